From an optimization exercise on the open Yosys and OpenROAD flow, aimed at small area, a short achievable clock period and few clock cycles per item; shortcuts taken in it are not production practice. In this exercise RTL edits were held to simulation tests only and were not proved equivalent to the original. Runs are listed by start time; runs that overlapped did not see each other's results, and the first one shown may already differ from the original design. Not every run is shown, and edits may drop behaviour that the tests do not exercise.

[design/flow/config.mk]
export PLATFORM = sky130hd
export DESIGN_NAME = dtl_fec_tx
export DESIGN_NICKNAME = dtl_fec_tx
export VERILOG_FILES = /design/flow/design.v
export SDC_FILE = /design/flow/constraint.sdc
export NUM_CORES = 4
export LEC_CHECK = 0
export CAP_MARGIN = 20
export CORE_MARGIN = 2
export CORE_UTILIZATION = 40
export SLEW_MARGIN = 20
[design/flow/constraint.sdc]
create_clock -name core_clock -period 7.0 [get_ports {clk}]
set_input_delay 1.4000 -clock core_clock [delete_from_list [all_inputs] [get_ports {clk}]]
set_output_delay 1.4000 -clock core_clock [all_outputs]
set_load 0.01 [all_outputs]
[design/flow/design.v]
module dtl_fec_tx (
    input  wire        clk,
    input  wire        rst,
    input  wire        cmd_valid,
    output wire        cmd_ready,
    input  wire        cmd_op,          
    input  wire [7:0]  push_data,       
    input  wire [3:0]  push_cnt,        
    input  wire [3:0]  bld_mod,         
    input  wire [3:0]  bld_fec,         
    input  wire [7:0]  bld_flen,        
    input  wire [15:0] cfg_floor,
    input  wire [15:0] cfg_maxempty,
    output reg         pay_valid,
    output reg  [15:0] pay_data,        
    output reg         frm_valid,
    output reg  [11:0] frm_plen,
    output reg  [11:0] frm_seq,
    output reg  [3:0]  frm_fec,
    output reg  [7:0]  frm_cwid,
    output wire [13:0] frm_off,
    output wire [13:0] frm_short,
    output reg         frm_stop,
    output reg         frm_rem_pend
);
    localparam CAP = 128;
    localparam S_IDLE  = 3'd0,
               S_REM   = 3'd1,
               S_NEW   = 3'd2,
               S_CW    = 3'd3,
               S_FILL  = 3'd4,
               S_FLUSH = 3'd5,
               S_DONE  = 3'd6;
    reg [2:0] state;
    assign cmd_ready = (state == S_IDLE);
    reg [CAP-1:0] q;             
    reg [7:0]     level;
    reg           rem_pend;
    reg [9:0]     rem_bits;      
    reg [3:0]     rem_len;
    reg [3:0]     rem_off;
    reg [7:0]     rem_id;
    reg [3:0]     rem_fec;
    reg [7:0]     next_cw;
    reg [11:0]    frame_no;
    reg [15:0]    empty_cnt;
    reg [2:0]     bps;           
    reg [3:0]     fnow;          
    reg [3:0]     code;          
    reg [11:0]    cap_c;         
    reg [11:0]    out_len;       
    reg [11:0]    p_cnt;         
    reg [2:0]     bis;           
    reg           is_empty;
    reg [15:0]    maxempty;
    reg [3:0]     off_h;
    reg [3:0]     short_h;
    reg [9:0]     cw;            
    reg [3:0]     cw_len;        
    reg [3:0]     cw_pos;        
    reg [7:0]     cw_id;
    reg [15:0]    word;
    reg [3:0]     wcnt;
    assign frm_off   = {10'd0, off_h};
    assign frm_short = {10'd0, short_h};
    reg [7:0] push_bits;
    integer i;
    always @* begin
        for (i = 0; i < 8; i = i + 1)
            push_bits[i] = (i < push_cnt) ? push_data[7 - i] : 1'b0;
    end
    wire push_ok = (push_cnt >= 4'd1) && (push_cnt <= 4'd8) &&
                   ({1'b0, level} + {5'd0, push_cnt} <= CAP);
    wire [3:0] k_now = (code == 4'd1) ? 4'd4 : 4'd6;
    wire [3:0] n_now = (code == 4'd1) ? 4'd8 : 4'd10;
    wire [3:0] take  = (level < {4'd0, k_now}) ? level[3:0] : k_now;
    reg  [5:0] info;
    reg  [9:0] enc;
    always @* begin
        for (i = 0; i < 6; i = i + 1)
            info[i] = (i < take) ? q[i] : 1'b0;
        if (code == 4'd1)
            enc = {2'b00, ~info[3:0], info[3:0]};
        else
            enc = {info[0] ^ info[2] ^ info[4], info[4] ^ info[5],
                   info[2] ^ info[3], info[0] ^ info[1], info[5:0]};
    end
    wire allow_new = !rem_pend && (code == fnow);
    wire room      = (cap_c - out_len) >= {9'd0, bps};
    wire start_cw  = allow_new && room && (level != 8'd0);
    reg emit, ebit;
    always @* begin
        emit = 1'b0;
        ebit = 1'b0;
        case (state)
            S_REM:  begin emit = 1'b1; ebit = rem_bits[0]; end
            S_CW:   begin emit = 1'b1; ebit = cw[0];       end
            S_FILL: begin emit = (bis != 3'd0); ebit = 1'b0; end
            default: ;
        endcase
    end
    wire [15:0] empty_next = is_empty ? ((empty_cnt == 16'hFFFF) ? 16'hFFFF : empty_cnt + 16'd1)
                                      : 16'd0;
    always @(posedge clk) begin
        pay_valid <= 1'b0;
        frm_valid <= 1'b0;
        if (emit) begin
            if (bis == bps - 3'd1) begin
                bis   <= 3'd0;
                p_cnt <= p_cnt + 12'd1;
            end else begin
                bis <= bis + 3'd1;
            end
            out_len <= out_len + 12'd1;
            word[wcnt] <= ebit;
            if (wcnt == 4'd15) begin
                pay_valid <= 1'b1;
                pay_data  <= {ebit, word[14:0]};
                wcnt      <= 4'd0;
                word      <= 16'd0;
            end else begin
                wcnt <= wcnt + 4'd1;
            end
        end
        case (state)
            S_IDLE: begin
                if (cmd_valid) begin
                    if (!cmd_op) begin
                        if (push_ok) begin
                            q     <= q | ({{(CAP-8){1'b0}}, push_bits} << level);
                            level <= level + {4'd0, push_cnt};
                        end
                    end else begin
                        bps      <= bld_mod[2:0];
                        fnow     <= bld_fec;
                        cap_c    <= {2'b00, bld_flen, 2'b00} * {9'd0, bld_mod[2:0]};
                        out_len  <= 12'd0;
                        p_cnt    <= 12'd0;
                        bis      <= 3'd0;
                        word     <= 16'd0;
                        wcnt     <= 4'd0;
                        is_empty <= ({8'd0, level} < cfg_floor);
                        maxempty <= cfg_maxempty;
                        short_h  <= 4'd0;
                        if (rem_pend) begin
                            frm_cwid <= rem_id;
                            off_h    <= rem_off;
                            code     <= rem_fec;
                            state    <= S_REM;
                        end else begin
                            frm_cwid <= next_cw;
                            off_h    <= 4'd0;
                            code     <= bld_fec;
                            state    <= S_NEW;
                        end
                    end
                end
            end
            S_REM: begin
                rem_bits <= {1'b0, rem_bits[9:1]};
                rem_len  <= rem_len - 4'd1;
                rem_off  <= rem_off + 4'd1;
                if (rem_len == 4'd1) begin
                    rem_pend <= 1'b0;
                    state    <= S_NEW;
                end else if (out_len + 12'd1 == cap_c) begin
                    state    <= S_NEW;
                end
            end
            S_NEW: begin
                if (start_cw) begin
                    q       <= q >> take;
                    level   <= level - {4'd0, take};
                    cw      <= enc;
                    cw_len  <= n_now;
                    cw_pos  <= 4'd0;
                    cw_id   <= next_cw;
                    next_cw <= next_cw + 8'd1;
                    short_h <= k_now - take;
                    state   <= S_CW;
                end else begin
                    state   <= S_FILL;
                end
            end
            S_CW: begin
                cw     <= {1'b0, cw[9:1]};
                cw_len <= cw_len - 4'd1;
                cw_pos <= cw_pos + 4'd1;
                if (cw_len == 4'd1) begin
                    state <= S_NEW;
                end else if (out_len + 12'd1 == cap_c) begin
                    rem_pend <= 1'b1;
                    rem_bits <= {1'b0, cw[9:1]};
                    rem_len  <= cw_len - 4'd1;
                    rem_off  <= cw_pos + 4'd1;
                    rem_id   <= cw_id;
                    rem_fec  <= code;
                    state    <= S_NEW;
                end
            end
            S_FILL: begin
                if (bis == 3'd0 || bis == bps - 3'd1)
                    state <= S_FLUSH;
            end
            S_FLUSH: begin
                if (wcnt != 4'd0) begin
                    pay_valid <= 1'b1;
                    pay_data  <= word;
                    wcnt      <= 4'd0;
                    word      <= 16'd0;
                end
                state <= S_DONE;
            end
            S_DONE: begin
                frm_valid    <= 1'b1;
                frm_plen     <= p_cnt;
                frm_seq      <= frame_no;
                frm_fec      <= code;
                frm_stop     <= (maxempty != 16'hFFFF) && (empty_next > maxempty);
                frm_rem_pend <= rem_pend;
                frame_no     <= frame_no + 12'd1;
                empty_cnt    <= empty_next;
                state        <= S_IDLE;
            end
            default: state <= S_IDLE;
        endcase
        if (rst) begin
            state     <= S_IDLE;
            pay_valid <= 1'b0;
            frm_valid <= 1'b0;
            q         <= {CAP{1'b0}};
            level     <= 8'd0;
            rem_pend  <= 1'b0;
            next_cw   <= 8'd0;
            frame_no  <= 12'd0;
            empty_cnt <= 16'd0;
        end
    end
endmodule
[design/flow/run.sh]
#!/bin/bash
# synth_recipe.tcl (not shown) runs the flow's synth.tcl, then flattens the netlist and writes it again
# the make line also repeats each setting of config.mk as NAME=value (left out here)
make -C /OpenROAD-flow-scripts/flow DESIGN_CONFIG=/design/flow/config.mk WORK_HOME=/design/flow/orfs CLKGATE_MAP_FILE= SYNTH_SCRIPT=/design/flow/synth_recipe.tcl finish
==> results of run 1 <==
[final timing paths]
path / from / to / slack (ns) / cells after the start
setup reg to reg: level[4] / level[7] / 2.38 / 16
hold reg to reg: cw_id[0] / rem_id[0] / 0.41 / 0
setup / recovery: push_cnt[0] / q[70] / 2.23 / 13
hold / removal: cw_id[0] / rem_id[0] / 0.41 / 0
[worst max-delay path: stages]
cell and delay (ns):
clkdlybuf4s50_1 0.63, ha_1 0.23, inv_1 0.06, fa_1 0.37, nand2b_1 0.17, a21oi_1 0.23
nand3_1 0.11, a211oi_1 0.35, o21a_2 0.56, a21o_1 0.14, buf_4 0.49, o21ai_0 0.18
a221oi_1 0.31
[cell usage after synthesis, types with 27 or more instances]
library cell,instances,area (sq um)
inv_1,89,334
nand3_1,53,265
mux2i_1,301,3010
dfxtp_1,241,4820
nand2_1,342,1280
buf_4,32,240
edfxtp_1,139,4170
a31oi_1,27,169
a21oi_1,145,726
a211oi_1,134,1010
nor2_1,157,589
xnor2_1,48,420
nor4_1,56,350
and2_1,32,200
a21o_1,29,218
clkbuf_1,128,480
and3_1,71,444
xor2_1,36,315
nor3_1,105,526
ha_1,80,1000
mux2_2,31,349
o21ai_0,98,490
[metal layers]
layer	global-route usage [%]	up-vias	share of wire [%]
met4	10.8	0	4.5
met5	0	-	0
met2	36.6	826	45
li1	-	9995	-
met1	29.7	10211	44
met3	4.63	194	7.2
[final cells by class]
class | instances | area (sq um)
clock buffer | 68 | 1290
clock inverter | 15 | 171
fill | 5662 | 32000
inverter | 94 | 363
multi-input combinational | 2060 | 13900
sequential | 380 | 9000
tap | 773 | 967
timing repair buffer | 163 | 1540
[per-stage QoR]
| stage | worst slack (ns) | cell area, sq um |
|---|---|---|
| floorplan | 3.00 | 24100 |
| global placement | 1.77 | 25800 |
| detailed placement | 1.75 | 25800 |
| CTS | 2.34 | 27200 |
| global route | 1.97 | 27200 |
| finish | 2.23 | 27200 |
[logic make-up after synthesis]
logic type	count (synthesis)	share of synthesized area, %
AOI/OAI and AO/OA	592	16.4
xor gates and xnor gates	84	3.06
adders and majority gates	90	5.00
buffers and inverters	295	5.33
DFF	380	37.4
muxes	332	14.0
other	1	0.0156
and+or+nand+nor	942	18.8
[state kept, by name, indices dropped and copies added (netlist names), 9 cells and up]
register	flops
cap_c	10
p_cnt	12
rem_bits	9
frame_no	12
cw	10
word	16
q	128
pay_data	16
frm_seq	12
out_len	12
frm_plen	12
maxempty	16
empty_cnt	16
==> results.cfg, run 1 <==
[run_status]
outcome = finished clean

[cells_and_area]
diodes = 0
final_common_cell = nand2_1
fin_util_pct = 46.0
final_cells = 3553
finalNetCount = 2898
final_cell_mix = nand2_1, mux2i_1, dfxtp_1
drive_gt1_share_pct = 6.29
area_growth_pct = 13.3

[detailed_routing]
drcViolationCount = 0
viasPerCell = 5.97
routedWlPerCell_microns = 20.8
firstDrtPassIters = 5
postRouteAntennaNets = 0
vias = 21226
wirelength_microns = 73700
drtIter0Drc = 1717

[logic_synthesis]
synthesis.area_sq_um = 24000
synth_flop_cell = dfxtp_1
syn_inst = 2716
synth_edf_count = 139
ys_warn_count = 1
synth_cell_type_count = 81
synthArstFlopShare_pct = 0
ys_seq_area_share_pct = 37.4
synth_area_per_cell_sq_um = 8.85
ys_ff_latch = 380

[timing]
min_period_ns = 4.77
tightest_slew_ns = 1.18
setup-violations-final = 0
holdWs_ns = 0.414
drv_slew = 0
tns_ns = 0
hold_viol = 0
rsz0062_at_grt = no
final.setup_skew_ns = 0.0142
period_share_pct = 68.2
relSlewSlack_pct = 21.4
fmax_ghz = 0.210

[floorplan]
core-area_sq_um = 59200
rows = 89
fp.dieH_microns = 249
ios = 149
start_util_pct = 40.6
design.die.area_sq_um = 62100
chipWidth_microns = 249

[clock_tree]
postCtsSetupRepairBufs = 0
clkTransAtPathRegs_ns = 0.06
cts_tree = built
h-tree-depth = 2
clk_path_buf_depth = 3
cts_buffers = 45
cts.root.buffer_cell = clkbuf_16
cts_sinks = 380
clock_latency_ns = 0.59
cts_resized = 0
cts_hold_buf = 0

[place]
dpl.cell_count = 3470
hpwl_microns = 49200
place.gp.congestion = 0.908
port-buffer-count = 127

[grt]
grt_pass1_vias = 20754
grt_antenna_before_repair = 1
grt_max_degree = 92
grt_pass1_wl_microns = 115000
track_usage_pct = 22.9
grt_overflow = 0

[worst_setup_path]
worst-setup-path-type = primary input to flop
cp_max_fo = 38
required_ns = 7.49
end_kind = flop
arrival_ns = 5.26
worst_setup_path_start_kind = primary input

[hold_path]
hold_class = flop to flop

[flow_run]
cap_violations = 0
Testbench counts, summed over its fixed seeds: cycles 21,517, frames 618.
Power of run 1 is not shown: the default activity estimate is doubtful for this run.
==> run 2, diff against run 1 <==
==> design/flow/design.v (replaced) <==
module dtl_fec_tx (
    input  wire        clk,
    input  wire        rst,
    input  wire        cmd_valid,
    output wire        cmd_ready,
    input  wire        cmd_op,          
    input  wire [7:0]  push_data,       
    input  wire [3:0]  push_cnt,        
    input  wire [3:0]  bld_mod,         
    input  wire [3:0]  bld_fec,         
    input  wire [7:0]  bld_flen,        
    input  wire [15:0] cfg_floor,
    input  wire [15:0] cfg_maxempty,
    output reg         pay_valid,
    output reg  [15:0] pay_data,        
    output reg         frm_valid,
    output wire [11:0] frm_plen,
    output wire [11:0] frm_seq,
    output wire [3:0]  frm_fec,
    output reg  [7:0]  frm_cwid,
    output wire [13:0] frm_off,
    output wire [13:0] frm_short,
    output reg         frm_stop,
    output wire        frm_rem_pend
);
    reg [127:0] q;               
    reg [7:0]   level;
    reg         rem_pend;
    reg [8:0]   rem_bits;        
    reg [3:0]   rem_len;
    reg [3:0]   rem_off;
    reg         rem_c2;          
    reg [7:0]   next_cw;         
    reg [11:0]  frame_no;
    reg [15:0]  empty_cnt;
    reg         busy;            
    reg         flush;           
    reg [1:0]   bm1;             
    reg         c2;              
    reg [9:0]   fsym;            
    reg [1:0]   rfree;           
    reg [9:0]   psym;            
    reg [15:0]  acc;             
    reg [3:0]   wcnt;
    reg [3:0]   off_h;
    reg [2:0]   short_h;
    assign cmd_ready    = !busy && !flush;
    assign frm_plen     = {2'b00, psym};
    assign frm_seq      = frame_no;
    assign frm_fec      = c2 ? 4'd2 : 4'd1;
    assign frm_off      = {10'd0, off_h};
    assign frm_short    = {11'd0, short_h};
    assign frm_rem_pend = rem_pend;
    wire acc_cmd  = cmd_valid && cmd_ready;
    wire do_push  = acc_cmd && !cmd_op;
    wire do_build = acc_cmd && cmd_op;
    reg [7:0] pb;
    integer i;
    always @* begin
        for (i = 0; i < 8; i = i + 1)
            pb[i] = (i < push_cnt) ? push_data[7 - i] : 1'b0;
    end
    wire push_ok = (push_cnt != 4'd0) && (push_cnt <= 4'd8) &&
                   ({1'b0, level} + {5'd0, push_cnt} <= 9'd128);
    wire ins_en  = do_push && push_ok && !rst;
    wire [15:0] pch = {8'd0, pb & {8{ins_en}}} << level[2:0];
    reg  [127:0] ins;
    always @* begin
        for (i = 0; i < 128; i = i + 1)
            ins[i] = ((level[6:3] == (i >> 3)) & pch[i & 7]) |
                     (((i >> 3) != 0) && (level[6:3] == (i >> 3) - 1) & pch[8 + (i & 7)]);
    end
    wire [1:0] b_m1  = busy ? bm1 : (bld_mod[1:0] - 2'd1);
    wire [2:0] b     = {1'b0, b_m1} + 3'd1;
    wire [9:0] f0    = busy ? fsym : {bld_flen, 2'b00};
    wire [1:0] r0    = busy ? rfree : 2'd0;
    wire [9:0] p0    = busy ? psym : 10'd0;
    wire       fnow2 = bld_fec[1];
    wire       rem_chunk = !busy && rem_pend;
    wire       cw_c2 = busy ? c2 : fnow2;        
    wire       do_cw = busy || (do_build && !rem_pend && level != 8'd0);
    wire       f_small = (fsym_small_chk(f0));
    function fsym_small_chk(input [9:0] f);
        fsym_small_chk = (f[9:4] == 6'd0);
    endfunction
    wire [6:0] space_s = {3'd0, f0[3:0]} * {4'd0, b} + {5'd0, r0};
    wire [3:0] n_cw  = cw_c2 ? 4'd10 : 4'd8;
    wire [3:0] k_cw  = cw_c2 ? 4'd6 : 4'd4;
    wire [9:0] enc   = cw_c2 ? {q[0] ^ q[2] ^ q[4], q[4] ^ q[5], q[2] ^ q[3], q[0] ^ q[1], q[5:0]}
                             : {2'b00, ~q[3:0], q[3:0]};
    wire       split = f_small && (space_s < {3'd0, n_cw});
    wire [3:0] take  = (level < {4'd0, k_cw}) ? level[3:0] : k_cw;
    wire c_is4 = (bld_flen == 8'd1) && (bld_mod[2:0] == 3'd1);
    wire c_is8 = ((bld_flen == 8'd1) && (bld_mod[2:0] == 3'd2)) ||
                 ((bld_flen == 8'd2) && (bld_mod[2:0] == 3'd1));
    wire rem_part = (c_is4 && rem_len > 4'd4) || (c_is8 && rem_len > 4'd8);
    wire [3:0] t_rem = c_is4 ? (rem_part ? 4'd4 : rem_len)
                             : (c_is8 && rem_part) ? 4'd8 : rem_len;
    reg  [9:0] cbits;
    reg  [3:0] clen;
    reg  [9:0] cmask;
    always @* begin
        for (i = 0; i < 10; i = i + 1)
            cmask[i] = (i < space_s);
        if (rem_chunk) begin
            cbits = {1'b0, rem_bits & (c_is4 && rem_part ? 9'h00F : c_is8 && rem_part ? 9'h0FF : 9'h1FF)};
            clen  = t_rem;
        end else if (do_cw) begin
            cbits = split ? (enc & cmask) : enc;
            clen  = split ? space_s[3:0] : n_cw;
        end else begin
            cbits = 10'd0;
            clen  = 4'd0;
        end
    end
    wire [3:0] nx = clen - {2'b00, r0};
    reg  [3:0] u;
    reg  [1:0] rnew;
    always @* begin
        case (b_m1)
            2'd0: u = nx;
            2'd1: u = (nx + 4'd1) >> 1;
            2'd2: u = (nx + 4'd2) / 3;
            default: u = (nx + 4'd3) >> 2;
        endcase
        rnew = u * b - nx;
        if (clen == 4'd0) begin
            u = 4'd0;
            rnew = r0;
        end
        if (do_cw && split) begin
            u = f0[3:0];
            rnew = 2'd0;
        end
    end
    wire [9:0] f1 = f0 - {6'd0, u};
    wire [9:0] p1 = p0 + {6'd0, u};
    wire [7:0] lvl1 = do_cw ? level - {4'd0, take} : level;
    wire cont = f1 != 10'd0 && lvl1 != 8'd0 &&
                (do_cw ? !split : (!rem_pend || (!rem_part && rem_c2 == fnow2)));
    wire last = !cont;
    wire [25:0] comb = {10'd0, acc} | ({16'd0, cbits} << wcnt);
    wire [5:0]  tw   = {2'b00, wcnt} + {2'b00, clen} + (last ? {4'd0, rnew} : 6'd0);
    wire        wfull = tw[4];    
    wire        empty  = ({8'd0, level} < cfg_floor);
    wire [15:0] ecnt_inc = (empty_cnt == 16'hFFFF) ? 16'hFFFF : empty_cnt + 16'd1;
    wire [15:0] ecnt_nx  = empty ? ecnt_inc : 16'd0;
    wire step = do_build || busy;
    always @(posedge clk) begin
        pay_valid <= 1'b0;
        frm_valid <= 1'b0;
        pay_data  <= comb[15:0];
        q <= ({q[127:0]} & {128{!rst && !(step && do_cw)}}) |
             ({4'd0, q[127:4]} & {128{!rst && step && do_cw && !cw_c2}}) |
             ({6'd0, q[127:6]} & {128{!rst && step && do_cw && cw_c2}}) |
             ins;
        if (frm_valid)
            frame_no <= frame_no + 12'd1;
        if (do_push && push_ok)
            level <= level + {4'd0, push_cnt};
        if (do_build) begin
            bm1      <= bld_mod[1:0] - 2'd1;
            c2       <= rem_pend ? rem_c2 : fnow2;
            frm_cwid <= next_cw - {7'd0, rem_pend};
            off_h    <= rem_pend ? rem_off : 4'd0;
            empty_cnt <= ecnt_nx;
            frm_stop <= (cfg_maxempty != 16'hFFFF) && (ecnt_nx > cfg_maxempty);
            short_h  <= 3'd0;
            if (rem_pend) begin
                if (rem_part) begin
                    rem_bits <= c_is4 ? {4'd0, rem_bits[8:4]} : {8'd0, rem_bits[8]};
                    rem_len  <= rem_len - (c_is4 ? 4'd4 : 4'd8);
                    rem_off  <= rem_off + (c_is4 ? 4'd4 : 4'd8);
                end else begin
                    rem_pend <= 1'b0;
                end
            end
        end
        if (step) begin
            fsym <= f1;
            rfree <= rnew;
            psym <= p1;
            if (do_cw) begin
                level   <= lvl1;
                next_cw <= next_cw + 8'd1;
                short_h <= (level < {4'd0, k_cw}) ? k_cw[2:0] - level[2:0] : 3'd0;
                if (split) begin
                    rem_pend <= 1'b1;
                    rem_bits <= enc[9:1] >> (space_s[3:0] - 4'd1);
                    rem_len  <= n_cw - space_s[3:0];
                    rem_off  <= space_s[3:0];
                    rem_c2   <= cw_c2;
                end
            end
            busy <= cont;
            if (wfull) begin
                pay_valid <= 1'b1;
                acc  <= comb[25:16];
                wcnt <= tw[3:0];
                if (last) begin
                    if (tw[3:0] != 4'd0) flush <= 1'b1;
                    else begin
                        frm_valid <= 1'b1;
                        acc  <= 16'd0;
                    end
                end
            end else if (last) begin
                pay_valid <= (tw != 6'd0);
                frm_valid <= 1'b1;
                acc  <= 16'd0;
                wcnt <= 4'd0;
            end else begin
                acc  <= comb[15:0];
                wcnt <= tw[3:0];
            end
        end
        if (flush) begin
            pay_valid <= 1'b1;
            pay_data  <= acc;
            frm_valid <= 1'b1;
            flush <= 1'b0;
            acc  <= 16'd0;
            wcnt <= 4'd0;
        end
        if (rst) begin
            busy      <= 1'b0;
            flush     <= 1'b0;
            pay_valid <= 1'b0;
            frm_valid <= 1'b0;
            level     <= 8'd0;
            rem_pend  <= 1'b0;
            next_cw   <= 8'd0;
            frame_no  <= 12'd0;
            empty_cnt <= 16'd0;
            acc       <= 16'd0;
            wcnt      <= 4'd0;
        end
    end
endmodule
==> results.cfg, run 2 <==
[place]
place_area_sq_um = 21100
port-buffer-count = 119
place.gp.congestion = 0.888
hpwl_microns = 37800

[timing]
relSlewSlack_pct = 25.9
final.setup_skew_ns = 0.0173
drv_slew = 0
setup-violations-final = 46
rsz0062_at_grt = yes
hold_viol = 0
tightest_slew_ns = 1.11
period_share_pct = 188
min_period_ns = 13.15
layout_setup_ws_ns = -6.15
fmax_ghz = 0.0760

[cells_and_area]
final_cell_mix = nand2_1, dfxtp_1, buf_4
finalNetCount = 2770
fillers = 4147
largest_register_ffs = 128
diodes = 0
register_area_sq_um = 5850
postLayoutCellArea_sq_um = 23300
drive_gt1_share_pct = 17.9
multi_input_area_sq_um = 12000
top_register = q
final_common_cell = nand2_1
area_growth_pct = 29.5

[clock_tree]
clkTransAtPathRegs_ns = 0.06
cts_buffers = 34
cts_tree = built
cts.root.buffer_cell = clkbuf_16
h-tree-depth = 2
cts_sinks = 271
clock_latency_ns = 0.54
clk_path_buf_depth = 3

[worst_setup_path]
cp_max_fo = 6
worst_setup_path_start_kind = primary input
cp.buffers_inverters = 12
arrival_ns = 13.56
crit_top_cell = ha_4
critical_path.slowest_cell = fa_2
end_kind = flop
required_ns = 7.40
max_stage_delay_ns = 0.57
worst-setup-path-type = primary input to flop
critPathTopFamily = adder cells

[logic_synthesis]
ys_ff_latch = 271
synthesis.area_sq_um = 18000
synth_common_cells = nand2_1, dfxtp_1, nor2_1, o21ai_0, a21oi_1
synth_most_common_cell = nand2_1
synth_top_cell_area_share_pct = 25.5
ys_warn_count = 1
synth_flop_cell = dfxtp_1
synth_cell_type_count = 80
yosys.area.top_type = dfxtp_1
syn_inst = 2357
ys_seq_area_share_pct = 32.5
synthArstFlopShare_pct = 0
synth_area_leaders = dfxtp_1, nand2_1, edfxtp_1
synth_edf_count = 42
synth_area_per_cell_sq_um = 7.63

[grt]
grt_overflow = 0
track_usage_pct = 23.4
grt_pass1_wl_microns = 90400
grt_max_degree = 128
grt_antenna_before_repair = 0
grt_pass1_vias = 17679

[detailed_routing]
drcViolationCount = 0
viasPerCell = 5.68
postRouteAntennaNets = 0
firstDrtPassIters = 6
vias = 18312
drtIter0Drc = 1407
wirelength_microns = 56700
routedWlPerCell_microns = 17.6

[hold_path]
hold_class = flop to flop

[flow_run]
cap_violations = 0

[floorplan]
rows = 77
ios = 149
fp.dieH_microns = 216
start_util_pct = 40.6
design.die.area_sq_um = 46700
chipWidth_microns = 216
core-area_sq_um = 44300

[run_status]
so.violations = negative setup slack
outcome = finished with violations
-- run 2: cell count changes after synthesis, moves of 42 or more --
cell	delta
nor3_1	-60
a211oi_1	-126
nor2_1	+64
o221ai_1	+42
edfxtp_1	-97
and3_1	-48
mux2i_1	-268
nand3_1	+42
nand2_1	+85
o21ai_0	+76
a311oi_1	+55
-- run 2: worst register-to-register path, delay by kind of cell, from the launching register on --
family | cells | cell delay, ns
compound gates | 19 | 2.95
xor+xnor | 3 | 0.76
fa+ha+maj | 13 | 3.94
buf+inv | 11 | 1.00
flops | 1 | 0.45
mux | 1 | 0.28
simple gates | 13 | 3.08
-- run 2: what timing repair did --
item / 4_1_cts / 5_1_grt
setup buffers: 35 / 15
pin swaps: 64 / 81
endpoints found under the hold margin: 0 / 0
hold buffers: 0 / 0
gates resized for setup: 80 / 75
endpoints found under the setup margin: 46 / 46
-- run 2: stage by stage --
step | setup WS [ns] | hold slack, ns | setup TNS [ns] | instances | util [%]
floorplan | -6.67 | 0.405 | -220.10 | 2382 | -
global placement | -7.29 | 0.423 | -250.25 | 3132 | 47.6
detailed placement | -7.66 | 0.416 | -264.08 | 3132 | 47.6
CTS | -6.11 | 0.433 | -202.04 | 3214 | 51.6
global route | -6.63 | 0.471 | -216.24 | 3224 | 52.6
finish | -6.15 | 0.436 | -196.64 | 3224 | 52.6
-- run 2: final cells by class --
cell class,count,area share [%]
clock inverters,9,0.559
well taps,592,3.18
clock buffers,51,4.65
repair buffers,365,13.4
multi-input cells,1845,51.6
inverters,91,1.58
flip-flops and latches,271,25.1
-- run 2: worst paths after layout --
check | startpoint | cells after the start | end | slack [ns]
worst max-delay path | bld_mod[0] | 62 | acc[7] | -6.15
worst min register to register | acc[14] | 1 | pay_data[14] | 0.44
worst min-delay path | acc[14] | 1 | pay_data[14] | 0.44
worst max register to register | busy | 60 | acc[7] | -5.58
-- run 2: kinds of logic after synthesis --
kind of cell | count (synthesis) | share of synthesized area (%)
buf+inv | 266 | 6.14
mux | 46 | 2.78
flops | 271 | 32.5
xor+xnor | 93 | 4.61
simple gates | 953 | 23.5
compound gates | 629 | 23.1
other cells | 1 | 0.0208
fa+ha+maj | 98 | 7.36
-- run 2: routing by layer --
metal / vias up / share of wire (%) / wire length, microns / GRT usage [%]
met5: - / 0 / 0 / 0
met2: 603 / 48 / 27300 / 40.4
met1: 8713 / 42 / 24000 / 29.2
li1: 8872 / - / - / -
met3: 124 / 5.9 / 3330 / 3.30
met4: 0 / 3.7 / 2080 / 10.1
Testbench counts for the RTL of run 2, summed over its fixed seeds: cycles 4,531, frames 618.
Power of run 2 is not shown: the default activity estimate is doubtful for this run.
==> run 3, diff against run 2 <==
==> design/flow/design.v (replaced) <==
module dtl_fec_tx (
    input  wire        clk,
    input  wire        rst,
    input  wire        cmd_valid,
    output wire        cmd_ready,
    input  wire        cmd_op,          
    input  wire [7:0]  push_data,       
    input  wire [3:0]  push_cnt,        
    input  wire [3:0]  bld_mod,         
    input  wire [3:0]  bld_fec,         
    input  wire [7:0]  bld_flen,        
    input  wire [15:0] cfg_floor,
    input  wire [15:0] cfg_maxempty,
    output reg         pay_valid,
    output reg  [15:0] pay_data,        
    output reg         frm_valid,
    output wire [11:0] frm_plen,
    output wire [11:0] frm_seq,
    output wire [3:0]  frm_fec,
    output reg  [7:0]  frm_cwid,
    output wire [13:0] frm_off,
    output wire [13:0] frm_short,
    output reg         frm_stop,
    output wire        frm_rem_pend
);
    integer i, j;
    function [3:0] f_u(input [1:0] bm1, input [3:0] t);
        begin
            f_u = 4'd0;
            for (j = 0; j < 64; j = j + 1)
                if ({bm1, t} == j[5:0]) f_u = ((j % 16) + (j / 16)) / ((j / 16) + 1);
        end
    endfunction
    function [1:0] f_r(input [1:0] bm1, input [3:0] t);
        begin
            f_r = 2'd0;
            for (j = 0; j < 64; j = j + 1)
                if ({bm1, t} == j[5:0])
                    f_r = (((j % 16) + (j / 16)) / ((j / 16) + 1)) * ((j / 16) + 1) - (j % 16);
        end
    endfunction
    function [5:0] f_cw(input cc2, input [1:0] r, input [1:0] bm1);
        begin
            f_cw = 6'd0;
            for (j = 0; j < 32; j = j + 1)
                if ({cc2, r, bm1} == j[4:0])
                    f_cw = {4'(((((j / 16) ? 10 : 8) - ((j / 4) % 4)) + (j % 4)) / ((j % 4) + 1)),
                            2'((((((j / 16) ? 10 : 8) - ((j / 4) % 4)) + (j % 4)) / ((j % 4) + 1)) * ((j % 4) + 1)
                               - (((j / 16) ? 10 : 8) - ((j / 4) % 4)))};
        end
    endfunction
    reg [127:0] q;               
    reg [7:0]   level;
    reg         rem_pend;
    reg [8:0]   rem_bits;        
    reg [3:0]   rem_len;
    reg [3:0]   rem_off;
    reg         rem_c2;          
    reg [7:0]   next_cw;         
    reg [11:0]  frame_no;
    reg [15:0]  empty_cnt;
    reg         busy;            
    reg         flush;           
    reg [1:0]   bm1;             
    reg [3:0]   need;            
    reg         c2;              
    reg [11:0]  sp;              
    reg         sp_ltn;          
    reg         sp_ltneed;       
    reg [1:0]   rfree;           
    reg [9:0]   psym;            
    reg [7:0]   flen4;           
    reg [15:0]  acc;             
    reg [3:0]   wcnt;
    reg [3:0]   off_h;
    reg [2:0]   short_h;
    assign cmd_ready    = !busy && !flush;
    assign frm_plen     = {2'b00, psym};
    assign frm_seq      = frame_no;
    assign frm_fec      = c2 ? 4'd2 : 4'd1;
    assign frm_off      = {10'd0, off_h};
    assign frm_short    = {11'd0, short_h};
    assign frm_rem_pend = rem_pend;
    wire acc_cmd  = cmd_valid && cmd_ready;
    wire do_push  = acc_cmd && !cmd_op;
    wire do_build = acc_cmd && cmd_op;
    reg [7:0] pb;
    always @* begin
        for (i = 0; i < 8; i = i + 1)
            pb[i] = (i < push_cnt) ? push_data[7 - i] : 1'b0;
    end
    wire push_ok = (push_cnt != 4'd0) && (push_cnt <= 4'd8) &&
                   ({1'b0, level} + {5'd0, push_cnt} <= 9'd128);
    wire ins_en  = do_push && push_ok && !rst;
    wire [15:0] pch = {8'd0, pb & {8{ins_en}}} << level[2:0];
    reg  [15:0] bsel;            
    always @* begin
        for (i = 0; i < 16; i = i + 1)
            bsel[i] = (level[6:3] == i);
    end
    reg  [127:0] ins;
    always @* begin
        for (i = 0; i < 128; i = i + 1)
            ins[i] = (bsel[i >> 3] & pch[i & 7]) |
                     (((i >> 3) != 0) ? (bsel[(i >> 3) - 1] & pch[8 + (i & 7)]) : 1'b0);
    end
    function [9:0] f_enc(input cc2, input [5:0] x);
        f_enc = cc2 ? {x[0] ^ x[2] ^ x[4], x[4] ^ x[5], x[2] ^ x[3], x[0] ^ x[1], x[5:0]}
                    : {2'b00, ~x[3:0], x[3:0]};
    endfunction
    wire [1:0] a_bm1 = bld_mod[1:0] - 2'd1;
    wire       a_c2f = bld_fec[1];                   
    wire       fl1   = (bld_flen == 8'd1);
    wire       fl2   = (bld_flen == 8'd2);
    wire       c_is4 = fl1 && (a_bm1 == 2'd0);
    wire       c_is8 = (fl1 && (a_bm1 == 2'd1)) || (fl2 && (a_bm1 == 2'd0));
    reg  [11:0] cap;                                 
    always @* begin
        case (a_bm1)
            2'd0: cap = {2'b00, bld_flen, 2'b00};
            2'd1: cap = {1'b0, bld_flen, 3'b000};
            2'd2: cap = {2'b00, bld_flen, 2'b00} + {1'b0, bld_flen, 3'b000};
            default: cap = {bld_flen, 4'b0000};
        endcase
    end
    wire       a_lvl0  = (level == 8'd0);
    wire       a_rpart = (c_is4 && rem_len > 4'd4) || (c_is8 && rem_len > 4'd8);
    wire [3:0] a_t     = a_rpart ? (c_is4 ? 4'd4 : 4'd8) : rem_len;
    wire [3:0] a_n     = a_c2f ? 4'd10 : 4'd8;
    wire [3:0] a_k     = a_c2f ? 4'd6 : 4'd4;
    wire       a_split = c_is4 || (c_is8 && a_c2f);
    wire [9:0] a_enc   = f_enc(a_c2f, q[5:0]);
    wire       a_short = (level < {4'd0, a_k});
    function f_room(input l1, input l2, input [1:0] bm, input [3:0] t);
        f_room = l1 ? (t <= 3 * (bm + 1)) : l2 ? (t <= 7 * (bm + 1)) : 1'b1;
    endfunction
    reg  [9:0] a_bits;
    reg  [3:0] a_len;
    reg        a_last;
    always @* begin
        if (rem_pend) begin
            a_bits = {1'b0, rem_bits & (a_rpart ? (c_is4 ? 9'h00F : 9'h0FF) : 9'h1FF)};
            a_len  = a_t;
            a_last = a_rpart || (rem_c2 != a_c2f) || a_lvl0 || !f_room(fl1, fl2, a_bm1, a_t);
        end else if (!a_lvl0) begin
            a_bits = a_split ? (a_enc & (c_is4 ? 10'h00F : 10'h0FF)) : a_enc;
            a_len  = a_split ? (c_is4 ? 4'd4 : 4'd8) : a_n;
            a_last = a_split || (level <= {4'd0, a_k}) || !f_room(fl1, fl2, a_bm1, a_n);
        end else begin
            a_bits = 10'd0;
            a_len  = 4'd0;
            a_last = 1'b1;
        end
    end
    wire        a_cw = !rem_pend && !a_lvl0;
    wire [3:0]  a_u  = f_u(a_bm1, a_len);
    wire [1:0]  a_r  = f_r(a_bm1, a_len);
    wire [11:0] a_sp = cap - {8'd0, a_len};
    wire [3:0]  a_nf = (rem_pend ? rem_c2 : a_c2f) ? 4'd10 : 4'd8;    
    wire [3:0]  a_need = a_nf + {2'b00, a_bm1} + 4'd1;
    wire [3:0] b_n     = c2 ? 4'd10 : 4'd8;
    wire [3:0] b_k     = c2 ? 4'd6 : 4'd4;
    wire       sp_hi   = (sp[11:4] != 8'd0);
    wire       b_split = sp_ltn;
    wire [9:0] b_enc   = f_enc(c2, q[5:0]);
    reg  [9:0] b_mask;
    always @* begin
        for (i = 0; i < 10; i = i + 1)
            b_mask[i] = (i < sp[3:0]);
    end
    wire [3:0] b_len   = b_split ? sp[3:0] : b_n;
    wire       b_last  = b_split || (level <= {4'd0, b_k}) ||
                         sp_ltneed;
    wire [5:0] b_ur    = f_cw(c2, rfree, bm1);
    wire [3:0] b_u     = b_ur[5:2];
    wire [1:0] b_r     = b_split ? 2'd0 : b_ur[1:0];
    wire       b_short = (level < {4'd0, b_k});
    wire [11:0] b_sp   = sp - {8'd0, b_n};
    wire [9:0]  cbits = b_split ? (b_enc & b_mask) : b_enc;
    wire [25:0] comb  = {10'd0, acc} | ({16'd0, cbits} << wcnt);
    wire [5:0]  tw0   = {2'b00, wcnt} + {2'b00, b_len};
    wire [5:0]  tw1   = {2'b00, wcnt} + {2'b00, b_len} + {4'd0, b_r};
    wire [5:0]  tw    = b_last ? tw1 : tw0;
    wire        wfull = tw[4];    
    wire        empty    = ({8'd0, level} < cfg_floor);
    wire [15:0] ecnt_inc = empty_cnt + {15'd0, (empty_cnt != 16'hFFFF)};
    wire        stop_e   = (cfg_maxempty != 16'hFFFF) && (empty_cnt >= cfg_maxempty);
    wire sh_cw = busy || (do_build && a_cw);
    wire sh_c2 = busy ? c2 : a_c2f;
    always @(posedge clk) begin
        pay_valid <= 1'b0;
        frm_valid <= 1'b0;
        q <= (q & {128{!rst && !sh_cw}}) |
             ({4'd0, q[127:4]} & {128{!rst && sh_cw && !sh_c2}}) |
             ({6'd0, q[127:6]} & {128{!rst && sh_cw && sh_c2}}) |
             ins;
        if (frm_valid)
            frame_no <= frame_no + 12'd1;
        if (do_push && push_ok)
            level <= level + {4'd0, push_cnt};
        if (do_build) begin
            bm1       <= a_bm1;
            need      <= a_need;
            sp_ltn    <= (a_sp < {8'd0, a_nf});
            sp_ltneed <= (a_sp < {8'd0, a_need});
            flen4     <= bld_flen;
            c2        <= rem_pend ? rem_c2 : a_c2f;
            frm_cwid  <= next_cw - {7'd0, rem_pend};
            off_h     <= rem_pend ? rem_off : 4'd0;
            empty_cnt <= empty ? ecnt_inc : 16'd0;
            frm_stop  <= empty && stop_e;
            short_h   <= (a_cw && a_short) ? a_k[2:0] - level[2:0] : 3'd0;
            sp        <= a_sp;
            rfree     <= a_r;
            psym      <= {6'd0, a_u};
            if (rem_pend) begin
                if (a_rpart) begin
                    rem_bits <= c_is4 ? {4'd0, rem_bits[8:4]} : {8'd0, rem_bits[8]};
                    rem_len  <= rem_len - (c_is4 ? 4'd4 : 4'd8);
                    rem_off  <= rem_off + (c_is4 ? 4'd4 : 4'd8);
                end else begin
                    rem_pend <= 1'b0;
                end
            end else if (a_cw) begin
                level   <= a_short ? 8'd0 : level - {4'd0, a_k};
                next_cw <= next_cw + 8'd1;
                if (a_split) begin
                    rem_pend <= 1'b1;
                    rem_bits <= c_is4 ? a_enc[9:4] : {7'd0, a_enc[9:8]};
                    rem_len  <= a_n - (c_is4 ? 4'd4 : 4'd8);
                    rem_off  <= c_is4 ? 4'd4 : 4'd8;
                    rem_c2   <= a_c2f;
                end
            end
        end
        if (busy) begin
            sp      <= b_sp;
            sp_ltn    <= (b_sp < {8'd0, b_n});
            sp_ltneed <= (b_sp < {8'd0, need});
            rfree   <= b_r;
            psym    <= b_split ? {flen4, 2'b00} : psym + {6'd0, b_u};
            level   <= b_short ? 8'd0 : level - {4'd0, b_k};
            next_cw <= next_cw + 8'd1;
            short_h <= b_short ? b_k[2:0] - level[2:0] : 3'd0;
            if (b_split) begin
                rem_pend <= 1'b1;
                rem_bits <= b_enc[9:1] >> (sp[3:0] - 4'd1);
                rem_len  <= b_n - sp[3:0];
                rem_off  <= sp[3:0];
                rem_c2   <= c2;
            end
        end
        if (busy) begin
            busy <= !b_last;
            pay_data <= comb[15:0];
            if (wfull) begin
                pay_valid <= 1'b1;
                acc  <= comb[25:16];
                wcnt <= tw[3:0];
                if (b_last) begin
                    if (tw[3:0] != 4'd0) flush <= 1'b1;
                    else begin
                        frm_valid <= 1'b1;
                        acc  <= 16'd0;
                    end
                end
            end else if (b_last) begin
                pay_valid <= (tw != 6'd0);
                frm_valid <= 1'b1;
                acc  <= 16'd0;
                wcnt <= 4'd0;
            end else begin
                acc  <= comb[15:0];
                wcnt <= tw[3:0];
            end
        end else if (do_build) begin
            busy     <= !a_last;
            pay_data <= {6'd0, a_bits};
            if (a_last) begin
                pay_valid <= (a_len != 4'd0);
                frm_valid <= 1'b1;
            end else begin
                acc  <= {6'd0, a_bits};
                wcnt <= a_len;
            end
        end
        if (flush) begin
            pay_valid <= 1'b1;
            pay_data  <= acc;
            frm_valid <= 1'b1;
            flush <= 1'b0;
            acc  <= 16'd0;
            wcnt <= 4'd0;
        end
        if (rst) begin
            busy      <= 1'b0;
            flush     <= 1'b0;
            pay_valid <= 1'b0;
            frm_valid <= 1'b0;
            level     <= 8'd0;
            rem_pend  <= 1'b0;
            next_cw   <= 8'd0;
            frame_no  <= 12'd0;
            empty_cnt <= 16'd0;
            acc       <= 16'd0;
            wcnt      <= 4'd0;
        end
    end
endmodule
==> results.cfg, run 3 <==
[logic_synthesis]
ys_warn_count = 1
synth_flop_cell = dfxtp_1
synth_compound_area_share_pct = 28.9
synth_top_cell_area_share_pct = 22.2
synth_edf_count = 72
synth-xor-area-share_pct = 4.36
synth_comb_area_leader = compound AO/OA/AOI/OAI gates
synth_common_cells = dfxtp_1, nor2_1, nand2_1, o21ai_0, clkbuf_1
ys_seq_area_share_pct = 33.3
synthSimpleGateAreaFrac_pct = 17.5
synthesis.area_sq_um = 19400
synth_area_leaders = dfxtp_1, edfxtp_1, ha_1
muxShareOfSynthArea_pct = 2.42
yosys.area.top_type = dfxtp_1
synth_area_per_cell_sq_um = 8.47
synthAdderAreaFrac_pct = 6.82
synthArstFlopShare_pct = 0
synth_cell_type_count = 92
synth_most_common_cell = dfxtp_1
syn_inst = 2292
ys_ff_latch = 287

[cells_and_area]
finalNetCount = 2475
fillers = 4665
top_register = q
area_growth_pct = 14.1
final_cell_mix = dfxtp_1, nor2_1, nand2_1
drive_gt1_share_pct = 7.01
largest_register_ffs = 128
multi_input_area_sq_um = 11800
diodes = 0
final_common_cell = dfxtp_1
register_area_sq_um = 6470

[worst_setup_path]
arrival_ns = 5.93
r2r_cells = 13
max_stage_delay_ns = 0.60
crit_start = bld_mod[1]
endpoint = psym[0]
worst_setup_path_start_kind = primary input
path_cells = clkdlybuf4s50_1, inv_1, ha_1, o2111ai_1, and3_1, a21oi_1, inv_1, ha_1, nor2_1, buf_4, nand2_1, a311o_1, a2111oi_0, a21oi_1
worst-setup-path-type = primary input to flop
r2r-start = flush
r2r_slack_ns = 2.44
required_ns = 7.28
r2r-end = q[64]
end_kind = flop
cp_max_fo = 17
critical_path.slowest_cell = ha_1

[timing]
min_period_ns = 5.64
tightest_slew_ns = 1.14
relSlewSlack_pct = 24.2
fmax_ghz = 0.177
tns_ns = 0
hold_viol = 0
drv_slew = 0
rsz0062_at_grt = no
setup-violations-final = 0
final.setup_skew_ns = 0.0203
period_share_pct = 80.6

[clock_tree]
cts_tree = built
postCtsSetupRepairBufs = 0
clk_path_buf_depth = 3
cts_resized = 0
h-tree-depth = 2
clock_latency_ns = 0.56
clkTransAtPathRegs_ns = 0.05
cts_buffers = 36
cts_sinks = 287
cts.root.buffer_cell = clkbuf_16
cts_hold_buf = 0

[place]
hpwl_microns = 41500
port-buffer-count = 118
place.gp.congestion = 0.958

[detailed_routing]
drtIter0Drc = 2280
drcViolationCount = 0
routedWlPerCell_microns = 20.6
wirelength_microns = 60900
firstDrtPassIters = 14
viasPerCell = 6.34
vias = 18716
postRouteAntennaNets = 0

[floorplan]
chipWidth_microns = 224
design.die.area_sq_um = 50300
rows = 80
ios = 149
core-area_sq_um = 47800
start_util_pct = 40.6
fp.dieH_microns = 224

[hold_path]
hold_class = flop to flop

[grt]
globalRoute.busiestLayer = met2
grt_antenna_before_repair = 0
grt_overflow = 0
grt_max_degree = 123
grtUsageMet3_pct = 4.08
track_usage_pct = 23.6
grt_pass1_wl_microns = 96800
grtUsageMet1_pct = 32.1
met2_usage_pct = 37.9
grt_pass1_vias = 17688

[flow_run]
cap_violations = 0

[run_status]
outcome = finished clean
==> run 3: changes by cell type after synthesis, moves of 15 or more <==
| cell | delta |
|---|---|
| a211oi_1 | +16 |
| a21boi_0 | +33 |
| a21oi_1 | -35 |
| a222oi_1 | +110 |
| a22o_1 | +22 |
| a311oi_1 | -55 |
| buf_2 | +19 |
| edfxtp_1 | +30 |
| nand2_1 | -242 |
| nand3_1 | -26 |
| nor2_1 | -26 |
| o211ai_1 | +17 |
| o21a_1 | +15 |
| o21ai_0 | -29 |
==> run 3: how the worst min path moves through the flow <==
stage,start,endpoint,cells after the start
3_5_place_dp,rem_off[0],rem_off[0],1
3_3_place_gp,rem_off[0],rem_off[0],1
2_1_floorplan,rem_off[0],rem_off[0],1
5_1_grt,rem_off[0],rem_off[0],1
6_report,rem_off[0],rem_off[0],1
4_1_cts,rem_off[0],rem_off[0],1
==> run 3: cell families after synthesis <==
family                     count (synthesis)
DFF                                      287
other                                      1
muxes                                     38
adders and majority gates                101
xor gates and xnor gates                  95
buffers and inverters                    306
AOI/OAI and AO/OA                        765
and+or+nand+nor                          699
==> run 3: area by class of cell <==
class	instances	share of cell area, %
clock buffer	49	4.81
sequential	287	29.2
inverter	100	1.69
multi-input combinational	1723	53.1
clock inverter	17	0.814
timing repair buffer	162	6.88
tap	615	3.47
==> run 3: per-layer routing <==
metal  up-vias  part of all wire (%)  routed length (microns)
met5         -                     0                        0
met3       114                   7.6                     4650
met2       813                    46                    27900
met1      9048                    44                    26700
li1       8741                     -                        -
met4         0                   2.8                     1680
==> run 3: critical path: cells and delay by family <==
family	cells	cell delay [ns]
AOI/OAI and AO/OA	5	1.85
buffers and inverters	4	1.05
and+or+nand+nor	3	0.69
adders and majority gates	2	0.94
==> run 3: stage by stage <==
| step | utilization, % | area (sq um) | hold slack (ns) | cells | worst slack [ns] |
|---|---|---|---|---|---|
| 2_1_floorplan | - | 19500 | 0.435 | 2316 | 1.93 |
| 3_3_place_gp | 43.7 | 20900 | 0.451 | 2887 | 0.918 |
| 5_1_grt | 46.3 | 22100 | 0.511 | 2953 | 1.06 |
| 6_report | 46.3 | 22100 | 0.478 | 2953 | 1.36 |
| 3_5_place_dp | 43.7 | 20900 | 0.461 | 2887 | 0.880 |
| 4_1_cts | 46.3 | 22100 | 0.473 | 2953 | 1.43 |
Testbench counts for the RTL of run 3, summed over its fixed seeds: cycles 4,531, frames 618.
Power of run 3 is not shown: the default activity estimate is doubtful for this run.
==> run 4, diff against run 3 <==
--- a/design/flow/design.v
+++ b/design/flow/design.v
@@ -24,30 +24,91 @@
     output wire        frm_rem_pend
 );
     integer i, j;
-    function [3:0] f_u(input [1:0] bm1, input [3:0] t);
-        begin
-            f_u = 4'd0;
-            for (j = 0; j < 64; j = j + 1)
-                if ({bm1, t} == j[5:0]) f_u = ((j % 16) + (j / 16)) / ((j / 16) + 1);
-        end
-    endfunction
-    function [1:0] f_r(input [1:0] bm1, input [3:0] t);
-        begin
-            f_r = 2'd0;
-            for (j = 0; j < 64; j = j + 1)
-                if ({bm1, t} == j[5:0])
-                    f_r = (((j % 16) + (j / 16)) / ((j / 16) + 1)) * ((j / 16) + 1) - (j % 16);
-        end
+    function [5:0] f_ur(input [1:0] bm1, input [3:0] t);
+        case ({bm1, t})
+            6'd0: f_ur = {4'd0, 2'd0};
+            6'd1: f_ur = {4'd1, 2'd0};
+            6'd2: f_ur = {4'd2, 2'd0};
+            6'd3: f_ur = {4'd3, 2'd0};
+            6'd4: f_ur = {4'd4, 2'd0};
+            6'd5: f_ur = {4'd5, 2'd0};
+            6'd6: f_ur = {4'd6, 2'd0};
+            6'd7: f_ur = {4'd7, 2'd0};
+            6'd8: f_ur = {4'd8, 2'd0};
+            6'd9: f_ur = {4'd9, 2'd0};
+            6'd10: f_ur = {4'd10, 2'd0};
+            6'd16: f_ur = {4'd0, 2'd0};
+            6'd17: f_ur = {4'd1, 2'd1};
+            6'd18: f_ur = {4'd1, 2'd0};
+            6'd19: f_ur = {4'd2, 2'd1};
+            6'd20: f_ur = {4'd2, 2'd0};
+            6'd21: f_ur = {4'd3, 2'd1};
+            6'd22: f_ur = {4'd3, 2'd0};
+            6'd23: f_ur = {4'd4, 2'd1};
+            6'd24: f_ur = {4'd4, 2'd0};
+            6'd25: f_ur = {4'd5, 2'd1};
+            6'd26: f_ur = {4'd5, 2'd0};
+            6'd32: f_ur = {4'd0, 2'd0};
+            6'd33: f_ur = {4'd1, 2'd2};
+            6'd34: f_ur = {4'd1, 2'd1};
+            6'd35: f_ur = {4'd1, 2'd0};
+            6'd36: f_ur = {4'd2, 2'd2};
+            6'd37: f_ur = {4'd2, 2'd1};
+            6'd38: f_ur = {4'd2, 2'd0};
+            6'd39: f_ur = {4'd3, 2'd2};
+            6'd40: f_ur = {4'd3, 2'd1};
+            6'd41: f_ur = {4'd3, 2'd0};
+            6'd42: f_ur = {4'd4, 2'd2};
+            6'd48: f_ur = {4'd0, 2'd0};
+            6'd49: f_ur = {4'd1, 2'd3};
+            6'd50: f_ur = {4'd1, 2'd2};
+            6'd51: f_ur = {4'd1, 2'd1};
+            6'd52: f_ur = {4'd1, 2'd0};
+            6'd53: f_ur = {4'd2, 2'd3};
+            6'd54: f_ur = {4'd2, 2'd2};
+            6'd55: f_ur = {4'd2, 2'd1};
+            6'd56: f_ur = {4'd2, 2'd0};
+            6'd57: f_ur = {4'd3, 2'd3};
+            6'd58: f_ur = {4'd3, 2'd2};
+            default: f_ur = 6'd0;
+        endcase
     endfunction
     function [5:0] f_cw(input cc2, input [1:0] r, input [1:0] bm1);
-        begin
-            f_cw = 6'd0;
-            for (j = 0; j < 32; j = j + 1)
-                if ({cc2, r, bm1} == j[4:0])
-                    f_cw = {4'(((((j / 16) ? 10 : 8) - ((j / 4) % 4)) + (j % 4)) / ((j % 4) + 1)),
-                            2'((((((j / 16) ? 10 : 8) - ((j / 4) % 4)) + (j % 4)) / ((j % 4) + 1)) * ((j % 4) + 1)
-                               - (((j / 16) ? 10 : 8) - ((j / 4) % 4)))};
-        end
+        case ({cc2, r, bm1})
+            5'd0: f_cw = {4'd8, 2'd0};
+            5'd1: f_cw = {4'd4, 2'd0};
+            5'd2: f_cw = {4'd3, 2'd1};
+            5'd3: f_cw = {4'd2, 2'd0};
+            5'd4: f_cw = {4'd7, 2'd0};
+            5'd5: f_cw = {4'd4, 2'd1};
+            5'd6: f_cw = {4'd3, 2'd2};
+            5'd7: f_cw = {4'd2, 2'd1};
+            5'd8: f_cw = {4'd6, 2'd0};
+            5'd9: f_cw = {4'd3, 2'd0};
+            5'd10: f_cw = {4'd2, 2'd0};
+            5'd11: f_cw = {4'd2, 2'd2};
+            5'd12: f_cw = {4'd5, 2'd0};
+            5'd13: f_cw = {4'd3, 2'd1};
+            5'd14: f_cw = {4'd2, 2'd1};
+            5'd15: f_cw = {4'd2, 2'd3};
+            5'd16: f_cw = {4'd10, 2'd0};
+            5'd17: f_cw = {4'd5, 2'd0};
+            5'd18: f_cw = {4'd4, 2'd2};
+            5'd19: f_cw = {4'd3, 2'd2};
+            5'd20: f_cw = {4'd9, 2'd0};
+            5'd21: f_cw = {4'd5, 2'd1};
+            5'd22: f_cw = {4'd3, 2'd0};
+            5'd23: f_cw = {4'd3, 2'd3};
+            5'd24: f_cw = {4'd8, 2'd0};
+            5'd25: f_cw = {4'd4, 2'd0};
+            5'd26: f_cw = {4'd3, 2'd1};
+            5'd27: f_cw = {4'd2, 2'd0};
+            5'd28: f_cw = {4'd7, 2'd0};
+            5'd29: f_cw = {4'd4, 2'd1};
+            5'd30: f_cw = {4'd3, 2'd2};
+            5'd31: f_cw = {4'd2, 2'd1};
+            default: f_cw = 6'd0;
+        endcase
     endfunction
     reg [127:0] q;               
     reg [7:0]   level;
@@ -74,53 +135,41 @@
     reg [3:0]   wcnt;
     reg [3:0]   off_h;
     reg [2:0]   short_h;
-    assign cmd_ready    = !busy && !flush;
+    reg         rv;              
+    reg         rop;             
+    reg  [7:0]  r_a;             
+    reg  [3:0]  r_b;             
+    reg         r_cok;           
+    reg  [15:0] r_floor;
+    reg  [15:0] r_maxe;
+    reg         nd;              
+    reg         lvl_lo;          
+    wire [3:0]  r_cnt = r_b;
+    wire [7:0]  r_pb  = r_a;
     assign frm_plen     = {2'b00, psym};
     assign frm_seq      = frame_no;
     assign frm_fec      = c2 ? 4'd2 : 4'd1;
     assign frm_off      = {10'd0, off_h};
     assign frm_short    = {11'd0, short_h};
     assign frm_rem_pend = rem_pend;
-    wire acc_cmd  = cmd_valid && cmd_ready;
-    wire do_push  = acc_cmd && !cmd_op;
-    wire do_build = acc_cmd && cmd_op;
-    reg [7:0] pb;
-    always @* begin
-        for (i = 0; i < 8; i = i + 1)
-            pb[i] = (i < push_cnt) ? push_data[7 - i] : 1'b0;
-    end
-    wire push_ok = (push_cnt != 4'd0) && (push_cnt <= 4'd8) &&
-                   ({1'b0, level} + {5'd0, push_cnt} <= 9'd128);
-    wire ins_en  = do_push && push_ok && !rst;
-    wire [15:0] pch = {8'd0, pb & {8{ins_en}}} << level[2:0];
-    reg  [15:0] bsel;            
-    always @* begin
-        for (i = 0; i < 16; i = i + 1)
-            bsel[i] = (level[6:3] == i);
-    end
-    reg  [127:0] ins;
-    always @* begin
-        for (i = 0; i < 128; i = i + 1)
-            ins[i] = (bsel[i >> 3] & pch[i & 7]) |
-                     (((i >> 3) != 0) ? (bsel[(i >> 3) - 1] & pch[8 + (i & 7)]) : 1'b0);
-    end
     function [9:0] f_enc(input cc2, input [5:0] x);
         f_enc = cc2 ? {x[0] ^ x[2] ^ x[4], x[4] ^ x[5], x[2] ^ x[3], x[0] ^ x[1], x[5:0]}
                     : {2'b00, ~x[3:0], x[3:0]};
     endfunction
-    wire [1:0] a_bm1 = bld_mod[1:0] - 2'd1;
-    wire       a_c2f = bld_fec[1];                   
-    wire       fl1   = (bld_flen == 8'd1);
-    wire       fl2   = (bld_flen == 8'd2);
+    wire [1:0] a_bm1 = r_b[1:0];
+    wire       a_c2f = r_b[2];                       
+    wire [7:0] a_flen = r_a;
+    wire       fl1   = (a_flen == 8'd1);
+    wire       fl2   = (a_flen == 8'd2);
     wire       c_is4 = fl1 && (a_bm1 == 2'd0);
     wire       c_is8 = (fl1 && (a_bm1 == 2'd1)) || (fl2 && (a_bm1 == 2'd0));
     reg  [11:0] cap;                                 
     always @* begin
         case (a_bm1)
-            2'd0: cap = {2'b00, bld_flen, 2'b00};
-            2'd1: cap = {1'b0, bld_flen, 3'b000};
-            2'd2: cap = {2'b00, bld_flen, 2'b00} + {1'b0, bld_flen, 3'b000};
-            default: cap = {bld_flen, 4'b0000};
+            2'd0: cap = {2'b00, a_flen, 2'b00};
+            2'd1: cap = {1'b0, a_flen, 3'b000};
+            2'd2: cap = {2'b00, a_flen, 2'b00} + {1'b0, a_flen, 3'b000};
+            default: cap = {a_flen, 4'b0000};
         endcase
     end
     wire       a_lvl0  = (level == 8'd0);
@@ -153,8 +202,9 @@
         end
     end
     wire        a_cw = !rem_pend && !a_lvl0;
-    wire [3:0]  a_u  = f_u(a_bm1, a_len);
-    wire [1:0]  a_r  = f_r(a_bm1, a_len);
+    wire [5:0]  a_ur = f_ur(a_bm1, a_len);
+    wire [3:0]  a_u  = a_ur[5:2];
+    wire [1:0]  a_r  = a_ur[1:0];
     wire [11:0] a_sp = cap - {8'd0, a_len};
     wire [3:0]  a_nf = (rem_pend ? rem_c2 : a_c2f) ? 4'd10 : 4'd8;    
     wire [3:0]  a_need = a_nf + {2'b00, a_bm1} + 4'd1;
@@ -176,17 +226,48 @@
     wire [1:0] b_r     = b_split ? 2'd0 : b_ur[1:0];
     wire       b_short = (level < {4'd0, b_k});
     wire [11:0] b_sp   = sp - {8'd0, b_n};
+    reg [7:0] pb;
+    always @* begin
+        for (i = 0; i < 8; i = i + 1)
+            pb[i] = (i < push_cnt) ? push_data[7 - i] : 1'b0;
+    end
+    wire [7:0] lvl_b  = !busy ? level : b_short ? 8'd0 : level - {4'd0, b_k};
+    wire       p_fits = ({1'b0, lvl_b} + {5'd0, r_cnt} <= 9'd128);
+    wire       push_ok = r_cok && p_fits;
+    wire       do_push  = rv && !rop && (flush || !busy || b_last || (nd && lvl_lo));
+    wire       do_build = rv && rop && !busy && !flush;
+    assign cmd_ready = !rv || do_push || do_build;
+    wire ins_en  = do_push && push_ok && !rst;
+    wire [15:0] pch = {8'd0, r_pb & {8{ins_en}}} << lvl_b[2:0];
+    reg  [15:0] bsel;            
+    always @* begin
+        for (i = 0; i < 16; i = i + 1)
+            bsel[i] = (lvl_b[6:3] == i);
+    end
+    reg  [127:0] ins;
+    always @* begin
+        for (i = 0; i < 128; i = i + 1)
+            ins[i] = (bsel[i >> 3] & pch[i & 7]) |
+                     (((i >> 3) != 0) ? (bsel[(i >> 3) - 1] & pch[8 + (i & 7)]) : 1'b0);
+    end
     wire [9:0]  cbits = b_split ? (b_enc & b_mask) : b_enc;
     wire [25:0] comb  = {10'd0, acc} | ({16'd0, cbits} << wcnt);
     wire [5:0]  tw0   = {2'b00, wcnt} + {2'b00, b_len};
     wire [5:0]  tw1   = {2'b00, wcnt} + {2'b00, b_len} + {4'd0, b_r};
     wire [5:0]  tw    = b_last ? tw1 : tw0;
     wire        wfull = tw[4];    
-    wire        empty    = ({8'd0, level} < cfg_floor);
+    wire        empty    = ({8'd0, level} < r_floor);
     wire [15:0] ecnt_inc = empty_cnt + {15'd0, (empty_cnt != 16'hFFFF)};
-    wire        stop_e   = (cfg_maxempty != 16'hFFFF) && (empty_cnt >= cfg_maxempty);
+    wire        stop_e   = (r_maxe != 16'hFFFF) && (empty_cnt >= r_maxe);
     wire sh_cw = busy || (do_build && a_cw);
     wire sh_c2 = busy ? c2 : a_c2f;
+    reg [7:0] level_d;
+    always @* begin
+        level_d = lvl_b;
+        if (do_build && a_cw) level_d = a_short ? 8'd0 : level - {4'd0, a_k};
+        if (do_push && push_ok) level_d = lvl_b + {4'd0, r_cnt};
+        if (rst) level_d = 8'd0;
+    end
     always @(posedge clk) begin
         pay_valid <= 1'b0;
         frm_valid <= 1'b0;
@@ -196,14 +277,24 @@
              ins;
         if (frm_valid)
             frame_no <= frame_no + 12'd1;
-        if (do_push && push_ok)
-            level <= level + {4'd0, push_cnt};
+        if (cmd_ready) begin
+            rv      <= cmd_valid;
+            rop     <= cmd_op;
+            r_a     <= cmd_op ? bld_flen : pb;
+            r_b     <= cmd_op ? {1'b0, bld_fec[1], bld_mod[1:0] - 2'd1} : push_cnt;
+            r_cok   <= (push_cnt != 4'd0) && (push_cnt <= 4'd8);
+            r_floor <= cfg_floor;
+            r_maxe  <= cfg_maxempty;
+        end
+        level  <= level_d;
+        lvl_lo <= (level_d <= 8'd124);
         if (do_build) begin
             bm1       <= a_bm1;
+            nd        <= ({4'd0, level} >= cap + 12'd6);
             need      <= a_need;
             sp_ltn    <= (a_sp < {8'd0, a_nf});
             sp_ltneed <= (a_sp < {8'd0, a_need});
-            flen4     <= bld_flen;
+            flen4     <= a_flen;
             c2        <= rem_pend ? rem_c2 : a_c2f;
             frm_cwid  <= next_cw - {7'd0, rem_pend};
             off_h     <= rem_pend ? rem_off : 4'd0;
@@ -222,7 +313,6 @@
                     rem_pend <= 1'b0;
                 end
             end else if (a_cw) begin
-                level   <= a_short ? 8'd0 : level - {4'd0, a_k};
                 next_cw <= next_cw + 8'd1;
                 if (a_split) begin
                     rem_pend <= 1'b1;
@@ -239,7 +329,6 @@
             sp_ltneed <= (b_sp < {8'd0, need});
             rfree   <= b_r;
             psym    <= b_split ? {flen4, 2'b00} : psym + {6'd0, b_u};
-            level   <= b_short ? 8'd0 : level - {4'd0, b_k};
             next_cw <= next_cw + 8'd1;
             short_h <= b_short ? b_k[2:0] - level[2:0] : 3'd0;
             if (b_split) begin
@@ -294,10 +383,10 @@
         end
         if (rst) begin
             busy      <= 1'b0;
+            rv        <= 1'b0;
             flush     <= 1'b0;
             pay_valid <= 1'b0;
             frm_valid <= 1'b0;
-            level     <= 8'd0;
             rem_pend  <= 1'b0;
             next_cw   <= 8'd0;
             frame_no  <= 12'd0;
==> results.cfg, run 4 <==
[cells_and_area]
fillers = 5079
top_register = q
finalNetCount = 2534
diodes = 0
multi_input_area_sq_um = 11900
final_cells = 3076
largest_register_ffs = 128
area_growth_pct = 13.8
final_common_cell = dfxtp_1
register_area_sq_um = 7920
drive_gt1_share_pct = 7.20
final_cell_mix = dfxtp_1, nor2_1, nand2_1

[detailed_routing]
vias = 18923
routedWlPerCell_microns = 20.2
drcViolationCount = 0
drtIter0Drc = 2387
firstDrtPassIters = 14
postRouteAntennaNets = 0
viasPerCell = 6.15
wirelength_microns = 62200

[clock_tree]
cts_resized = 0
cts_tree = built
h-tree-depth = 2
clkTransAtPathRegs_ns = 0.06
cts_sinks = 336
postCtsSetupRepairBufs = 0
cts.root.buffer_cell = clkbuf_16
cts_buffers = 41
clk_path_buf_depth = 3
cts_hold_buf = 0
clock_latency_ns = 0.58

[grt]
track_usage_pct = 22.3
grt_pass1_vias = 17903
grt_overflow = 0
grt_antenna_before_repair = 0
grt_max_degree = 68
grt_pass1_wl_microns = 98400

[logic_synthesis]
synth_common_cells = dfxtp_1, nor2_1, nand2_1, a21oi_1, a222oi_1
yosys.area.top_type = dfxtp_1
synth_flop_cell = dfxtp_1
syn_inst = 2334
synth_edf_count = 119
ys_warn_count = 1
ys_seq_area_share_pct = 37.6
ys_ff_latch = 336
synth_top_cell_area_share_pct = 20.6
synth_area_per_cell_sq_um = 9.03
synth_most_common_cell = dfxtp_1
synth_area_leaders = dfxtp_1, edfxtp_1, ha_1
synth_cell_type_count = 98
synthArstFlopShare_pct = 0
synthesis.area_sq_um = 21100

[worst_setup_path]
arrival_ns = 6.29
max_stage_delay_ns = 0.69
r2r_cells = 14
worst_setup_path_start_kind = flop
r2r-end = q[123]
end_kind = flop
path_cells = or4_1, nor3_2, or2_1, inv_2, ha_1, xnor2_1, o2bb2ai_1, a22oi_1, a2111o_1, a2111oi_4, or2_1, and2_4, nand3_2, o221ai_1
r2r_slack_ns = 1.20
r2r-start = level[4]
cp_max_fo = 15
crit_top_cell = or2_1
required_ns = 7.49
worst-setup-path-type = flop to flop
critical_path.slowest_cell = or4_1

[timing]
period_share_pct = 82.8
rsz0062_at_grt = no
relSlewSlack_pct = 30.7
tns_ns = 0
setup-violations-final = 0
fmax_ghz = 0.172
holdWs_ns = 0.480
hold_viol = 0
drv_slew = 0
final.setup_skew_ns = 0.0288
tightest_slew_ns = 1.03
min_period_ns = 5.80

[floorplan]
rows = 84
start_util_pct = 40.3
design.die.area_sq_um = 54500
fp.dieH_microns = 234
ios = 149
core-area_sq_um = 52300
chipWidth_microns = 234

[hold_path]
worstHoldEndpoint = rem_off[0]
worstHoldPathCells = 1
worstHoldStart = rem_off[0]
hold_class = flop to flop

[place]
hpwl_microns = 43100
place.gp.congestion = 0.929
dpl.cell_count = 3001
port-buffer-count = 118

[flow_run]
cap_violations = 0

[run_status]
outcome = finished clean
==> run 4: cell count changes after synthesis, sizes merged, moves of 24 or more <==
cell    delta
o221ai    +29
a21oi     +26
edfxtp    +47
o21ai     -25
a21boi    -24
mux2i     +25
==> run 4: worst max-delay path: cells and delay by family, from the launching register on <==
kind | cells | cell delay (ns)
DFF | 1 | 0.50
and+or+nand+nor | 6 | 2.89
AOI/OAI and AO/OA | 5 | 1.28
adders and majority gates | 1 | 0.43
buffers and inverters | 1 | 0.28
xor gates and xnor gates | 1 | 0.33
==> run 4: cell type report <==
| class | instances | area share, % |
|---|---|---|
| Clock buffer | 59 | 5.03 |
| Clock inverter | 16 | 0.887 |
| Inverter | 125 | 1.96 |
| Multi-Input combinational cell | 1710 | 49.8 |
| Sequential cell | 336 | 33.0 |
| Tap cell | 688 | 3.59 |
| Timing Repair Buffer | 142 | 5.66 |
==> run 4: kinds of logic (layout without fill, tap and decap cells) <==
| group | count (synthesis) | count (layout) | synth area share [%] |
|---|---|---|---|
| compound gates | 736 | 736 | 26.3 |
| simple gates | 672 | 672 | 15.4 |
| flops | 336 | 336 | 37.6 |
| buf+inv | 312 | 342 | 6.29 |
| fa+ha+maj | 115 | 115 | 7.14 |
| xor+xnor | 102 | 102 | 4.38 |
| mux | 60 | 60 | 2.93 |
| other cells | 1 | 25 | 0.0178 |
==> run 4: how the worst max path moves through the flow <==
| stage | from | to | slack [ns] | cells after the start |
|---|---|---|---|---|
| floorplan | level[3] | cmd_ready | 1.75 | 7 |
| global placement | level[4] | q[123] | 1.40 | 15 |
| detailed placement | level[4] | q[123] | 1.31 | 15 |
| CTS | level[4] | q[123] | 1.31 | 15 |
| global route | level[1] | q[19] | 0.86 | 17 |
| finish | level[4] | q[123] | 1.20 | 14 |
==> run 4: stage by stage <==
| step | worst slack [ns] | utilization [%] | instance area (sq um) |
|---|---|---|---|
| after global placement | 1.40 | 43.1 | 22600 |
| after CTS | 1.31 | 45.8 | 24000 |
| after floorplan | 1.75 | - | 21200 |
| after detailed placement | 1.31 | 43.1 | 22600 |
| final | 1.20 | 45.8 | 24000 |
| after global routing | 0.863 | 45.8 | 24000 |
==> run 4: routing by layer <==
| layer | share of wire, % | GRT usage (%) | vias up |
|---|---|---|---|
| li1 | - | - | 8895 |
| met1 | 44 | 29.7 | 9149 |
| met2 | 47 | 36.9 | 779 |
| met3 | 7.1 | 3.43 | 100 |
| met4 | 2.2 | 7.50 | 0 |
| met5 | 0 | 0 | - |
Testbench counts for the RTL of run 4, summed over its fixed seeds: cycles 3,788, frames 618.
Power of run 4 is not shown: the default activity estimate is doubtful for this run.
==> run 5, diff against run 4 <==
--- a/design/flow/design.v
+++ b/design/flow/design.v
@@ -140,8 +140,8 @@
     reg  [7:0]  r_a;             
     reg  [3:0]  r_b;             
     reg         r_cok;           
-    reg  [15:0] r_floor;
-    reg  [15:0] r_maxe;
+    reg  [7:0]  r_floor;         
+    reg         r_stope;         
     reg         nd;              
     reg         lvl_lo;          
     wire [3:0]  r_cnt = r_b;
@@ -256,9 +256,9 @@
     wire [5:0]  tw1   = {2'b00, wcnt} + {2'b00, b_len} + {4'd0, b_r};
     wire [5:0]  tw    = b_last ? tw1 : tw0;
     wire        wfull = tw[4];    
-    wire        empty    = ({8'd0, level} < r_floor);
+    wire        empty    = (level < r_floor);
     wire [15:0] ecnt_inc = empty_cnt + {15'd0, (empty_cnt != 16'hFFFF)};
-    wire        stop_e   = (r_maxe != 16'hFFFF) && (empty_cnt >= r_maxe);
+    wire [15:0] ecnt_d   = rst ? 16'd0 : !do_build ? empty_cnt : empty ? ecnt_inc : 16'd0;
     wire sh_cw = busy || (do_build && a_cw);
     wire sh_c2 = busy ? c2 : a_c2f;
     reg [7:0] level_d;
@@ -283,10 +283,11 @@
             r_a     <= cmd_op ? bld_flen : pb;
             r_b     <= cmd_op ? {1'b0, bld_fec[1], bld_mod[1:0] - 2'd1} : push_cnt;
             r_cok   <= (push_cnt != 4'd0) && (push_cnt <= 4'd8);
-            r_floor <= cfg_floor;
-            r_maxe  <= cfg_maxempty;
+            r_floor <= (cfg_floor[15:8] != 8'd0) ? 8'hFF : cfg_floor[7:0];
+            r_stope <= (cfg_maxempty != 16'hFFFF) && (ecnt_d >= cfg_maxempty);
         end
         level  <= level_d;
+        empty_cnt <= ecnt_d;
         lvl_lo <= (level_d <= 8'd124);
         if (do_build) begin
             bm1       <= a_bm1;
@@ -298,8 +299,7 @@
             c2        <= rem_pend ? rem_c2 : a_c2f;
             frm_cwid  <= next_cw - {7'd0, rem_pend};
             off_h     <= rem_pend ? rem_off : 4'd0;
-            empty_cnt <= empty ? ecnt_inc : 16'd0;
-            frm_stop  <= empty && stop_e;
+            frm_stop  <= empty && r_stope;
             short_h   <= (a_cw && a_short) ? a_k[2:0] - level[2:0] : 3'd0;
             sp        <= a_sp;
             rfree     <= a_r;
@@ -390,7 +390,6 @@
             rem_pend  <= 1'b0;
             next_cw   <= 8'd0;
             frame_no  <= 12'd0;
-            empty_cnt <= 16'd0;
             acc       <= 16'd0;
             wcnt      <= 4'd0;
         end
==> results.cfg, run 5 <==
[run_status]
outcome = finished clean

[floorplan]
chipWidth_microns = 228
ios = 149
rows = 82
design.die.area_sq_um = 52100
start_util_pct = 40.3
fp.dieH_microns = 228
core-area_sq_um = 49900

[worst_setup_path]
end_kind = flop
arrival_ns = 6.68
cp_max_fo = 15
required_ns = 7.47
worst-setup-path-type = flop to flop
worst_setup_path_start_kind = flop
r2r_slack_ns = 0.79

[cells_and_area]
drive_gt1_share_pct = 7.31
area_growth_pct = 14.0
postLayoutCellArea_sq_um = 22900
largest_register_ffs = 128
final_common_cell = dfxtp_1
top_register = q
finalNetCount = 2452
final_cell_mix = dfxtp_1, nand2_1, nor2_1

[detailed_routing]
drcViolationCount = 0
vias = 18196
viasPerCell = 6.12
firstDrtPassIters = 13
postRouteAntennaNets = 0
wirelength_microns = 60100
drtIter0Drc = 2228
routedWlPerCell_microns = 20.2

[clock_tree]
cts.root.buffer_cell = clkbuf_16
cts_buffers = 39
cts_hold_buf = 0
postCtsSetupRepairBufs = 0
clock_latency_ns = 0.57
clk_path_buf_depth = 3
clkTransAtPathRegs_ns = 0.06
cts_tree = built
h-tree-depth = 2
cts_resized = 0
cts_sinks = 313

[logic_synthesis]
yosys.area.top_type = dfxtp_1
ys_warn_count = 1
synth_flop_cell = dfxtp_1
synth_common_cells = dfxtp_1, nand2_1, nor2_1, a21oi_1, a222oi_1
ys_ff_latch = 313
synthesis.area_sq_um = 20100
ys_seq_area_share_pct = 35.9
synth-xor-area-share_pct = 4.73
synth_edf_count = 96
synth_comb_area_leader = compound AO/OA/AOI/OAI gates
syn_inst = 2248
synth_cell_type_count = 102
synth_most_common_cell = dfxtp_1
synthArstFlopShare_pct = 0
synth_area_leaders = dfxtp_1, edfxtp_1, ha_1
synthSimpleGateAreaFrac_pct = 16.1
synth_area_per_cell_sq_um = 8.95
synth_top_cell_area_share_pct = 21.6
muxShareOfSynthArea_pct = 3.03
synthAdderAreaFrac_pct = 7.43
synth_compound_area_share_pct = 26.8

[grt]
grt_pass1_vias = 17420
grt_antenna_before_repair = 1
grt_max_degree = 125
grt_overflow = 0
track_usage_pct = 22.4
grt_pass1_wl_microns = 96100

[timing]
period_share_pct = 88.7
tightest_slew_ns = 0.907
fmax_ghz = 0.161
min_period_ns = 6.21
hold_viol = 0
drv_slew = 0
final.setup_skew_ns = 0.0218
setup-violations-final = 0
rsz0062_at_grt = no
tns_ns = 0
relSlewSlack_pct = 39.5

[place]
hpwl_microns = 41400
place_area_sq_um = 21600
port-buffer-count = 118
place.gp.congestion = 0.948

[hold_path]
hold_class = flop to flop

[flow_run]
cap_violations = 0
-- run 5: changes by cell type after synthesis, moves of 8 or more --
cell	previous run	this run
a21oi_1	144	136
a221o_1	37	3
edfxtp_1	119	96
inv_1	115	97
nand2_1	180	200
nor2_1	215	179
o221ai_1	63	98
-- run 5: final cells by class --
type	instances	area, sq um
flip-flops and latches	313	7230
well taps	672	841
inverters	103	387
repair buffers	143	1400
diodes	1	2.50
clock inverters	16	184
clock buffers	50	1110
multi-input cells	1674	11800
fillers	4827	26900
-- run 5: cells by family after synthesis --
logic type      Yosys count
buf+inv                 285
fa+ha+maj               114
mux                      57
xor+xnor                107
other cells               1
flops                   313
simple gates            651
compound gates          720
-- run 5: through the flow --
stage	setup slack (ns)	hold slack [ns]	utilization, %	std cells
after floorplan	2.46	0.436	-	2272
after global placement	1.02	0.462	43.4	2905
after detailed placement	0.923	0.465	43.4	2905
after CTS	0.910	0.481	46.0	2971
after global routing	0.333	0.507	46.0	2971
final	0.790	0.478	46.0	2972
-- run 5: final timing paths --
kind,from,depth (start not counted),to
setup / recovery,level[1],17,q[9]
hold reg to reg,rem_off[0],1,rem_off[0]
hold / removal,rem_off[0],1,rem_off[0]
setup reg to reg,level[1],17,q[9]
-- run 5: per-layer routing --
layer	GRT usage, %	wire (microns)	vias up
met5	0	0	-
met4	8.03	1700	0
met3	3.14	3430	111
met2	38.0	28900	644
met1	29.1	26100	8802
li1	-	-	8639
-- run 5: worst max-delay path, cell delays in order (launching register included) --
cell,delay [ns]
dfxtp_1,0.43
inv_1,0.21
ha_1,0.23
nand2b_1,0.26
nand3_2,0.29
nand2_1,0.40
clkinv_1,0.34
ha_1,0.31
fa_1,0.41
a21o_1,0.18
a21oi_1,0.51
nor3_1,0.14
nor4bb_1,0.43
a211o_1,0.23
nand3_4,0.18
nor2_2,0.54
nand2_1,0.65
o221ai_1,0.36
Testbench counts for the RTL of run 5, summed over its fixed seeds: cycles 3,788, frames 618.
Power of run 5 is not shown: the default activity estimate is doubtful for this run.
==> run 6, diff against run 5 <==
--- a/design/flow/design.v
+++ b/design/flow/design.v
@@ -112,6 +112,9 @@
     endfunction
     reg [127:0] q;               
     reg [7:0]   level;
+    reg [7:0]   lvlk;            
+    reg [3:0]   rooml;           
+    reg [3:0]   roomk;           
     reg         rem_pend;
     reg [8:0]   rem_bits;        
     reg [3:0]   rem_len;
@@ -136,6 +139,7 @@
     reg [3:0]   off_h;
     reg [2:0]   short_h;
     reg         rv;              
+    reg         rdy;             
     reg         rop;             
     reg  [7:0]  r_a;             
     reg  [3:0]  r_b;             
@@ -219,8 +223,7 @@
             b_mask[i] = (i < sp[3:0]);
     end
     wire [3:0] b_len   = b_split ? sp[3:0] : b_n;
-    wire       b_last  = b_split || (level <= {4'd0, b_k}) ||
-                         sp_ltneed;
+    wire       b_last  = sp_ltneed || (lvlk == 8'd0);
     wire [5:0] b_ur    = f_cw(c2, rfree, bm1);
     wire [3:0] b_u     = b_ur[5:2];
     wire [1:0] b_r     = b_split ? 2'd0 : b_ur[1:0];
@@ -231,12 +234,12 @@
         for (i = 0; i < 8; i = i + 1)
             pb[i] = (i < push_cnt) ? push_data[7 - i] : 1'b0;
     end
-    wire [7:0] lvl_b  = !busy ? level : b_short ? 8'd0 : level - {4'd0, b_k};
-    wire       p_fits = ({1'b0, lvl_b} + {5'd0, r_cnt} <= 9'd128);
+    wire [7:0] lvl_b  = busy ? lvlk : level;
+    wire       p_fits = (r_cnt <= (busy ? roomk : rooml));
     wire       push_ok = r_cok && p_fits;
     wire       do_push  = rv && !rop && (flush || !busy || b_last || (nd && lvl_lo));
     wire       do_build = rv && rop && !busy && !flush;
-    assign cmd_ready = !rv || do_push || do_build;
+    assign cmd_ready = rdy;
     wire ins_en  = do_push && push_ok && !rst;
     wire [15:0] pch = {8'd0, r_pb & {8{ins_en}}} << lvl_b[2:0];
     reg  [15:0] bsel;            
@@ -261,14 +264,26 @@
     wire [15:0] ecnt_d   = rst ? 16'd0 : !do_build ? empty_cnt : empty ? ecnt_inc : 16'd0;
     wire sh_cw = busy || (do_build && a_cw);
     wire sh_c2 = busy ? c2 : a_c2f;
+    wire [3:0] k_d = (do_build ? (rem_pend ? rem_c2 : a_c2f) : c2) ? 4'd6 : 4'd4;
     reg [7:0] level_d;
+    wire [7:0] lvlk_d = (level_d < {4'd0, k_d}) ? 8'd0 : level_d - {4'd0, k_d};
     always @* begin
         level_d = lvl_b;
         if (do_build && a_cw) level_d = a_short ? 8'd0 : level - {4'd0, a_k};
         if (do_push && push_ok) level_d = lvl_b + {4'd0, r_cnt};
         if (rst) level_d = 8'd0;
     end
+    wire busy_d  = !rst && (busy ? !b_last : do_build && !a_last);
+    wire flush_d = !rst && busy && b_last && wfull && (tw[3:0] != 4'd0);
+    wire ltneed_d = busy ? (b_sp < {8'd0, need}) : do_build ? (a_sp < {8'd0, a_need}) : sp_ltneed;
+    wire nd_d    = do_build ? ({4'd0, level} >= cap + 12'd6) : nd;
+    wire rv_d    = !rst && (!cmd_ready || cmd_valid);
+    wire rop_d   = cmd_ready ? cmd_op : rop;
+    wire rdy_d   = !rv_d || (rop_d ? (!busy_d && !flush_d)
+                                   : (flush_d || !busy_d || ltneed_d || (lvlk_d == 8'd0) ||
+                                      (nd_d && (level_d <= 8'd124))));
     always @(posedge clk) begin
+        rdy <= rdy_d;
         pay_valid <= 1'b0;
         frm_valid <= 1'b0;
         q <= (q & {128{!rst && !sh_cw}}) |
@@ -287,14 +302,17 @@
             r_stope <= (cfg_maxempty != 16'hFFFF) && (ecnt_d >= cfg_maxempty);
         end
         level  <= level_d;
+        lvlk   <= lvlk_d;
+        rooml  <= (level_d <= 8'd120) ? 4'd8 : 4'd0 - level_d[3:0];
+        roomk  <= (lvlk_d <= 8'd120) ? 4'd8 : 4'd0 - lvlk_d[3:0];
         empty_cnt <= ecnt_d;
         lvl_lo <= (level_d <= 8'd124);
+        nd     <= nd_d;
+        sp_ltneed <= ltneed_d;
         if (do_build) begin
             bm1       <= a_bm1;
-            nd        <= ({4'd0, level} >= cap + 12'd6);
             need      <= a_need;
             sp_ltn    <= (a_sp < {8'd0, a_nf});
-            sp_ltneed <= (a_sp < {8'd0, a_need});
             flen4     <= a_flen;
             c2        <= rem_pend ? rem_c2 : a_c2f;
             frm_cwid  <= next_cw - {7'd0, rem_pend};
@@ -326,7 +344,6 @@
         if (busy) begin
             sp      <= b_sp;
             sp_ltn    <= (b_sp < {8'd0, b_n});
-            sp_ltneed <= (b_sp < {8'd0, need});
             rfree   <= b_r;
             psym    <= b_split ? {flen4, 2'b00} : psym + {6'd0, b_u};
             next_cw <= next_cw + 8'd1;
--- a/design/flow/config.mk
+++ b/design/flow/config.mk
@@ -8,4 +8,5 @@
 export CAP_MARGIN = 20
 export CORE_MARGIN = 2
 export CORE_UTILIZATION = 40
+export SETUP_SLACK_MARGIN = 3.0
 export SLEW_MARGIN = 20
==> results.cfg, run 6 <==
[grt]
track_usage_pct = 23.3
grt_max_degree = 123
grt_pass1_wl_microns = 102000
grt_antenna_before_repair = 0
globalRoute.busiestLayer = met2
grt_overflow = 0
grtUsageMet1_pct = 30.2
met2_usage_pct = 39.9
grtUsageMet3_pct = 3.05
grt_pass1_vias = 18876

[logic_synthesis]
syn_inst = 2449
synth_flop_cell = dfxtp_1
synth_common_cells = nand2_1, dfxtp_1, nor2_1, o21ai_0, a21oi_1
synth_most_common_cell = nand2_1
synth_top_cell_area_share_pct = 22.7
synth_area_per_cell_sq_um = 8.57
yosys.area.top_type = dfxtp_1
synthesis.area_sq_um = 21000
synth_edf_count = 92
synthArstFlopShare_pct = 0
ys_seq_area_share_pct = 35.9
synth_area_leaders = dfxtp_1, edfxtp_1, ha_1
ys_ff_latch = 330
synth_cell_type_count = 89
ys_warn_count = 1

[floorplan]
design.die.area_sq_um = 54300
start_util_pct = 40.6
core-area_sq_um = 51600
rows = 83
fp.dieH_microns = 233
ios = 149
chipWidth_microns = 233

[run_status]
outcome = finished clean

[worst_setup_path]
end_kind = flop
r2r_slack_ns = 2.96
worst-setup-path-type = flop to flop
required_ns = 7.50
cp_max_fo = 8
r2r_cells = 17
arrival_ns = 4.54
r2r-end = rdy
r2r-start = busy
crit_start = busy
worst_setup_path_start_kind = flop

[timing]
tns_ns = 0
hold_viol = 0
setup-violations-final = 0
final.setup_skew_ns = 0.0191
rsz0062_at_grt = yes
fmax_ghz = 0.247
relSlewSlack_pct = 33.0
min_period_ns = 4.04
tightest_slew_ns = 1.01
period_share_pct = 57.8
drv_slew = 0

[hold_path]
worstHoldStart = rem_off[0]
hold_class = flop to flop
worstHoldEndpoint = rem_off[0]
worstHoldPathCells = 2

[clock_tree]
clkTransAtPathRegs_ns = 0.06
cts_sinks = 330
h-tree-depth = 2
cts.root.buffer_cell = clkbuf_16
clock_latency_ns = 0.59
cts_tree = built
cts_buffers = 42
clk_path_buf_depth = 3

[detailed_routing]
vias = 20006
wirelength_microns = 65300
drcViolationCount = 0
postRouteAntennaNets = 0
drtIter0Drc = 2195
viasPerCell = 6.08
routedWlPerCell_microns = 19.8
firstDrtPassIters = 13

[cells_and_area]
top_register = q
area_growth_pct = 20.3
drive_gt1_share_pct = 13.3
largest_register_ffs = 128
final_common_cell = nand2_1
finalNetCount = 2766
final_cell_mix = nand2_1, dfxtp_1, nor2_1

[place]
hpwl_microns = 43900
place.gp.congestion = 0.903
port-buffer-count = 118

[flow_run]
cap_violations = 0
[run 6: cell count changes after synthesis, moves of 21 or more]
| cell | delta |
|---|---|
| dfxtp_1 | +21 |
| nand2_1 | +92 |
| nand3_1 | +32 |
| nor2_1 | +47 |
| o21ai_0 | +30 |
| o221ai_1 | -35 |
[run 6: worst max-delay path by stage]
stage          cells after the start  slack [ns]  endpoint
4_1_cts                           17        2.99       rdy
2_1_floorplan                     23        2.79  roomk[3]
6_report                          17        2.96       rdy
3_3_place_gp                      15        2.13       rdy
5_1_grt                           14        2.78       rdy
3_5_place_dp                      15        2.07       rdy
[run 6: area by class of cell]
cell class              count  area [sq um]
diodes                      1          2.50
clock buffers              56          1160
clock inverters            18           195
fillers                  4810         26400
inverters                 107           424
multi-input cells        1858         12900
flip-flops and latches    330          7540
well taps                 680           851
repair buffers            242          2170
[run 6: layer usage]
metal / vias up / wire length [microns]
li1: 9402 / -
met1: 9669 / 27700
met2: 834 / 31800
met3: 101 / 4400
met4: 0 / 1370
met5: - / 0
[run 6: critical path: stages (launching register included)]
cell	delay, ns
dfxtp_4	0.45
buf_4	0.15
mux2i_2	0.21
buf_6	0.13
inv_1	0.04
ha_2	0.20
a211o_1	0.33
a21oi_2	0.19
o21ai_0	0.12
a221oi_2	0.29
a211oi_2	0.15
or3_4	0.45
nor4_4	0.31
nand2b_4	0.21
ha_4	0.15
nand3_1	0.07
or3_4	0.40
o211ai_1	0.10
[run 6: cell families after synthesis]
logic type               share of synthesized area [%]
AND/OR/NAND/NOR                                   18.2
AO/OA/AOI/OAI                                     24.9
flip-flops                                        35.9
buffers and inverters                             5.75
adder cells (fa/ha/maj)                           7.54
XOR/XNOR                                          4.38
multiplexers                                      3.36
other                                           0.0179
[run 6: what timing repair did]
action / in CTS / in global routing
gates resized for setup: 70 / 50
endpoints found under the setup margin: 173 / 117
pin swaps: 29 / 44
setup buffers: 53 / 43
hold buffers: 0 / 0
cloned: 1 / 0
[run 6: through the flow]
stage | utilization [%] | hold WS, ns | std cells | cell area (sq um) | setup slack [ns]
after floorplan | - | 0.429 | 2473 | 21200 | 2.79
after global placement | 43.8 | 0.447 | 3120 | 22600 | 2.13
after detailed placement | 43.8 | 0.446 | 3120 | 22600 | 2.07
after CTS | 47.8 | 0.458 | 3248 | 24700 | 2.99
after global routing | 48.9 | 0.503 | 3291 | 25200 | 2.78
final | 48.9 | 0.460 | 3292 | 25200 | 2.96
Testbench counts for the RTL of run 6, summed over its fixed seeds: cycles 3,788, frames 618.
Power of run 6 is not shown: the default activity estimate is doubtful for this run.
==> run 7, diff against run 6 <==
--- a/design/flow/design.v
+++ b/design/flow/design.v
@@ -365,16 +365,11 @@
                 wcnt <= tw[3:0];
                 if (b_last) begin
                     if (tw[3:0] != 4'd0) flush <= 1'b1;
-                    else begin
-                        frm_valid <= 1'b1;
-                        acc  <= 16'd0;
-                    end
+                    else frm_valid <= 1'b1;
                 end
             end else if (b_last) begin
                 pay_valid <= (tw != 6'd0);
                 frm_valid <= 1'b1;
-                acc  <= 16'd0;
-                wcnt <= 4'd0;
             end else begin
                 acc  <= comb[15:0];
                 wcnt <= tw[3:0];
@@ -382,21 +377,16 @@
         end else if (do_build) begin
             busy     <= !a_last;
             pay_data <= {6'd0, a_bits};
-            if (a_last) begin
-                pay_valid <= (a_len != 4'd0);
-                frm_valid <= 1'b1;
-            end else begin
-                acc  <= {6'd0, a_bits};
-                wcnt <= a_len;
-            end
+            pay_valid <= a_last && (a_len != 4'd0);
+            frm_valid <= a_last;
+            acc  <= {6'd0, a_bits};
+            wcnt <= a_len;
         end
         if (flush) begin
             pay_valid <= 1'b1;
             pay_data  <= acc;
             frm_valid <= 1'b1;
             flush <= 1'b0;
-            acc  <= 16'd0;
-            wcnt <= 4'd0;
         end
         if (rst) begin
             busy      <= 1'b0;
@@ -407,8 +397,6 @@
             rem_pend  <= 1'b0;
             next_cw   <= 8'd0;
             frame_no  <= 12'd0;
-            acc       <= 16'd0;
-            wcnt      <= 4'd0;
         end
     end
 endmodule
--- a/design/flow/config.mk
+++ b/design/flow/config.mk
@@ -7,6 +7,8 @@
 export LEC_CHECK = 0
 export CAP_MARGIN = 20
 export CORE_MARGIN = 2
-export CORE_UTILIZATION = 40
+export CORE_UTILIZATION = 55
+export CTS_CLUSTER_DIAMETER = 80
+export CTS_CLUSTER_SIZE = 40
 export SETUP_SLACK_MARGIN = 3.0
 export SLEW_MARGIN = 20
==> results.cfg, run 7 <==
[run_status]
outcome = finished clean

[detailed_routing]
viasPerCell = 6.44
wirelength_microns = 60600
drcViolationCount = 0
drtIter0Drc = 2171
postRouteAntennaNets = 0
vias = 18987
routedWlPerCell_microns = 20.6
firstDrtPassIters = 13

[hold_path]
worstHoldEndpoint = rem_bits[1]
worstHoldStart = rem_bits[1]
worstHoldPathCells = 2
hold_class = flop to flop

[cells_and_area]
area_growth_pct = 14.3
fillers = 3223
drive_gt1_share_pct = 10.2
top_register = q
final_cell_mix = nand2_1, dfxtp_1, nor2_1
largest_register_ffs = 128
diodes = 0
final_common_cell = nand2_1
finalNetCount = 2609

[floorplan]
rows = 71
design.die.area_sq_um = 39400
chipWidth_microns = 199
ios = 149
start_util_pct = 55.6
core-area_sq_um = 37500
fp.dieH_microns = 199

[clock_tree]
clk_path_buf_depth = 3
h-tree-depth = 1
clkTransAtPathRegs_ns = 0.10
cts.root.buffer_cell = clkbuf_16
cts_hold_buf = 0
cts_sinks = 330
cts_buffers = 21
clock_latency_ns = 0.56
cts_tree = built

[worst_setup_path]
end_kind = flop
required_ns = 7.29
cp_max_fo = 3
worst_setup_path_start_kind = flop
r2r-start = r_floor[1]
worst-setup-path-type = flop to flop
r2r_slack_ns = 2.91
r2r-end = r_stope
r2r_cells = 22
arrival_ns = 4.39

[logic_synthesis]
synthSimpleGateAreaFrac_pct = 15.9
yosys.area.top_type = dfxtp_1
synthArstFlopShare_pct = 0
synth-xor-area-share_pct = 4.63
muxShareOfSynthArea_pct = 3.42
ys_seq_area_share_pct = 37.1
ys_ff_latch = 330
synth_cell_type_count = 94
synth_area_leaders = dfxtp_1, edfxtp_1, ha_1
synth_most_common_cell = nand2_1
synth_flop_cell = dfxtp_1
syn_inst = 2353
synth_comb_area_leader = compound AO/OA/AOI/OAI gates
synth_top_cell_area_share_pct = 21.0
synth_compound_area_share_pct = 25.7
ys_warn_count = 1
synth_area_per_cell_sq_um = 8.85
synthesis.area_sq_um = 20800
synthAdderAreaFrac_pct = 7.59
synth_edf_count = 112
synth_common_cells = nand2_1, dfxtp_1, nor2_1, o21ai_0, a21oi_1

[place]
place.gp.congestion = 0.939
dp_slack_ns = 1.58
port-buffer-count = 118
hpwl_microns = 41600

[timing]
tns_ns = 0
drv_slew = 0
relSlewSlack_pct = 28.7
fmax_ghz = 0.244
layout_setup_ws_ns = 2.91
tightest_slew_ns = 1.07
rsz0062_at_grt = yes
min_period_ns = 4.09
period_share_pct = 58.4
setup-violations-final = 0
hold_viol = 0
final.setup_skew_ns = 0.0323

[grt]
grt_max_degree = 129
grt_antenna_before_repair = 1
grt_pass1_wl_microns = 96200
track_usage_pct = 30.2
grt_overflow = 0
grt_pass1_vias = 17868

[flow_run]
cap_violations = 0
[run 7: worst max-delay path by stage]
| stage | to | slack, ns | startpoint | cells past startpoint |
|---|---|---|---|---|
| finish | r_stope | 2.91 | r_floor[1] | 22 |
| global route | r_stope | 2.67 | r_floor[1] | 22 |
| CTS | r_stope | 2.84 | r_floor[1] | 22 |
| detailed placement | rdy | 1.58 | r_b[0] | 19 |
| global placement | rdy | 1.72 | r_b[0] | 19 |
| floorplan | rdy | 2.92 | busy | 25 |
[run 7: per-layer routing]
layer	share of wire (%)	vias up	routed length [microns]	GRT usage, %
met4	2.8	0	1690	8.26
li1	-	8974	-	-
met5	0	-	0	0
met2	47	805	28600	51.2
met3	6.9	132	4210	3.51
met1	43	9076	26200	40.8
[run 7: timing repair]
action / 4_1_cts / 5_1_grt
setup buffers: 33 / 18
pin swaps: 23 / 13
setup endpoints to repair: 167 / 43
gates resized for setup: 53 / 35
[run 7: final cells by class]
type | count | area, sq um | share of cell area (%)
Clock buffer | 24 | 568 | 2.39
Clock inverter | 13 | 164 | 0.689
Inverter | 111 | 447 | 1.88
Multi-Input combinational cell | 1768 | 12500 | 52.4
Sequential cell | 330 | 7750 | 32.5
Tap cell | 511 | 639 | 2.69
Timing Repair Buffer | 192 | 1780 | 7.46
[run 7: logic make-up (layout without fill, tap and decap cells)]
kind of cell,Yosys count,after routing
buffers and inverters,279,340
and+or+nand+nor,711,711
other,1,25
adders and majority gates,121,121
xor gates and xnor gates,110,110
muxes,63,63
DFF,330,330
AOI/OAI and AO/OA,738,738
[run 7: critical path, cell delays in order (launching register included)]
cell	delay (ns)
edfxtp_1	0.37
inv_1	0.06
ha_1	0.22
a21o_1	0.18
a21o_1	0.15
a21o_1	0.15
a21o_1	0.15
a21o_1	0.15
a21o_1	0.18
a21oi_4	0.17
nand3_2	0.11
a21o_1	0.20
ha_1	0.29
nand2b_4	0.13
a21o_1	0.15
a21o_1	0.15
a21o_1	0.15
a21o_1	0.16
a21oi_2	0.12
nor2b_1	0.05
o21ai_1	0.13
a21oi_1	0.09
o41a_1	0.32
[run 7: stage by stage]
stage	std cells	hold slack [ns]	util [%]	area, sq um
floorplan	2377	0.427	-	21100
global placement	2861	0.439	59.5	22300
detailed placement	2861	0.444	59.5	22300
CTS	2931	0.459	62.7	23500
global route	2949	0.502	63.5	23800
finish	2949	0.460	63.5	23800
Testbench counts for the RTL of run 7, summed over its fixed seeds: cycles 3,788, frames 618.
Power of run 7 is not shown: the default activity estimate is doubtful for this run.
==> run 8, diff against run 7 <==
--- a/design/flow/design.v
+++ b/design/flow/design.v
@@ -299,7 +299,9 @@
             r_b     <= cmd_op ? {1'b0, bld_fec[1], bld_mod[1:0] - 2'd1} : push_cnt;
             r_cok   <= (push_cnt != 4'd0) && (push_cnt <= 4'd8);
             r_floor <= (cfg_floor[15:8] != 8'd0) ? 8'hFF : cfg_floor[7:0];
-            r_stope <= (cfg_maxempty != 16'hFFFF) && (ecnt_d >= cfg_maxempty);
+            r_stope <= (cfg_maxempty != 16'hFFFF) && !rst &&
+                       (!do_build ? (empty_cnt >= cfg_maxempty)
+                                  : empty ? (ecnt_inc >= cfg_maxempty) : (cfg_maxempty == 16'd0));
         end
         level  <= level_d;
         lvlk   <= lvlk_d;
==> results.cfg, run 8 <==
[cells_and_area]
diodes = 0
final_cell_mix = dfxtp_1, nand2_1, nor2_1
largest_register_ffs = 128
top_register = q
drive_gt1_share_pct = 11.5
fillers = 3136
finalNetCount = 2624
area_growth_pct = 15.6
final_common_cell = dfxtp_1
fin_util_pct = 64.8

[worst_setup_path]
end_kind = flop
required_ns = 7.48
max_stage_delay_ns = 0.50
worst_setup_path_start_kind = flop
worst-setup-path-type = flop to flop
path_cells = buf_12, nand2_1, a21boi_2, inv_2, ha_4, o21ai_0, o21bai_1, and3_1, a2111oi_1, a211oi_1, buf_4, or4_4, nor2_4, nor2_1, inv_1, ha_4, inv_1, a2111oi_4, a2bb2oi_2
critical_path.slowest_cell = or4_4
cp_max_fo = 13
arrival_ns = 4.63

[logic_synthesis]
yosys.area.top_type = dfxtp_1
syn_inst = 2358
synthesis.area_sq_um = 21200
synth_top_cell_area_share_pct = 20.6
ys_ff_latch = 330
synth_edf_count = 112
synthArstFlopShare_pct = 0
synth_cell_type_count = 92
synth_common_cells = dfxtp_1, nand2_1, nor2_1, a21oi_1, clkbuf_1
synth_flop_cell = dfxtp_1
synth_area_per_cell_sq_um = 8.97
synth_most_common_cell = dfxtp_1
ys_warn_count = 1
synth_area_leaders = dfxtp_1, edfxtp_1, ha_1
ys_seq_area_share_pct = 36.5

[floorplan]
ios = 149
start_util_pct = 56.0
core-area_sq_um = 37800
fp.dieH_microns = 200
design.die.area_sq_um = 40100
chipWidth_microns = 200
rows = 71

[timing]
setup-violations-final = 0
hold_viol = 0
min_period_ns = 4.15
relSlewSlack_pct = 28.9
period_share_pct = 59.3
tns_ns = 0
drv_slew = 0
holdWs_ns = 0.502
final.setup_skew_ns = 0.0287
fmax_ghz = 0.241
tightest_slew_ns = 1.07
rsz0062_at_grt = yes

[clock_tree]
cts_sinks = 330
clk_path_buf_depth = 3
cts_buffers = 20
cts.root.buffer_cell = clkbuf_16
clkTransAtPathRegs_ns = 0.11
clock_latency_ns = 0.57
h-tree-depth = 1
cts_tree = built

[detailed_routing]
firstDrtPassIters = 13
drtIter0Drc = 2721
viasPerCell = 6.69
wirelength_microns = 62700
postRouteAntennaNets = 0
drcViolationCount = 0
routedWlPerCell_microns = 21.3
vias = 19711

[place]
hpwl_microns = 42200
place.gp.congestion = 0.978
port-buffer-count = 118

[run_status]
outcome = finished clean

[grt]
track_usage_pct = 30.3
grt_pass1_wl_microns = 101000
grt_antenna_before_repair = 0
grt_pass1_vias = 18566
grt_overflow = 0
grt_max_degree = 125

[flow_run]
cap_violations = 0

[hold_path]
hold_class = flop to flop
-- run 8: cell types whose count changed after synthesis, sizes merged, moves of 16 or more --
cell	before	now
a21boi	31	8
o21ai	151	130
clkbuf	115	151
o221ai	38	113
nor2	206	157
o211ai	42	9
a21oi	129	156
nand2	254	204
ha	112	128
-- run 8: layout make-up --
cell class                 instances  area, sq um  share of cell area [%]
timing repair buffer             211         2020                    8.26
clock buffer                      21          526                    2.15
multi-input combinational       1737        12800                    52.2
clock inverter                    15          283                    1.16
sequential                       330         7740                    31.6
tap                              511          639                    2.61
inverter                         123          485                    1.98
-- run 8: critical path, delay by kind of cell (launching register included) --
| kind | cells | cell delay, ns |
|---|---|---|
| flip-flops | 1 | 0.42 |
| buffers and inverters | 5 | 0.74 |
| AO/OA/AOI/OAI | 7 | 1.56 |
| AND/OR/NAND/NOR | 5 | 0.95 |
| adder cells (fa/ha/maj) | 2 | 0.40 |
-- run 8: timing repair --
| action | in CTS | in global routing |
|---|---|---|
| cloned | 3 | 0 |
| setup endpoints to repair | 119 | 66 |
| pin swaps | 35 | 15 |
| setup buffers | 55 | 12 |
| hold buffers | 0 | 0 |
| resized for setup | 96 | 25 |
-- run 8: path summary, 6_finish.rpt --
check	endpoint	startpoint	slack, ns	depth (start not counted)
worst min-delay path	rem_off[0]	rem_off[0]	0.50	1
worst max register to register	rdy	busy	2.85	19
worst min register to register	rem_off[0]	rem_off[0]	0.50	1
worst max-delay path	rdy	busy	2.85	19
-- run 8: layer usage --
layer / wire, microns / up-vias / GRT usage [%]
met3: 4970 / 156 / 3.45
met1: 27100 / 9467 / 42.1
met2: 28400 / 970 / 48.4
met5: 0 / - / 0
met4: 2220 / 0 / 11.9
li1: - / 9118 / -
-- run 8: logic make-up (layout without fill, tap and decap cells) --
family / after synthesis / in the layout / share of synthesized area, %
AO/OA/AOI/OAI: 757 / 757 / 26.5
XOR/XNOR: 106 / 106 / 4.39
adder cells (fa/ha/maj): 138 / 138 / 8.47
buffers and inverters: 315 / 370 / 6.13
flip-flops: 330 / 330 / 36.5
multiplexers: 61 / 61 / 2.99
other: 1 / 25 / 0.0177
AND/OR/NAND/NOR: 650 / 650 / 14.9
-- run 8: through the flow --
| stage | cells | worst slack [ns] | cell area (sq um) |
|---|---|---|---|
| global placement | 2842 | 1.89 | 22500 |
| floorplan | 2382 | 2.84 | 21400 |
| global route | 2948 | 2.66 | 24500 |
| finish | 2948 | 2.85 | 24500 |
| CTS | 2936 | 3.00 | 24200 |
| detailed placement | 2842 | 1.70 | 22500 |
Testbench counts for the RTL of run 8, summed over its fixed seeds: cycles 3,788, frames 618.
Power of run 8 is not shown: the default activity estimate is doubtful for this run.
==> run 9, diff against run 8 <==
--- a/design/flow/design.v
+++ b/design/flow/design.v
@@ -299,9 +299,7 @@
             r_b     <= cmd_op ? {1'b0, bld_fec[1], bld_mod[1:0] - 2'd1} : push_cnt;
             r_cok   <= (push_cnt != 4'd0) && (push_cnt <= 4'd8);
             r_floor <= (cfg_floor[15:8] != 8'd0) ? 8'hFF : cfg_floor[7:0];
-            r_stope <= (cfg_maxempty != 16'hFFFF) && !rst &&
-                       (!do_build ? (empty_cnt >= cfg_maxempty)
-                                  : empty ? (ecnt_inc >= cfg_maxempty) : (cfg_maxempty == 16'd0));
+            r_stope <= (cfg_maxempty != 16'hFFFF) && (ecnt_d >= cfg_maxempty);
         end
         level  <= level_d;
         lvlk   <= lvlk_d;
--- a/design/flow/config.mk
+++ b/design/flow/config.mk
@@ -10,5 +10,6 @@
 export CORE_UTILIZATION = 55
 export CTS_CLUSTER_DIAMETER = 80
 export CTS_CLUSTER_SIZE = 40
+export PLACE_DENSITY = 0.75
 export SETUP_SLACK_MARGIN = 3.0
 export SLEW_MARGIN = 20
==> results.cfg, run 9 <==
[cells_and_area]
final_common_cell = nand2_1
top_register = q
finalNetCount = 2609
largest_register_ffs = 128
final_cell_mix = nand2_1, dfxtp_1, nor2_1
drive_gt1_share_pct = 10.3
area_growth_pct = 14.7
diodes = 0

[timing]
setup-violations-final = 0
min_period_ns = 4.04
period_share_pct = 57.7
hold_viol = 0
relSlewSlack_pct = 34.5
tns_ns = 0
tightest_slew_ns = 0.982
final.setup_skew_ns = 0.0419
drv_slew = 0
rsz0062_at_grt = yes
fmax_ghz = 0.248

[hold_path]
hold_class = flop to flop

[detailed_routing]
drtIter0Drc = 2936
drcViolationCount = 0
firstDrtPassIters = 15
wirelength_microns = 59900
postRouteAntennaNets = 0
vias = 19371
viasPerCell = 6.57
wl_met1_microns = 24600
met3_length_microns = 5130
routedWlPerCell_microns = 20.3
top_layer = met4
wl_met2_microns = 28300

[place]
place.gp.congestion = 0.948
port-buffer-count = 118
hpwl_microns = 40400

[logic_synthesis]
yosys.area.top_type = dfxtp_1
synth_area_leaders = dfxtp_1, edfxtp_1, ha_1
synth_area_per_cell_sq_um = 8.85
synth-xor-area-share_pct = 4.63
synth_comb_area_leader = compound AO/OA/AOI/OAI gates
syn_inst = 2353
ys_ff_latch = 330
synthAdderAreaFrac_pct = 7.59
ys_seq_area_share_pct = 37.1
synth_edf_count = 112
muxShareOfSynthArea_pct = 3.42
synth_most_common_cell = nand2_1
synth_common_cells = nand2_1, dfxtp_1, nor2_1, o21ai_0, a21oi_1
synthesis.area_sq_um = 20800
synth_cell_type_count = 94
synthSimpleGateAreaFrac_pct = 15.9
synthArstFlopShare_pct = 0
synth_top_cell_area_share_pct = 21.0
synth_compound_area_share_pct = 25.7
ys_warn_count = 1
synth_flop_cell = dfxtp_1

[worst_setup_path]
cp_max_fo = 3
worst_setup_path_start_kind = flop
arrival_ns = 4.35
worst-setup-path-type = flop to flop
end_kind = flop
r2r_slack_ns = 2.96
required_ns = 7.31

[clock_tree]
clk_path_buf_depth = 3
cts_tree = built
cts_sinks = 330
cts_buffers = 20
h-tree-depth = 1
clock_latency_ns = 0.56
clkTransAtPathRegs_ns = 0.10
cts.root.buffer_cell = clkbuf_16

[grt]
track_usage_pct = 29.2
grt_antenna_before_repair = 0
grt_pass1_wl_microns = 93800
grt_pass1_vias = 17998
grt_max_degree = 129
grt_overflow = 0

[floorplan]
design.die.area_sq_um = 39400
fp.dieH_microns = 199
rows = 71
start_util_pct = 55.6
core-area_sq_um = 37500
chipWidth_microns = 199
ios = 149

[run_status]
outcome = finished clean

[flow_run]
cap_violations = 0
[run 9: cells by family (layout without fill, tap and decap cells)]
family,after synthesis,in the layout
AOI/OAI and AO/OA,738,738
xor gates and xnor gates,110,110
muxes,63,63
DFF,330,330
adders and majority gates,121,121
and+or+nand+nor,711,711
other,1,25
buffers and inverters,279,340
[run 9: per-layer routing]
metal | vias to the layer above | global-route usage, %
met1 | 9227 | 39.4
met4 | 0 | 9.67
li1 | 8974 | -
met3 | 165 | 3.61
met2 | 1005 | 48.5
met5 | - | 0
[run 9: final timing paths]
check,startpoint,endpoint,cells past startpoint
worst min-delay path,rem_bits[1],rem_bits[1],2
worst max register to register,r_floor[1],r_stope,22
worst max-delay path,r_floor[1],r_stope,22
worst min register to register,rem_bits[1],rem_bits[1],2
[run 9: repair_timing]
action	CTS	global route
pin swaps	17	13
setup buffers	24	32
endpoints found under the setup margin	167	37
hold buffers	0	0
gates resized for setup	41	48
[run 9: through the flow]
stage | hold WS [ns] | setup WS (ns) | utilization, % | instance area (sq um) | std cells
after CTS | 0.458 | 2.87 | 62.4 | 23400 | 2917
after global placement | 0.443 | 1.72 | 59.4 | 22300 | 2857
after floorplan | 0.427 | 2.92 | - | 21100 | 2377
after detailed placement | 0.443 | 1.62 | 59.4 | 22300 | 2857
final | 0.459 | 2.96 | 63.7 | 23900 | 2949
after global routing | 0.501 | 2.76 | 63.7 | 23900 | 2949
[run 9: critical path, cell delays in order (launching register included)]
cell      delay, ns
edfxtp_1       0.38
inv_2          0.07
ha_4           0.19
a21o_1         0.15
a21o_1         0.15
a21o_1         0.15
a21o_1         0.15
a21o_1         0.17
a21o_1         0.18
a21oi_4        0.18
nand3_2        0.09
a21o_1         0.18
ha_1           0.29
nand2b_4       0.14
a21o_1         0.15
a21o_1         0.15
a21o_1         0.15
a21o_1         0.16
a21oi_2        0.11
nor2b_1        0.06
o21ai_1        0.13
a21oi_1        0.09
o41a_1         0.32
[run 9: final cells by class]
cell class	instances	area, sq um
fill	3147	13600
inverter	111	438
timing repair buffer	193	1800
clock buffer	23	576
tap	511	639
multi-input combinational	1768	12500
clock inverter	13	225
sequential	330	7750
Testbench counts for the RTL of run 9, summed over its fixed seeds: cycles 3,788, frames 618.
Power of run 9 is not shown: the default activity estimate is doubtful for this run.
==> run 10, diff against run 9 <==
--- a/design/flow/config.mk
+++ b/design/flow/config.mk
@@ -8,8 +8,6 @@
 export CAP_MARGIN = 20
 export CORE_MARGIN = 2
 export CORE_UTILIZATION = 55
-export CTS_CLUSTER_DIAMETER = 80
-export CTS_CLUSTER_SIZE = 40
 export PLACE_DENSITY = 0.75
 export SETUP_SLACK_MARGIN = 3.0
 export SLEW_MARGIN = 20
==> results.cfg, run 10 <==
[run_status]
outcome = finished clean

[timing]
fmax_ghz = 0.243
tns_ns = 0
setup-violations-final = 0
drv_slew = 0
relSlewSlack_pct = 36.3
tightest_slew_ns = 0.955
hold_viol = 0
rsz0062_at_grt = yes
final.setup_skew_ns = 0.0260
period_share_pct = 58.9
min_period_ns = 4.12

[detailed_routing]
drcViolationCount = 0
firstDrtPassIters = 13
drtIter0Drc = 2845
vias = 19636
routedWlPerCell_microns = 20.4
viasPerCell = 6.55
postRouteAntennaNets = 0
wirelength_microns = 61200

[clock_tree]
cts.root.buffer_cell = clkbuf_16
cts_hold_buf = 0
cts_tree = built
h-tree-depth = 2
clock_latency_ns = 0.57
cts_sinks = 330
clk_path_buf_depth = 3
cts_buffers = 39
clkTransAtPathRegs_ns = 0.06

[worst_setup_path]
max_stage_delay_ns = 0.52
endpoint = r_stope
r2r-end = r_stope
arrival_ns = 4.42
end_kind = flop
worst-setup-path-type = flop to flop
path_cells = ha_1, a21o_1, a21o_1, a21o_1, a21o_1, a21o_1, a21oi_4, nand3_2, a21o_1, ha_1, nand2b_4, a21o_1, a21o_1, a21o_1, a21o_1, a21oi_2, nor2b_1, o21ai_1, a21oi_1, o41a_1
required_ns = 7.30
crit_start = level[2]
cp_max_fo = 11
crit_top_cell = a21o_1
r2r_slack_ns = 2.88
critical_path.slowest_cell = dfxtp_2
r2r-start = level[2]
r2r_cells = 20
worst_setup_path_start_kind = flop

[logic_synthesis]
synth_top_cell_area_share_pct = 21.0
synth_most_common_cell = nand2_1
synth_area_per_cell_sq_um = 8.85
yosys.area.top_type = dfxtp_1
syn_inst = 2353
ys_seq_area_share_pct = 37.1
synthesis.area_sq_um = 20800
synth_edf_count = 112
ys_warn_count = 1
synth_cell_type_count = 94
synth_area_leaders = dfxtp_1, edfxtp_1, ha_1
synth_flop_cell = dfxtp_1
synth_common_cells = nand2_1, dfxtp_1, nor2_1, o21ai_0, a21oi_1
ys_ff_latch = 330
synthArstFlopShare_pct = 0

[place]
place.gp.congestion = 0.948
place_area_sq_um = 22300
hpwl_microns = 40400
port-buffer-count = 118

[cells_and_area]
final_cell_mix = nand2_1, dfxtp_1, nor2_1
fillers = 3063
final_common_cell = nand2_1
diodes = 0
drive_gt1_share_pct = 11.9
postLayoutCellArea_sq_um = 24500
top_register = q
finalNetCount = 2641
area_growth_pct = 17.8
fin_util_pct = 65.4
largest_register_ffs = 128

[hold_path]
hold_class = flop to flop

[grt]
grt_overflow = 0
grt_antenna_before_repair = 0
grt_pass1_vias = 18224
grt_pass1_wl_microns = 94800
grt_max_degree = 129
track_usage_pct = 29.8

[floorplan]
design.die.area_sq_um = 39400
core-area_sq_um = 37500
rows = 71
ios = 149
fp.dieH_microns = 199
chipWidth_microns = 199
start_util_pct = 55.6

[flow_run]
cap_violations = 0
==> run 10: cell counts after synthesis <==
Identical to the previous run, type by type.
==> run 10: worst min-delay path by stage <==
stage,start,endpoint,depth (start not counted)
3_5_place_dp,rem_bits[1],rem_bits[1],2
2_1_floorplan,rem_bits[1],rem_bits[1],2
5_1_grt,rem_off[1],rem_off[1],2
4_1_cts,rem_bits[1],rem_bits[1],2
3_3_place_gp,rem_bits[1],rem_bits[1],2
6_report,rem_bits[1],rem_bits[1],2
==> run 10: timing repair <==
item,CTS,global route
cloned,0,2
setup endpoints to repair,166,54
resized for setup,40,57
endpoints found under the hold margin,0,0
pin swaps,20,20
setup buffers,22,45
==> run 10: layout make-up <==
class	count	area, sq um	share of cell area (%)
Inverter	111	442	1.80
Multi-Input combinational cell	1769	12500	50.9
Timing Repair Buffer	205	1910	7.77
Clock buffer	54	1130	4.62
Tap cell	511	639	2.61
Sequential cell	330	7740	31.6
Clock inverter	16	175	0.714
==> run 10: stage by stage <==
| stage | setup slack, ns | instances | hold slack [ns] |
|---|---|---|---|
| after global routing | 2.69 | 2996 | 0.493 |
| final | 2.88 | 2996 | 0.453 |
| after detailed placement | 1.62 | 2857 | 0.443 |
| after floorplan | 2.92 | 2377 | 0.427 |
| after global placement | 1.72 | 2857 | 0.443 |
| after CTS | 2.81 | 2949 | 0.451 |
==> run 10: layer usage <==
metal	up-vias	share of wire, %	wire (microns)	global-route usage [%]
met5	-	0	0	0
met4	0	3.5	2140	11.5
met3	198	9.3	5670	4.76
met2	1058	47	28500	48.5
met1	9324	41	24900	39.7
li1	9056	-	-	-
==> run 10: kinds of logic (layout without fill, tap and decap cells) <==
| logic type | count (synthesis) | after routing | share of synthesized area, % |
|---|---|---|---|
| flops | 330 | 330 | 37.1 |
| fa+ha+maj | 121 | 121 | 7.59 |
| mux | 63 | 63 | 3.42 |
| buf+inv | 279 | 386 | 5.62 |
| xor+xnor | 110 | 110 | 4.63 |
| compound gates | 738 | 739 | 25.7 |
| other cells | 1 | 25 | 0.0180 |
| simple gates | 711 | 711 | 15.9 |
==> run 10: critical path: cells and delay by family (launching register included) <==
| kind | cells | cell delay, ns |
|---|---|---|
| fa+ha+maj | 2 | 0.59 |
| simple gates | 3 | 0.30 |
| compound gates | 15 | 2.44 |
| flops | 1 | 0.52 |
Power of run 10 is not shown: the default activity estimate is doubtful for this run.
==> run 11, diff against run 10 <==
--- a/design/flow/design.v
+++ b/design/flow/design.v
@@ -117,16 +117,15 @@
     reg [3:0]   roomk;           
     reg         rem_pend;
     reg [8:0]   rem_bits;        
-    reg [3:0]   rem_len;
     reg [3:0]   rem_off;
     reg         rem_c2;          
+    wire [3:0]  rem_len = (rem_c2 ? 4'd10 : 4'd8) - rem_off;    
     reg [7:0]   next_cw;         
     reg [11:0]  frame_no;
     reg [15:0]  empty_cnt;
     reg         busy;            
     reg         flush;           
     reg [1:0]   bm1;             
-    reg [3:0]   need;            
     reg         c2;              
     reg [11:0]  sp;              
     reg         sp_ltn;          
@@ -213,6 +212,7 @@
     wire [3:0]  a_nf = (rem_pend ? rem_c2 : a_c2f) ? 4'd10 : 4'd8;    
     wire [3:0]  a_need = a_nf + {2'b00, a_bm1} + 4'd1;
     wire [3:0] b_n     = c2 ? 4'd10 : 4'd8;
+    wire [3:0] need    = b_n + {2'b00, bm1} + 4'd1;    
     wire [3:0] b_k     = c2 ? 4'd6 : 4'd4;
     wire       sp_hi   = (sp[11:4] != 8'd0);
     wire       b_split = sp_ltn;
@@ -311,7 +311,6 @@
         sp_ltneed <= ltneed_d;
         if (do_build) begin
             bm1       <= a_bm1;
-            need      <= a_need;
             sp_ltn    <= (a_sp < {8'd0, a_nf});
             flen4     <= a_flen;
             c2        <= rem_pend ? rem_c2 : a_c2f;
@@ -325,7 +324,6 @@
             if (rem_pend) begin
                 if (a_rpart) begin
                     rem_bits <= c_is4 ? {4'd0, rem_bits[8:4]} : {8'd0, rem_bits[8]};
-                    rem_len  <= rem_len - (c_is4 ? 4'd4 : 4'd8);
                     rem_off  <= rem_off + (c_is4 ? 4'd4 : 4'd8);
                 end else begin
                     rem_pend <= 1'b0;
@@ -335,7 +333,6 @@
                 if (a_split) begin
                     rem_pend <= 1'b1;
                     rem_bits <= c_is4 ? a_enc[9:4] : {7'd0, a_enc[9:8]};
-                    rem_len  <= a_n - (c_is4 ? 4'd4 : 4'd8);
                     rem_off  <= c_is4 ? 4'd4 : 4'd8;
                     rem_c2   <= a_c2f;
                 end
@@ -351,7 +348,6 @@
             if (b_split) begin
                 rem_pend <= 1'b1;
                 rem_bits <= b_enc[9:1] >> (sp[3:0] - 4'd1);
-                rem_len  <= b_n - sp[3:0];
                 rem_off  <= sp[3:0];
                 rem_c2   <= c2;
             end
--- a/design/flow/config.mk
+++ b/design/flow/config.mk
@@ -8,6 +8,8 @@
 export CAP_MARGIN = 20
 export CORE_MARGIN = 2
 export CORE_UTILIZATION = 55
+export CTS_CLUSTER_DIAMETER = 80
+export CTS_CLUSTER_SIZE = 40
 export PLACE_DENSITY = 0.75
 export SETUP_SLACK_MARGIN = 3.0
 export SLEW_MARGIN = 20
==> results.cfg, run 11 <==
[run_status]
outcome = finished clean

[floorplan]
rows = 70
core-area_sq_um = 36600
design.die.area_sq_um = 38800
ios = 149
chipWidth_microns = 197
start_util_pct = 55.9
fp.dieH_microns = 197

[logic_synthesis]
synth_most_common_cell = nand2_1
synthArstFlopShare_pct = 0
syn_inst = 2313
synth_cell_type_count = 102
synth_top_cell_area_share_pct = 20.9
synth_area_leaders = dfxtp_1, edfxtp_1, ha_1
synth_common_cells = nand2_1, nor2_1, dfxtp_1, a222oi_1, a21oi_1
synth_flop_cell = dfxtp_1
ys_warn_count = 1
ys_ff_latch = 323
ys_seq_area_share_pct = 36.9
synthesis.area_sq_um = 20500
yosys.area.top_type = dfxtp_1
synth_area_per_cell_sq_um = 8.85
synth_edf_count = 109

[cells_and_area]
fillers = 3030
area_growth_pct = 14.9
top_register = q
diodes = 0
fin_util_pct = 64.3
final_common_cell = nand2_1
largest_register_ffs = 128
final_cell_mix = nand2_1, nor2_1, dfxtp_1
finalNetCount = 2557
drive_gt1_share_pct = 10.6

[timing]
fmax_ghz = 0.247
drv_slew = 0
tns_ns = 0
period_share_pct = 57.8
relSlewSlack_pct = 24.6
tightest_slew_ns = 1.13
hold_viol = 0
final.setup_skew_ns = 0.0360
rsz0062_at_grt = yes
min_period_ns = 4.05
setup-violations-final = 0
layout_setup_ws_ns = 2.95

[detailed_routing]
drcViolationCount = 0
postRouteAntennaNets = 0
viasPerCell = 6.65
routedWlPerCell_microns = 20.9
firstDrtPassIters = 17
vias = 18983
wirelength_microns = 59800
drtIter0Drc = 2322

[grt]
grt_overflow = 0
grt_antenna_before_repair = 0
track_usage_pct = 29.7
grt_pass1_wl_microns = 94100
grt_pass1_vias = 18164
grt_max_degree = 129

[clock_tree]
cts_sinks = 323
clkTransAtPathRegs_ns = 0.11
cts_buffers = 20
cts_hold_buf = 0
cts.root.buffer_cell = clkbuf_16
clk_path_buf_depth = 3
clock_latency_ns = 0.57
h-tree-depth = 1
cts_tree = built

[hold_path]
hold_class = flop to flop

[worst_setup_path]
arrival_ns = 4.48
end_kind = flop
required_ns = 7.43
worst-setup-path-type = flop to flop
cp_max_fo = 9
worst_setup_path_start_kind = flop

[place]
hpwl_microns = 40200
dp_slack_ns = 1.87
place.gp.congestion = 0.931
port-buffer-count = 118

[flow_run]
cap_violations = 0
==> run 11: cell count changes in the layout (fill, tap and decap cells not counted), sizes merged, moves of 10 or more <==
cell    previous run  this run
nand3             51        61
o211ai            42        19
buf               87        64
and2              26         8
nand2            254       242
o21ai            151       113
a21boi            31         7
nor2             206       221
o221ai            38        65
clkbuf            55        24
nor3              33        50
==> run 11: final timing paths <==
path,start,end,slack (ns),cells past startpoint
setup reg to reg,r_a[6],pay_valid,2.95,19
setup / recovery,r_a[6],pay_valid,2.95,19
hold reg to reg,q[124],q[124],0.47,2
hold / removal,q[124],q[124],0.47,2
==> run 11: stage by stage <==
| step | instance area [sq um] | hold WS, ns | instances |
|---|---|---|---|
| after floorplan | 20700 | 0.430 | 2337 |
| after global placement | 21800 | 0.454 | 2775 |
| after detailed placement | 21800 | 0.455 | 2775 |
| after CTS | 23100 | 0.470 | 2833 |
| after global routing | 23500 | 0.510 | 2854 |
| final | 23500 | 0.475 | 2854 |
==> run 11: kinds of logic (layout without fill, tap and decap cells) <==
logic type                 Yosys count  in the layout  share of synthesized area [%]
buffers and inverters              280            329                           5.76
adders and majority gates          122            122                           7.81
muxes                               67             67                           3.61
and+or+nand+nor                    741            741                           16.8
AOI/OAI and AO/OA                  674            674                           24.6
other                                1             25                         0.0183
xor gates and xnor gates           105            105                           4.49
DFF                                323            323                           36.9
==> run 11: critical path, stage by stage (launching register included) <==
cell and delay [ns]:
edfxtp_1 0.42, inv_1 0.16, ha_1 0.20, and3_1 0.29
nand3_4 0.21, clkinvlp_4 0.22, buf_4 0.15, a21oi_1 0.05
o22ai_2 0.26, nor2_1 0.09, ha_1 0.32, a21o_1 0.19
a21oi_1 0.19, nor2b_1 0.07, o21ai_0 0.14, nand3_1 0.15
o31ai_4 0.25, nor2_1 0.12, a221oi_1 0.31, nor2_1 0.11
==> run 11: layout make-up <==
class	instances	area, sq um	area share, %
clock buffer	23	533	2.27
clock inverter	13	275	1.17
inverter	111	435	1.85
multi-input combinational	1734	12400	52.6
sequential	323	7570	32.2
tap	468	586	2.49
timing repair buffer	182	1750	7.45
==> run 11: per-layer routing <==
metal	routed length (microns)	up-vias	track usage, %
met5	0	-	0
met4	2650	0	13.1
met3	5240	169	4.59
met2	27800	973	49.6
met1	24100	9015	38.2
li1	-	8826	-
==> run 11: timing repair <==
item                                   CTS  global route
gates resized for setup                 59            51
pin swaps                               21            11
setup buffers                           22            21
setup endpoints to repair              110           144
endpoints found under the hold margin    0             0
Testbench counts for the RTL of run 11, summed over its fixed seeds: cycles 3,788, frames 618.
Power of run 11 is not shown: the default activity estimate is doubtful for this run.
==> run 12, diff against run 11 <==
--- a/design/flow/config.mk
+++ b/design/flow/config.mk
@@ -8,8 +8,8 @@
 export CAP_MARGIN = 20
 export CORE_MARGIN = 2
 export CORE_UTILIZATION = 55
-export CTS_CLUSTER_DIAMETER = 80
-export CTS_CLUSTER_SIZE = 40
+export CTS_CLUSTER_DIAMETER = 60
+export CTS_CLUSTER_SIZE = 30
 export PLACE_DENSITY = 0.75
 export SETUP_SLACK_MARGIN = 3.0
 export SLEW_MARGIN = 20
==> results.cfg, run 12 <==
[worst_setup_path]
critPathTopFamily = compound AO/OA/AOI/OAI gates
crit_top_cell = nor2_1
cp_max_fo = 7
path_cells = inv_1, ha_1, and3_1, nand3_4, clkinvlp_4, buf_4, a21oi_1, o22ai_2, nor2_1, ha_1, a21o_1, a21oi_2, nor2b_1, o21ai_0, nand3_1, o31ai_4, nor2_1, a221oi_1, nor2_1
worst_setup_path_start_kind = flop
critical_path.slowest_cell = edfxtp_1
r2r_slack_ns = 2.91
end_kind = flop
required_ns = 7.43
max_stage_delay_ns = 0.42
arrival_ns = 4.53
cp.buffers_inverters = 3
worst-setup-path-type = flop to flop

[floorplan]
chipWidth_microns = 197
rows = 70
design.die.area_sq_um = 38800
ios = 149
core-area_sq_um = 36600
start_util_pct = 55.9
fp.dieH_microns = 197

[logic_synthesis]
synthArstFlopShare_pct = 0
synth_cell_type_count = 102
synth_area_per_cell_sq_um = 8.85
ys_seq_area_share_pct = 36.9
ys_ff_latch = 323
syn_inst = 2313
yosys.area.top_type = dfxtp_1
synth_most_common_cell = nand2_1
ys_warn_count = 1
synth_top_cell_area_share_pct = 20.9
synth_flop_cell = dfxtp_1
synth_area_leaders = dfxtp_1, edfxtp_1, ha_1
synthesis.area_sq_um = 20500
synth_common_cells = nand2_1, nor2_1, dfxtp_1, a222oi_1, a21oi_1
synth_edf_count = 109

[detailed_routing]
vias = 19109
postRouteAntennaNets = 0
firstDrtPassIters = 13
routedWlPerCell_microns = 20.7
drtIter0Drc = 2510
wirelength_microns = 59500
viasPerCell = 6.66
drcViolationCount = 0

[timing]
drv_slew = 0
relSlewSlack_pct = 25.3
setup-violations-final = 0
final.setup_skew_ns = 0.0141
period_share_pct = 58.5
rsz0062_at_grt = yes
tightest_slew_ns = 1.12
min_period_ns = 4.09
hold_viol = 0
tns_ns = 0
fmax_ghz = 0.244

[clock_tree]
cts_hold_buf = 0
cts.root.buffer_cell = clkbuf_16
h-tree-depth = 1
clock_latency_ns = 0.58
clkTransAtPathRegs_ns = 0.08
clk_path_buf_depth = 3
cts_tree = built
cts_buffers = 29
cts_sinks = 323

[cells_and_area]
final_common_cell = nand2_1
top_register = q
finalNetCount = 2565
diodes = 0
fin_util_pct = 64.5
area_growth_pct = 15.3
final_cell_mix = nand2_1, nor2_1, dfxtp_1
largest_register_ffs = 128
drive_gt1_share_pct = 10.6
fillers = 3038

[hold_path]
hold_class = flop to flop

[place]
port-buffer-count = 118
hpwl_microns = 40200
place.gp.congestion = 0.931

[grt]
grt_overflow = 0
grt_max_degree = 129
track_usage_pct = 29.7
grt_antenna_before_repair = 0
grt_pass1_wl_microns = 94300
grt_pass1_vias = 18200

[flow_run]
cap_violations = 0

[run_status]
outcome = finished clean
-- run 12: cell types whose count changed in the layout (fill, tap and decap cells not counted), moves of 3 or more --
cell,change
clkbuf_16,+8
clkinv_16,-5
clkinv_4,+3
inv_6,+4
inv_8,+4
nand2_1,+3
nand2_2,-3
-- run 12: through the flow --
| step | hold WS (ns) | cell area [sq um] | worst slack, ns | cells |
|---|---|---|---|---|
| 6_report | 0.469 | 23600 | 2.91 | 2870 |
| 5_1_grt | 0.509 | 23600 | 2.64 | 2870 |
| 4_1_cts | 0.470 | 23300 | 2.97 | 2850 |
| 3_5_place_dp | 0.455 | 21800 | 1.87 | 2775 |
| 3_3_place_gp | 0.454 | 21800 | 2.01 | 2775 |
| 2_1_floorplan | 0.430 | 20700 | 2.89 | 2337 |
-- run 12: area by class of cell --
type	count	area (sq um)	share of cell area, %
Multi-Input combinational cell	1734	12300	52.1
Timing Repair Buffer	181	1730	7.32
Inverter	111	429	1.82
Clock buffer	31	733	3.11
Clock inverter	22	272	1.15
Sequential cell	323	7570	32.1
Tap cell	468	586	2.48
-- run 12: worst paths after layout --
| check | start | cells past startpoint | endpoint |
|---|---|---|---|
| min reg2reg | q[124] | 2 | q[124] |
| max reg2reg | r_a[6] | 19 | pay_valid |
| min | q[124] | 2 | q[124] |
| max | r_a[6] | 19 | pay_valid |
-- run 12: per-layer routing --
| layer | wire, microns | global-route usage (%) |
|---|---|---|
| met5 | 0 | 0 |
| met3 | 4950 | 4.18 |
| met1 | 24200 | 38.6 |
| met4 | 2540 | 13.2 |
| met2 | 27800 | 49.5 |
-- run 12: worst min-delay path: cells and delay by family (launching register included) --
| kind | cells | cell delay [ns] |
|---|---|---|
| simple gates | 2 | 0.10 |
| flops | 1 | 0.34 |
-- run 12: logic make-up (layout without fill, tap and decap cells) --
kind of cell | after synthesis | in the layout | synth area share, %
compound gates | 674 | 674 | 24.6
mux | 67 | 67 | 3.61
xor+xnor | 105 | 105 | 4.49
simple gates | 741 | 741 | 16.8
buf+inv | 280 | 345 | 5.76
other cells | 1 | 25 | 0.0183
fa+ha+maj | 122 | 122 | 7.81
flops | 323 | 323 | 36.9
-- run 12: repair_timing --
action,CTS,global route
resized for setup,59,31
endpoints found under the setup margin,112,145
pin swaps,23,7
setup buffers,22,20
cloned,0,0
Power of run 12 is not shown: the default activity estimate is doubtful for this run.

==> re-timing with driven ports <==
How much do the figures lean on ideal ports? The routed layouts below were timed once more, with nothing changed but the port constraints.
Step 1, drivers: a clkbuf_16 drives clk and a buf_2 each remaining input, both assumed.
Step 2, shift: input delay + t, output delay - t, t = (earliest + latest rising clock arrival at the registers) / 2. This alone moves slack from input paths to output paths.
Three values: ideal ports, drivers, drivers and shift; two values: the first two.
run | shift t [ns] | setup slack, ns | hold WS [ns] | cell pins on the clock port's net
run 1 | 0.642 | 2.228 / 2.237 / 1.595 | 0.414 / 0.414 / 0.414 | 1
run 2 | 0.591 | -6.154 / -6.153 / -6.744 | 0.436 / 0.436 / 0.436 | 1
run 3 | 0.607 | 1.357 / 1.391 / 0.784 | 0.478 / 0.478 / 0.478 | 1
run 4 | 0.630 | 1.203 / 1.203 / 1.203 | 0.480 / 0.480 / 0.480 | 1
run 5 | 0.613 | 0.790 / 0.790 / 0.790 | 0.478 / 0.478 / 0.478 | 1
run 6 | 0.636 | 2.957 / 2.957 / 2.696 | 0.460 / 0.460 / 0.460 | 1
run 7 | 0.601 | 2.910 / 2.910 / 2.690 | 0.460 / 0.460 / 0.460 | 1
run 8 | 0.609 | 2.847 / 2.847 / 2.465 | 0.502 / 0.502 / 0.502 | 1
run 9 | 0.591 | 2.960 / 2.960 / 2.791 | 0.459 / 0.459 / 0.459 | 1
run 10 | 0.612 | 2.879 / 2.879 / 2.726 | 0.453 / 0.453 / 0.453 | 1
run 11 | 0.606 | 2.951 / 2.951 / 2.552 | 0.475 / 0.475 / 0.475 | 1
run 12 | 0.623 | 2.907 / 2.907 / 2.632 | 0.469 / 0.469 / 0.469 | 1
The setup slack of run 1, which loses most, moves by +0.009 ns with the drivers and by -0.633 ns with both steps.
